From an optimization exercise on the open Yosys and OpenROAD flow, aimed at small area, a short achievable clock period and few clock cycles per item; shortcuts taken in it are not production practice.
Only simulation tests tie the RTL to the original design; equivalence was not proved.
Runs are listed by start time; runs that overlapped did not see each other's results, and the first one shown may already differ from the original design.
Not every run is shown, and edits may drop behaviour that the tests do not exercise.
No activity file was given, so power comes from the tool's default toggle rates.

[flow/run.sh]
#!/bin/bash
# synth_recipe.tcl (not shown) runs the flow's synth.tcl, then flattens the netlist and writes it again
# the make line also repeats each setting of config.mk as NAME=value (left out here)
make -C /OpenROAD-flow-scripts/flow DESIGN_CONFIG=/design/flow/config.mk WORK_HOME=/design/flow/orfs CLKGATE_MAP_FILE= SYNTH_SCRIPT=/design/flow/synth_recipe.tcl finish
[flow/config.mk]
export PLATFORM = sky130hd
export DESIGN_NAME = ammod
export DESIGN_NICKNAME = ammod
export VERILOG_FILES = /design/flow/design.v
export SDC_FILE = /design/flow/constraint.sdc
export NUM_CORES = 4
export LEC_CHECK = 0
export CAP_MARGIN = 20
export CORE_MARGIN = 2
export CORE_UTILIZATION = 40
export PLACE_DENSITY = 0.6
export SLEW_MARGIN = 20
[flow/constraint.sdc]
create_clock -name core_clock -period 24.0 [get_ports {clk}]
set_input_delay 4.8000 -clock core_clock [delete_from_list [all_inputs] [get_ports {clk}]]
set_output_delay 4.8000 -clock core_clock [all_outputs]
set_load 0.01 [all_outputs]
[flow/design.v]
module ammod_fmul (
    input  wire [31:0] a,
    input  wire [31:0] b,
    output reg  [31:0] y
);
    localparam [31:0] QNAN = 32'h7FC00000;
    wire        sa = a[31], sb = b[31];
    wire [7:0]  ea = a[30:23], eb = b[30:23];
    wire [22:0] fa = a[22:0],  fb = b[22:0];
    wire a_nan  = (ea == 8'hFF) && (fa != 0);
    wire b_nan  = (eb == 8'hFF) && (fb != 0);
    wire a_inf  = (ea == 8'hFF) && (fa == 0);
    wire b_inf  = (eb == 8'hFF) && (fb == 0);
    wire a_zero = (ea == 8'h00) && (fa == 0);
    wire b_zero = (eb == 8'h00) && (fb == 0);
    wire sy     = sa ^ sb;
    wire [23:0] ma = {ea != 0, fa};
    wire [23:0] mb = {eb != 0, fb};
    reg  [4:0]  lza, lzb;
    integer i;
    always @* begin
        lza = 0;
        for (i = 0; i < 24; i = i + 1) if (ma[i]) lza = 5'd23 - i[4:0];
        lzb = 0;
        for (i = 0; i < 24; i = i + 1) if (mb[i]) lzb = 5'd23 - i[4:0];
    end
    wire [23:0] na = ma << lza;
    wire [23:0] nb = mb << lzb;
    wire signed [10:0] xa = (ea == 0) ? 11'sd1 - $signed({6'd0, lza}) : $signed({3'd0, ea});
    wire signed [10:0] xb = (eb == 0) ? 11'sd1 - $signed({6'd0, lzb}) : $signed({3'd0, eb});
    wire [47:0] p  = na * nb;                      
    wire [47:0] pn = p[47] ? p : {p[46:0], 1'b0};  
    wire signed [10:0] er = xa + xb - 11'sd127 + $signed({10'd0, p[47]});
    wire signed [10:0] dsh = 11'sd1 - er;
    reg  [47:0] pm;
    reg         stk;
    reg  [7:0]  ef;
    always @* begin
        if (er >= 11'sd1) begin
            pm  = pn;
            stk = 1'b0;
            ef  = er[7:0];
        end else if (dsh >= 11'sd48) begin
            pm  = 48'd0;
            stk = |pn;
            ef  = 8'd0;
        end else begin
            pm  = pn >> dsh[5:0];
            stk = |(pn & ~({48{1'b1}} << dsh[5:0]));
            ef  = 8'd0;
        end
    end
    wire        g   = pm[23];
    wire        s   = stk | (|pm[22:0]);
    wire        rup = g & (s | pm[24]);
    wire [30:0] mag = {ef, pm[46:24]} + {30'd0, rup};
    always @* begin
        if (a_nan || b_nan || (a_inf && b_zero) || (b_inf && a_zero))
            y = QNAN;
        else if (a_inf || b_inf)
            y = {sy, 8'hFF, 23'd0};
        else if (a_zero || b_zero)
            y = {sy, 31'd0};
        else if (er >= 11'sd255)
            y = {sy, 8'hFF, 23'd0};
        else
            y = {sy, mag};
    end
endmodule
module ammod_fadd (
    input  wire [31:0] a,
    input  wire [31:0] b,
    output reg  [31:0] y
);
    localparam [31:0] QNAN = 32'h7FC00000;
    wire a_nan = (a[30:23] == 8'hFF) && (a[22:0] != 0);
    wire b_nan = (b[30:23] == 8'hFF) && (b[22:0] != 0);
    wire a_inf = (a[30:23] == 8'hFF) && (a[22:0] == 0);
    wire b_inf = (b[30:23] == 8'hFF) && (b[22:0] == 0);
    wire        swap = b[30:0] > a[30:0];
    wire [31:0] l = swap ? b : a;
    wire [31:0] r = swap ? a : b;
    wire [7:0]  el = (l[30:23] == 0) ? 8'd1 : l[30:23];
    wire [7:0]  er = (r[30:23] == 0) ? 8'd1 : r[30:23];
    wire [26:0] ml = {l[30:23] != 0, l[22:0], 3'b000};
    wire [26:0] mr = {r[30:23] != 0, r[22:0], 3'b000};
    wire [7:0]  d  = el - er;
    wire        sub = l[31] ^ r[31];
    reg [26:0] mra;
    always @* begin
        if (d >= 8'd27)
            mra = {26'd0, |mr};
        else
            mra = (mr >> d[4:0]) | {26'd0, |(mr & ~({27{1'b1}} << d[4:0]))};
    end
    wire [27:0] sum = sub ? {1'b0, ml} - {1'b0, mra} : {1'b0, ml} + {1'b0, mra};
    reg  [4:0]  lz;
    integer i;
    always @* begin
        lz = 5'd27;
        for (i = 0; i < 27; i = i + 1) if (sum[i]) lz = 5'd26 - i[4:0];
    end
    reg [26:0] mn;
    reg [8:0]  en;
    reg [7:0]  ef;
    always @* begin
        if (sum[27]) begin
            mn = {sum[27:2], sum[1] | sum[0]};
            en = {1'b0, el} + 9'd1;
        end else if ({4'd0, lz} < el) begin
            mn = sum[26:0] << lz;
            en = {1'b0, el} - {4'd0, lz};
        end else begin
            mn = sum[26:0] << (el - 8'd1);
            en = 9'd1;
        end
        ef = mn[26] ? en[7:0] : 8'd0;
    end
    wire        rup = mn[2] & (mn[1] | mn[0] | mn[3]);
    wire [30:0] mag = {ef, mn[25:3]} + {30'd0, rup};
    always @* begin
        if (a_nan || b_nan || (a_inf && b_inf && (a[31] != b[31])))
            y = QNAN;
        else if (a_inf)
            y = a;
        else if (b_inf)
            y = b;
        else if (sum == 28'd0)
            y = {a[31] & b[31], 31'd0};
        else if (en >= 9'd255)
            y = {l[31], 8'hFF, 23'd0};
        else
            y = {l[31], mag};
    end
endmodule
module ammod (
    input  wire        clk,
    input  wire        rst,
    input  wire        cmd_valid,
    input  wire [31:0] cmd,
    input  wire [31:0] midx,
    input  wire [31:0] x,
    input  wire [2:0]  err_clr,
    output wire        cmd_ready,
    output reg  [31:0] yre,
    output reg  [31:0] yim,
    output reg  [31:0] nidx,
    output reg         created,
    output reg  [1:0]  lasterr,
    output reg  [2:0]  errflags
);
    localparam N = 19;
    localparam D = 9;
    localparam [31:0] ONE = 32'h3F800000;
    localparam [2:0] S_IDLE = 3'd0,
                     S_EXEC = 3'd1,
                     S_MUL  = 3'd2,
                     S_ADD  = 3'd3,
                     S_FIR  = 3'd4,
                     S_DONE = 3'd5;
    localparam [1:0] E_OK = 2'd0, E_PARAM = 2'd1, E_ILL = 2'd2, E_STATE = 2'd3;
    function [31:0] coef;
        input [4:0] k;
        case (k)
            5'd0:  coef = 32'hBBB96DD0;
            5'd2:  coef = 32'hBC8BC81A;
            5'd4:  coef = 32'hBD6FF656;
            5'd6:  coef = 32'hBE275216;
            5'd8:  coef = 32'hBF1E741A;
            5'd10: coef = 32'h3F1E741A;
            5'd12: coef = 32'h3E275216;
            5'd14: coef = 32'h3D6FF656;
            5'd16: coef = 32'h3C8BC81A;
            5'd18: coef = 32'h3BB96DD0;
            default: coef = 32'h00000000;
        endcase
    endfunction
    reg [2:0]  state;
    reg [31:0] cmd_r, midx_r, x_r;
    reg [31:0] m;
    reg [1:0]  sb;
    reg        sc;
    reg [31:0] line [0:N-1];
    reg [31:0] t;        
    reg [31:0] prod;     
    reg [31:0] acc;      
    reg [4:0]  k;        
    reg        pvalid;   
    reg  [31:0] mul_a, mul_b, add_a, add_b;
    wire [31:0] mul_y, add_y;
    ammod_fmul u_mul (.a(mul_a), .b(mul_b), .y(mul_y));
    ammod_fadd u_add (.a(add_a), .b(add_b), .y(add_y));
    always @* begin
        mul_a = m;
        mul_b = x_r;
        add_a = t;
        add_b = ONE;
        if (state == S_FIR) begin
            mul_a = coef(k);
            mul_b = (k < N) ? line[k] : 32'd0;
            add_a = acc;
            add_b = prod;
        end
    end
    wire [7:0] op = cmd_r[7:0];
    wire legal = (op == 8'h01) ? (cmd_r[31:11] == 0) :
                 (op == 8'h00 || op == 8'h02 || op == 8'h03) ? (cmd_r[31:8] == 0) : 1'b0;
    wire m_ok = !midx_r[31] && (midx_r[30:0] != 0) && (midx_r[30:0] <= 31'h3F800000);
    wire cfg_ok = m_ok && (cmd_r[9:8] != 2'd3);
    assign cmd_ready = (state == S_IDLE);
    integer j;
    task finish;
        input [1:0] code;
        begin
            lasterr <= code;
            if (code != E_OK) errflags[code - 2'd1] <= 1'b1;
            state <= S_IDLE;
        end
    endtask
    always @(posedge clk) begin
        if (rst) begin
            state    <= S_IDLE;
            created  <= 1'b0;
            m        <= 32'd0;
            sb       <= 2'd0;
            sc       <= 1'b0;
            yre      <= 32'd0;
            yim      <= 32'd0;
            nidx     <= 32'd0;
            lasterr  <= E_OK;
            errflags <= 3'd0;
        end else begin
            case (state)
                S_IDLE: begin
                    errflags <= errflags & ~err_clr;
                    if (cmd_valid) begin
                        cmd_r  <= cmd;
                        midx_r <= midx;
                        x_r    <= x;
                        state  <= S_EXEC;
                    end
                end
                S_EXEC: begin
                    if (!legal) begin
                        finish(E_ILL);
                    end else if (op == 8'h00) begin
                        finish(E_OK);
                    end else if (op == 8'h01) begin
                        if (created) finish(E_STATE);
                        else if (!cfg_ok) finish(E_PARAM);
                        else begin
                            created <= 1'b1;
                            m       <= midx_r;
                            sb      <= cmd_r[9:8];
                            sc      <= cmd_r[10];
                            yre     <= 32'd0;
                            yim     <= 32'd0;
                            nidx    <= 32'd0;
                            for (j = 0; j < N; j = j + 1) line[j] <= 32'd0;
                            finish(E_OK);
                        end
                    end else if (!created) begin
                        finish(E_STATE);
                    end else if (op == 8'h02) begin
                        state <= S_MUL;
                    end else begin
                        created <= 1'b0;
                        m       <= 32'd0;
                        sb      <= 2'd0;
                        sc      <= 1'b0;
                        yre     <= 32'd0;
                        yim     <= 32'd0;
                        nidx    <= 32'd0;
                        for (j = 0; j < N; j = j + 1) line[j] <= 32'd0;
                        finish(E_OK);
                    end
                end
                S_MUL: begin
                    t     <= mul_y;
                    state <= S_ADD;
                end
                S_ADD: begin
                    if (sb == 2'd0) begin
                        yre   <= sc ? t : add_y;
                        yim   <= 32'd0;
                        nidx  <= nidx + 32'd1;
                        finish(E_OK);
                    end else begin
                        for (j = N - 1; j > 0; j = j - 1) line[j] <= line[j-1];
                        line[0] <= sc ? t : add_y;
                        acc     <= 32'd0;
                        k       <= 5'd0;
                        pvalid  <= 1'b0;
                        state   <= S_FIR;
                    end
                end
                S_FIR: begin
                    if (pvalid) acc <= add_y;
                    if (k == N) begin
                        state <= S_DONE;
                    end else begin
                        prod   <= mul_y;
                        pvalid <= 1'b1;
                        k      <= k + 5'd1;
                    end
                end
                S_DONE: begin
                    yre  <= line[D];
                    yim  <= (sb == 2'd1) ? acc : {~acc[31], acc[30:0]};
                    nidx <= nidx + 32'd1;
                    finish(E_OK);
                end
                default: state <= S_IDLE;
            endcase
        end
    end
endmodule
==> metrics.md, run 1 <==
| Metric | Value |
|---|---|
| Ys flop type | edfxtp_1 |
| GRT Total Usage | 0.281 |
| Leak Pwr | 37.0 nW |
| Largest net degree at the start of global routing | 263 |
| Vias per inst | 6.15 |
| Clock Path Buffers | 3 |
| Final Cycle Share | 0.912 |
| Layout Utilization | 0.443 |
| Initial antenna violation count | 10 |
| Share of cells above drive strength 1 | 0.0691 |
| Postcts setup bufs | 0 |
| Peak Freq | 0.0457 GHz |
| Final hold vios | 0 |
| Pwr Density | 41.3 mW/mm² |
| Worst slew margin relative to its limit | 0.206 |
| Synth-to-Final Area Change | 10.3% |
| Die height | 452 µm |
| WL final | 293 mm |
| Hold crit path type | flop to flop |
| Slew Limit Fails | 0 |
| Hold_ws | 0.454 ns |
| Crit path max-delay cell type | a2111oi_1 |
| Largest family of logic cells by synthesized area | simple AND/OR/NAND/NOR gates |
| Xor/xnor share of the synthesized area | 0.0190 |
| Post-synth EDFFs | 806 |
| Final Instance Area | 0.0884 mm² |
| First-pass GRT wire length | 439 mm |
| Hold Buf Count CTS | 0 |
| Die area | 0.204 mm² |
| Clk root buf | clkbuf_16 |
| Ys Warns | 4 |
| CP Class | flop to flop |
| Vias in the first global route | 68.1k |
| Drt first pass iters | 8 |
| Gate count of the mapped netlist | 8,716 |
| Compound-cell area share of the yosys netlist | 0.155 |
| Cell Area, Synth | 0.0802 mm² |
| Post-synthesis mux area share | 0.0481 |
| Minimum clock period | 21.90 ns |
| Buffers on Ports | 204 |
| H-tree Lvls | 3 |
| Slowest stage delay, CP | 0.96 ns |
| Num CTS Buffers | 99 |
| # setup viols final | 0 |
| Outcome | finished clean |
| Placer congestion estimate | 0.977 |
| Crit path required time | 24.50 ns |
| Clk sinks | 963 |
| Final nets | 9,504 |
| Startpoint Class | flop |
| Max FO, Critical Path | 33 |
| Drc violations | 0 |
| Async S/R FF share, synth | 0 |
| Initial DRC Count | 8,510 |
| Placed cell areas | 0.0851 mm² |
| Syn avg cell area | 9.20 µm² |
| Die X | 452 µm |
| Post-synth top area share | 0.302 |
| Largest cells by area after synthesis | edfxtp_1 30%, fa_1 12%, and3_1 5.0%, nand2_1 4.9%, ha_1 4.8% |
| PostCTS Resize Cnt | 0 |
| GR Overflow Total | 0 |
| Register area share after synthesis | 0.341 |
| Setup TNS | 0 ns |
| Peak VDD IR | 0.0000621 V |
| Worst-path clk slew | 0.06 ns |
| Adder-Cell Fraction of Synth Area | 0.169 |
| Skew-Pair Late Insertion Delay | 0.75 ns |
| Distinct cells, synth | 132 |
| Core region area | 0.199 mm² |
| RSZ-0062 raised after global routing | no |
| Synth Register Bits | 963 |
| Crit. End Element | flop |
| Critical Path AT | 22.40 ns |
| Worst slew pin tran | 1.19 ns |
| CTS tree | built |
| Detailed-route via count | 69.9k |
| Syn nets | 9,611 |
| DP HPWL | 216 mm |
| Clock Skew | 0.0634 ns |
| Drt wl/cell | 25.8 µm |
| Ports | 205 |
| Initial core utilization | 0.402 |
| Max-cap violations | 0 |
| Post-DRT Antenna Nets | 0 |
| Final-layout fill cell count | 19.3k |
| Total power | 3.66 mW |
| Cell taking the most area after synthesis | edfxtp_1 |
| Simple-gate share of the synthesized area | 0.202 |
| Site Rows | 164 |
==> cell type report <==
class                   count  area [µm²]  share of cell area
multi-input cells        6394       48100               0.544
flip-flops and latches    963       27400               0.309
repair buffers            385        3460              0.0392
well taps                2656        3320              0.0376
inverters                 766        2880              0.0325
clock buffers             135        2660              0.0301
clock inverters            49         662             0.00748
diodes                      6        15.0            0.000170
==> sequential cells by signal (all words and copies together), names as in the netlist, 2 cells and up, named ones only <==
signal    flops
line        608
acc          32
cmd_r        32
m            32
midx_r       32
nidx         32
prod         32
t            32
x_r          32
yim          32
yre          32
k             5
errflags      3
state         3
lasterr       2
sb            2
==> routing by layer <==
layer,track usage,vias up,wire length [µm]
li1,-,30900,-
met1,0.386,34800,122000
met2,0.442,3480,133000
met3,0.0364,613,23900
met4,0.126,4,14700
met5,0,-,32
==> path summary, 6_finish.rpt <==
check / cells past startpoint / startpoint / to / slack (ns)
setup reg to reg: 74 / k[4]$_DFFE_PP_ / prod[30]$_DFFE_PP_ / 2.10
hold / removal: 2 / m[4]$_SDFFE_PP0P_ / m[4]$_SDFFE_PP0P_ / 0.45
hold reg to reg: 2 / m[4]$_SDFFE_PP0P_ / m[4]$_SDFFE_PP0P_ / 0.45
setup / recovery: 74 / k[4]$_DFFE_PP_ / prod[30]$_DFFE_PP_ / 2.10
==> cells in the final DEF (no fill, tap or decap), drive strengths merged, types with 104 or more instances in the layout <==
cell | synthesis | routed
clkdlybuf4s50 | 0 | 203
mux2i | 253 | 253
a21oi | 453 | 453
a22oi | 198 | 198
and2 | 169 | 169
and3 | 639 | 639
dfxtp | 157 | 157
buf | 80 | 181
inv | 764 | 768
nand4 | 104 | 104
nand2 | 1042 | 1042
nand3 | 191 | 191
o21ai | 311 | 311
clkbuf | 513 | 136
ha | 307 | 307
fa | 486 | 486
edfxtp | 806 | 806
nor3 | 172 | 172
nor2 | 616 | 616
==> metrics by stage <==
stage,setup WS [ns],instances
after floorplan,4.09,8716
after global placement,2.51,11200
after detailed placement,2.33,11200
after CTS,2.20,11300
after global routing,0.494,11400
final,2.10,11400
==> cell usage after synthesis, types with 71 or more instances <==
cell / number
fa_1: 486
a22oi_1: 197
and2_1: 166
nand4_1: 102
o21ai_0: 284
a21oi_1: 451
inv_1: 759
mux2i_1: 249
nand2_1: 1042
ha_1: 307
a211oi_1: 72
xor2_1: 71
and3_1: 638
nand3_1: 190
clkbuf_1: 513
nor2_1: 613
dfxtp_1: 157
edfxtp_1: 806
xnor2_1: 103
nor3_1: 169
==> logic make-up (layout without fill, tap and decap cells) <==
logic type	Yosys count	in the layout
AND/OR/NAND/NOR	3268	3268
AO/OA/AOI/OAI	1819	1819
buffers and inverters	1359	1335
flip-flops	963	963
adder cells (fa/ha/maj)	794	794
multiplexers	339	339
XOR/XNOR	174	174
other	0	6
==> power by group <==
part           internal (mW)  switching, mW  total, mW  leakage (nW)
Sequential              1.83         0.0184       1.85          8.67
Clock                  0.896          0.696       1.59          1.60
Combinational         0.0644          0.151      0.216          26.8
==> worst max-delay path: cells and delay by family, from the launching register on <==
family          cells  cell delay (ns)
xor+xnor            3             0.91
fa+ha+maj          11             4.43
flops               1             0.89
buf+inv            13             2.53
mux                 2             0.66
compound gates     26             6.48
simple gates       19             5.73
Testbench counts, summed over its fixed seeds: cycles 55,488, steps 3,072.
==> run 2, diff against run 1 <==
==> flow/design.v (replaced) <==
module ammod_booth24 (
    input  wire [23:0] x,
    input  wire [23:0] y,
    output wire [47:0] p
);
    wire [25:0] xb = {2'b00, x};
    wire [47:0] row [0:14];
    wire [12:0] negs;
    genvar i;
    generate for (i = 0; i < 13; i = i + 1) begin : g
        wire b0 = (i == 0) ? 1'b0 : xb[2*i-1];
        wire b1 = xb[2*i];
        wire b2 = xb[2*i+1];
        wire one = b1 ^ b0;
        wire two = (b2 & ~b1 & ~b0) | (~b2 & b1 & b0);
        wire neg = b2 & ~(b1 & b0);
        wire [24:0] sel = ({25{one}} & {1'b0, y}) | ({25{two}} & {y, 1'b0});
        wire [24:0] e = sel ^ {25{neg}};
        assign row[i] = {22'd0, ~neg, e} << (2*i);
        assign negs[i] = neg;
    end endgenerate
    genvar j;
    wire [47:0] hots;
    generate for (j = 0; j < 13; j = j + 1) begin : hh
        assign hots[2*j]   = negs[j];
        assign hots[2*j+1] = 1'b0;
    end endgenerate
    assign hots[47:26] = 22'd0;
    assign row[13] = hots;
    assign row[14] = 48'h555556000000;
    wire [47:0] w0s = row[0] ^ row[1] ^ row[2];
    wire [47:0] w0c = ((row[0] & row[1]) | (row[0] & row[2]) | (row[1] & row[2])) << 1;
    wire [47:0] w1s = row[3] ^ row[4] ^ row[5];
    wire [47:0] w1c = ((row[3] & row[4]) | (row[3] & row[5]) | (row[4] & row[5])) << 1;
    wire [47:0] w2s = row[6] ^ row[7] ^ row[8];
    wire [47:0] w2c = ((row[6] & row[7]) | (row[6] & row[8]) | (row[7] & row[8])) << 1;
    wire [47:0] w3s = row[9] ^ row[10] ^ row[11];
    wire [47:0] w3c = ((row[9] & row[10]) | (row[9] & row[11]) | (row[10] & row[11])) << 1;
    wire [47:0] w4s = row[12] ^ row[13] ^ row[14];
    wire [47:0] w4c = ((row[12] & row[13]) | (row[12] & row[14]) | (row[13] & row[14])) << 1;
    wire [47:0] w5s = w0s ^ w0c ^ w1s;
    wire [47:0] w5c = ((w0s & w0c) | (w0s & w1s) | (w0c & w1s)) << 1;
    wire [47:0] w6s = w1c ^ w2s ^ w2c;
    wire [47:0] w6c = ((w1c & w2s) | (w1c & w2c) | (w2s & w2c)) << 1;
    wire [47:0] w7s = w3s ^ w3c ^ w4s;
    wire [47:0] w7c = ((w3s & w3c) | (w3s & w4s) | (w3c & w4s)) << 1;
    wire [47:0] w8s = w5s ^ w5c ^ w6s;
    wire [47:0] w8c = ((w5s & w5c) | (w5s & w6s) | (w5c & w6s)) << 1;
    wire [47:0] w9s = w6c ^ w7s ^ w7c;
    wire [47:0] w9c = ((w6c & w7s) | (w6c & w7c) | (w7s & w7c)) << 1;
    wire [47:0] w10s = w8s ^ w8c ^ w9s;
    wire [47:0] w10c = ((w8s & w8c) | (w8s & w9s) | (w8c & w9s)) << 1;
    wire [47:0] w11s = w10s ^ w10c ^ w9c;
    wire [47:0] w11c = ((w10s & w10c) | (w10s & w9c) | (w10c & w9c)) << 1;
    wire [47:0] w12s = w11s ^ w11c ^ w4c;
    wire [47:0] w12c = ((w11s & w11c) | (w11s & w4c) | (w11c & w4c)) << 1;
    assign p = w12s + w12c;
endmodule
module ammod_fmul2 (
    input  wire        clk,
    input  wire        sa,
    input  wire signed [9:0] ea,
    input  wire [23:0] ma,
    input  wire [31:0] b,
    output reg  [31:0] y
);
    localparam [31:0] QNAN = 32'h7FC00000;
    wire [7:0]  eb = b[30:23];
    wire [23:0] mb = {eb != 8'd0, b[22:0]};
    wire b_nan  = (eb == 8'hFF) && (b[22:0] != 0);
    wire b_inf  = (eb == 8'hFF) && (b[22:0] == 0);
    wire b_zero = (b[30:0] == 0);
    wire signed [11:0] ep = $signed({ea[9], ea[9], ea}) + $signed({4'd0, eb | {7'd0, eb == 8'd0}}) - 12'sd126;
    wire [47:0] p;
    ammod_booth24 u_b (.x(ma), .y(mb), .p(p));
    reg [4:0] tza, tzb;
    integer i;
    always @* begin
        tza = 5'd24;
        for (i = 23; i >= 0; i = i - 1) if (ma[i]) tza = i[4:0];
        tzb = 5'd24;
        for (i = 23; i >= 0; i = i - 1) if (mb[i]) tzb = i[4:0];
    end
    wire stk_lo1 = ({1'b0, tza} + {1'b0, tzb}) < 6'd22;
    reg [25:0] s_w;
    reg        s_stk;
    reg signed [11:0] s_ep;
    reg        s_sign, s_nan, s_inf, s_zero;
    always @(posedge clk) begin
        s_w    <= p[47:22];
        s_stk  <= stk_lo1;
        s_ep   <= ep;
        s_sign <= sa ^ b[31];
        s_nan  <= b_nan;
        s_inf  <= b_inf;
        s_zero <= b_zero;
    end
    wire        need_rs = (s_ep < 12'sd1);
    wire signed [11:0] rsw = 12'sd1 - s_ep;
    wire [4:0]  rs = !need_rs ? 5'd0 : (rsw > 12'sd26) ? 5'd26 : rsw[4:0];
    wire [25:0] w1 = s_w >> rs;
    wire        lost = |(s_w & ~({26{1'b1}} << rs));
    wire        stk1 = s_stk | lost;
    wire signed [11:0] e1 = need_rs ? 12'sd1 : s_ep;
    wire        ladj = !w1[25] && (e1 >= 12'sd2);
    wire [22:0] mant = ladj ? w1[23:1] : w1[24:2];
    wire        g    = ladj ? w1[0]    : w1[1];
    wire        st   = ladj ? stk1     : (w1[0] | stk1);
    wire        top  = ladj ? w1[24]   : w1[25];
    wire signed [11:0] e2 = ladj ? e1 - 12'sd1 : e1;
    wire [7:0]  ef   = top ? e2[7:0] : 8'd0;
    wire        rup  = g & (st | mant[0]);
    wire [30:0] mag  = {ef, mant} + {30'd0, rup};
    wire        ovf  = (e2 >= 12'sd255);
    always @* begin
        if (s_nan)
            y = QNAN;
        else if (s_inf || ovf)
            y = {s_sign, 8'hFF, 23'd0};
        else if (s_zero)
            y = {s_sign, 31'd0};
        else
            y = {s_sign, mag};
    end
endmodule
module ammod_fadd (
    input  wire [31:0] a,
    input  wire [31:0] b,
    input  wire        a_nan,
    input  wire        zs,
    output reg  [31:0] y
);
    localparam [31:0] QNAN = 32'h7FC00000;
    wire [7:0] ea = a[30:23], eb = b[30:23];
    wire an = (ea == 8'hFF) && (a[22:0] != 0);
    wire bn = (eb == 8'hFF) && (b[22:0] != 0);
    wire ai = (ea == 8'hFF) && (a[22:0] == 0);
    wire bi = (eb == 8'hFF) && (b[22:0] == 0);
    wire az = (a[30:0] == 0), bz = (b[30:0] == 0);
    wire [7:0]  ea1 = ea | {7'd0, ea == 8'd0};
    wire [7:0]  eb1 = eb | {7'd0, eb == 8'd0};
    wire [23:0] ma = {ea != 8'd0, a[22:0]};
    wire [23:0] mb = {eb != 8'd0, b[22:0]};
    wire        sub = a[31] ^ b[31];
    wire [8:0]  dab = {1'b0, ea1} - {1'b0, eb1};
    wire [8:0]  dba = {1'b0, eb1} - {1'b0, ea1};
    wire        bgt = dab[8];               
    wire [7:0]  el = bgt ? eb1 : ea1;
    wire [7:0]  d  = bgt ? dba[7:0] : dab[7:0];
    wire [23:0] ml = bgt ? mb : ma;
    wire [23:0] mr = bgt ? ma : mb;
    wire        sl = bgt ? b[31] : a[31];
    wire [26:0] mrx = {mr, 3'b000};
    wire [4:0]  dsh = (d > 8'd26) ? 5'd27 : d[4:0];
    wire [26:0] mra = (mrx >> dsh) | {26'd0, |(mrx & ~({27{1'b1}} << dsh))};
    wire [27:0] fs = sub ? {1'b0, ml, 3'b000} - {1'b0, mra} : {1'b0, ml, 3'b000} + {1'b0, mra};
    reg  [26:0] fm;
    reg  [8:0]  fe;
    always @* begin
        if (fs[27]) begin
            fm = {fs[27:2], fs[1] | fs[0]};
            fe = {1'b0, el} + 9'd1;
        end else if (!fs[26] && el > 8'd1) begin
            fm = {fs[25:0], 1'b0};
            fe = {1'b0, el} - 9'd1;
        end else begin
            fm = fs[26:0];
            fe = {1'b0, el};
        end
    end
    wire        frup = fm[2] & (fm[1] | fm[0] | fm[3]);
    wire [7:0]  fef = fm[26] ? fe[7:0] : 8'd0;
    wire [30:0] fmag = {fef, fm[25:3]} + {30'd0, frup};
    wire        fovf = fe[8] | (fe[7:0] == 8'hFF);
    wire        d0  = (ea1 == eb1);
    wire [25:0] nab = {1'b0, ma, 1'b0} - {1'b0, mb, 1'b0};
    wire [25:0] nba = {1'b0, mb, 1'b0} - {1'b0, ma, 1'b0};
    wire [24:0] n1a = {ma, 1'b0} - {1'b0, mb};
    wire [24:0] n1b = {mb, 1'b0} - {1'b0, ma};
    reg  [24:0] nd;
    reg         ns;
    always @* begin
        if (d0) begin
            if (nab[25]) begin nd = nba[24:0]; ns = b[31]; end
            else         begin nd = nab[24:0]; ns = a[31]; end
        end else if (bgt) begin
            nd = n1b; ns = b[31];
        end else begin
            nd = n1a; ns = a[31];
        end
    end
    wire [4:0]  lim = (el - 8'd1 > 8'd24) ? 5'd24 : el[4:0] - 5'd1;   
    wire [24:0] lmask = 25'h1000000 >> lim;
    wire [24:0] nz = nd | lmask;
    reg  [4:0]  nlz;
    integer k;
    always @* begin
        nlz = 5'd24;
        for (k = 0; k < 25; k = k + 1) if (nz[k]) nlz = 5'd24 - k[4:0];
    end
    wire [24:0] nn = nd << nlz;
    wire [8:0]  ne = {1'b0, el} - {4'd0, nlz};   
    wire [7:0]  nef = nn[24] ? ne[7:0] : 8'd0;
    wire [30:0] nmag = {nef, nn[23:1]};
    wire        near_ok = sub && (d0 || (d == 8'd1 && !nd[24]));
    wire        nzero = (nd == 25'd0);
    always @* begin
        if (an || bn || a_nan || (ai && bi && sub))
            y = QNAN;
        else if (ai)
            y = a;
        else if (bi)
            y = b;
        else if (az && bz)
            y = {a[31] & zs & b[31], 31'd0};
        else if (near_ok) begin
            if (nzero) y = 32'd0;
            else       y = {ns, nmag};
        end else if (fovf)
            y = {sl, 8'hFF, 23'd0};
        else
            y = {sl, fmag};
    end
endmodule
module ammod (
    input  wire        clk,
    input  wire        rst,
    input  wire        cmd_valid,
    input  wire [31:0] cmd,
    input  wire [31:0] midx,
    input  wire [31:0] x,
    input  wire [2:0]  err_clr,
    output reg         cmd_ready,
    output reg  [31:0] yre,
    output wire [31:0] yim,
    output reg  [31:0] nidx,
    output reg         created,
    output reg  [1:0]  lasterr,
    output reg  [2:0]  errflags
);
    localparam N = 19;
    localparam [31:0] ONE = 32'h3F800000;
    localparam [1:0] E_OK = 2'd0, E_PARAM = 2'd1, E_ILL = 2'd2, E_STATE = 2'd3;
    localparam [1:0] S_IDLE = 2'd0, S_EXEC = 2'd1, S_NORM = 2'd2, S_RUN = 2'd3;
    function [31:0] hmag;
        input [2:0] j;
        case (j)
            3'd0: hmag = 32'h3BB96DD0;
            3'd1: hmag = 32'h3C8BC81A;
            3'd2: hmag = 32'h3D6FF656;
            3'd3: hmag = 32'h3E275216;
            default: hmag = 32'h3F1E741A;
        endcase
    endfunction
    reg [1:0]  state;
    reg [3:0]  ph;           
    reg        c_nop, c_create, c_step, c_destroy;
    reg [1:0]  c_sb;
    reg        c_sc;
    reg [23:0] m_sig;        
    reg signed [9:0] m_exp;  
    reg [1:0]  sb;
    reg        sc;
    reg [31:0] line [0:N-1];
    reg [N-1:0] vld;
    reg  [31:0] opb;         
    reg  [31:0] preg;        
    reg  [31:0] acc;         
    assign yim = acc;
    wire        dsb = (sb == 2'd0);
    reg         mul_sa;
    reg signed [9:0] mul_ea;
    reg  [23:0] mul_ma;
    reg  [31:0] hc;
    always @* begin
        hc = hmag(3'd1);
        mul_sa = 1'b1;
        if (state == S_RUN) begin
            if (ph == 4'd4) begin
                hc = hmag(3'd0);
            end else if (ph >= 4'd5) begin
                case (ph)
                    4'd5:  hc = hmag(3'd2);
                    4'd6:  hc = hmag(3'd3);
                    4'd7:  hc = hmag(3'd4);
                    4'd8:  hc = hmag(3'd4);
                    4'd9:  hc = hmag(3'd3);
                    4'd10: hc = hmag(3'd2);
                    4'd11: hc = hmag(3'd1);
                    default: hc = hmag(3'd0);
                endcase
                mul_sa = (ph <= 4'd7);
            end
        end
        if (state == S_RUN) begin
            mul_ea = $signed({2'b00, hc[30:23]});
            mul_ma = {1'b1, hc[22:0]};
        end else begin
            mul_sa = 1'b0;
            mul_ea = m_exp;
            mul_ma = m_sig;
        end
    end
    wire [31:0] mo;
    ammod_fmul2 u_mul (.clk(clk), .sa(mul_sa), .ea(mul_ea), .ma(mul_ma), .b(opb), .y(mo));
    reg  [4:0]  zk;
    always @* zk = {ph, 1'b0} - 5'd11;
    wire [31:0] zl = line[zk];
    wire        zv = vld[zk];
    wire        fir_add = (state == S_RUN) && !dsb && (ph >= 4'd6);
    wire        z_nan = fir_add && zv && (zl[30:23] == 8'hFF);
    wire        z_s   = !fir_add || (ph != 4'd6 && zv && zl[31]);
    wire [31:0] ao;
    ammod_fadd u_add (.a(acc), .b(preg), .a_nan(z_nan), .zs(z_s), .y(ao));
    wire m_ok = !opb[31] && (opb[30:0] != 31'd0) && (opb[30:0] <= 31'h3F800000);
    wire [7:0] op = cmd[7:0];
    wire hi0 = (cmd[31:11] == 21'd0);
    wire mid0 = (cmd[10:8] == 3'd0);
    reg  [4:0]  tk;
    always @* tk = (state == S_EXEC) ? 5'd1 : {ph, 1'b0} - 5'd4;
    wire [31:0] tap = line[tk] & {32{vld[tk]}};
    wire last = (ph == 4'd14) || (dsb && (sc ? ph == 4'd2 : ph == 4'd3));
    wire push = (state == S_RUN) && !dsb && (sc ? ph == 4'd2 : ph == 4'd3);
    wire [31:0] pval = sc ? mo : ao;
    integer j;
    task finish;
        input [1:0] code;
        begin
            lasterr <= code;
            if (code != E_OK) errflags[code - 2'd1] <= 1'b1;
            state <= S_IDLE;
            cmd_ready <= 1'b1;
        end
    endtask
    always @(posedge clk) begin
        preg <= mo;
        if (push) begin
            for (j = N - 1; j > 0; j = j - 1) line[j] <= line[j-1];
            line[0] <= pval;
        end
    end
    always @(posedge clk) begin
        case (state)
            S_IDLE: opb <= cmd[0] ? midx : x;
            S_EXEC: opb <= tap;
            default: begin
                if (push && sc) opb <= mo;
                else if (push) opb <= ao;
                else opb <= tap;
            end
        endcase
    end
    always @(posedge clk) begin
        if (rst) begin
            state     <= S_IDLE;
            cmd_ready <= 1'b1;
            created   <= 1'b0;
            yre       <= 32'd0;
            acc       <= 32'd0;
            nidx      <= 32'd0;
            lasterr   <= E_OK;
            errflags  <= 3'd0;
        end else begin
            case (state)
                S_IDLE: begin
                    errflags <= errflags & ~err_clr;
                    c_nop     <= (op == 8'h00) && hi0 && mid0;
                    c_create  <= (op == 8'h01) && hi0;
                    c_step    <= (op == 8'h02) && hi0 && mid0;
                    c_destroy <= (op == 8'h03) && hi0 && mid0;
                    c_sb      <= cmd[9:8];
                    c_sc      <= cmd[10];
                    if (cmd_valid) begin
                        state     <= S_EXEC;
                        cmd_ready <= 1'b0;
                    end
                end
                S_EXEC: begin
                    if (!(c_nop || c_create || c_step || c_destroy)) begin
                        finish(E_ILL);
                    end else if (c_nop) begin
                        finish(E_OK);
                    end else if (c_create) begin
                        if (created) finish(E_STATE);
                        else if (!m_ok || c_sb == 2'd3) finish(E_PARAM);
                        else begin
                            created <= 1'b1;
                            sb      <= c_sb;
                            sc      <= c_sc;
                            m_sig   <= {opb[30:23] != 8'd0, opb[22:0]};
                            m_exp   <= (opb[30:23] == 8'd0) ? 10'sd1 : $signed({2'b00, opb[30:23]});
                            vld     <= {N{1'b0}};
                            yre     <= 32'd0;
                            acc     <= 32'd0;
                            nidx    <= 32'd0;
                            lasterr <= E_OK;
                            if (opb[30:23] == 8'd0) state <= S_NORM;
                            else begin
                                state     <= S_IDLE;
                                cmd_ready <= 1'b1;
                            end
                        end
                    end else if (!created) begin
                        finish(E_STATE);
                    end else if (c_step) begin
                        if (!(dsb && sc)) acc <= ONE;
                        ph    <= 4'd2;
                        state <= S_RUN;
                    end else begin
                        created <= 1'b0;
                        yre     <= 32'd0;
                        acc     <= 32'd0;
                        nidx    <= 32'd0;
                        finish(E_OK);
                    end
                end
                S_NORM: begin
                    m_sig <= m_sig << 1;
                    m_exp <= m_exp - 10'sd1;
                    if (m_sig[22]) begin
                        state     <= S_IDLE;
                        cmd_ready <= 1'b1;
                    end
                end
                default: begin  
                    ph <= (sc && ph == 4'd2) ? 4'd4 : ph + 4'd1;
                    if (push) begin
                        vld <= {vld[N-2:0], 1'b1};
                        yre <= line[8] & {32{vld[8]}};
                    end
                    if (!dsb && (sc ? ph == 4'd4 : ph == 4'd3)) acc <= mo;
                    if (fir_add) acc <= (ph == 4'd14 && sb == 2'd2) ? {~ao[31], ao[30:0]} : ao;
                    if (last) begin
                        if (dsb) begin
                            yre <= sc ? mo : ao;
                            acc <= 32'd0;
                        end
                        nidx <= nidx + 32'd1;
                        finish(E_OK);
                    end
                end
            endcase
        end
    end
endmodule
==> metrics.md, run 2 <==
| Metric | Value |
|---|---|
| Ys Warns | 5 |
| Syn avg cell area | 9.30 µm² |
| Register area share after synthesis | 0.347 |
| DP HPWL | 210 mm |
| Vias per inst | 6.28 |
| Clk sinks | 887 |
| Worst-path clk slew | 0.07 ns |
| Num CTS Buffers | 94 |
| Gate count of the mapped netlist | 7,595 |
| Crit path required time | 24.46 ns |
| Die height | 424 µm |
| Async S/R FF share, synth | 0 |
| Most common cell after layout, fill and taps aside | edfxtp_1 |
| Peak Freq | 0.0703 GHz |
| Post-synth top area share | 0.287 |
| Drc violations | 0 |
| Post-synth EDFFs | 675 |
| Ys flop type | edfxtp_1 |
| Max FO, Critical Path | 28 |
| Count leader, synth | edfxtp_1 |
| Slowest stage delay, CP | 0.75 ns |
| Postcts setup bufs | 0 |
| Cell taking the most area after synthesis | edfxtp_1 |
| Clock Skew | 0.0437 ns |
| Core region area | 0.176 mm² |
| Final worst slack | 9.77 ns |
| Initial core utilization | 0.402 |
| Drt first pass iters | 9 |
| Worst setup endpoint | line[0][27]$_DFFE_PP_ |
| RSZ-0062 raised after global routing | no |
| Die X | 424 µm |
| Vias in the first global route | 61.2k |
| Setup TNS | 0 ns |
| Startpoint Class | flop |
| Post-DRT Antenna Nets | 0 |
| Post-synth top cells | 675 x edfxtp_1, 591 x nand2_1, 540 x inv_1 |
| Die area | 0.180 mm² |
| Distinct cells, synth | 106 |
| Critical Path AT | 14.69 ns |
| Worst Path Buf+Inv | 5 |
| Largest cells by area after synthesis | edfxtp_1 29%, fa_1 7.8%, ha_1 6.5%, dfxtp_1 6.0%, xnor2_1 4.3% |
| GR Overflow Total | 0 |
| Synth Register Bits | 887 |
| Clock Path Buffers | 3 |
| Share of cells above drive strength 1 | 0.0758 |
| CTS tree | built |
| First-pass GRT wire length | 414 mm |
| FF-to-FF path depth | 45 |
| Slew Limit Fails | 0 |
| Hold Buf Count CTS | 0 |
| Final Cycle Share | 0.593 |
| Setup slack, reg-to-reg | 9.77 ns |
| Ports | 205 |
| Worst path top cell family by delay | compound AO/OA/AOI/OAI gates |
| Syn nets | 8,335 |
| Initial DRC Count | 8,241 |
| Max reg flops | 608 |
| Final hold vios | 0 |
| WL final | 283 mm |
| Worst slew pin tran | 1.25 ns |
| FF-to-FF Start | acc[26]$_SDFFE_PP0P_ |
| Initial antenna violation count | 19 |
| Hold crit path type | flop to flop |
| Drt wl/cell | 28.2 µm |
| Biggest register | line |
| Critical Path Stages | 45 |
| Final-layout fill cell count | 17.0k |
| Most common cell on crit path | a21oi_1 |
| # setup viols final | 0 |
| Placement Setup Slack | 10.23 ns |
| Worst slew margin relative to its limit | 0.161 |
| Reg2reg end | line[0][27]$_DFFE_PP_ |
| Final nets | 8,361 |
| Synth-to-Final Area Change | 11.7% |
| Most frequent cells in the layout | 675 x edfxtp_1, 590 x nand2_1, 540 x inv_1, 509 x nor2_1, 469 x a21oi_1 |
| Site Rows | 154 |
| Cell Area, Synth | 0.0706 mm² |
| CP Class | flop to flop |
| Clk root buf | clkbuf_16 |
| Crit path max-delay cell type | nor3_2 |
| Buffers on Ports | 204 |
| Max-cap violations | 0 |
| GRT Total Usage | 0.304 |
| Outcome | finished clean |
| Largest net degree at the start of global routing | 202 |
| Detailed-route via count | 63.1k |
| H-tree Lvls | 3 |
| Placer congestion estimate | 1.00 |
| PostCTS Resize Cnt | 0 |
| Skew-Pair Late Insertion Delay | 0.74 ns |
| Critical Path Source | acc[26]$_SDFFE_PP0P_ |
| Minimum clock period | 14.23 ns |
| Crit. End Element | flop |
## run 2: cell count changes in the layout (fill, tap and decap cells not counted), moves of 61 or more
cell	before	now
and3_1	631	65
nand2_1	1042	590
xnor2_1	100	343
inv_1	759	540
fa_1	485	274
a22oi_1	196	338
edfxtp_1	806	675
o21ai_0	275	401
nor2_1	611	509
and2_1	164	90
xor2_1	69	142
mux2i_1	245	184
## run 2: worst min path at each step
stage	start	end	slack [ns]	depth (start not counted)
after floorplan	line[9][0]$_DFFE_PP_	line[10][0]$_DFFE_PP_	0.40	0
after global placement	line[9][15]$_DFFE_PP_	line[10][15]$_DFFE_PP_	0.40	0
after detailed placement	line[11][5]$_DFFE_PP_	line[12][5]$_DFFE_PP_	0.40	0
after CTS	line[11][22]$_DFFE_PP_	line[12][22]$_DFFE_PP_	0.38	0
after global routing	line[11][22]$_DFFE_PP_	line[12][22]$_DFFE_PP_	0.38	0
final	line[11][22]$_DFFE_PP_	line[12][22]$_DFFE_PP_	0.39	0
## run 2: area by class of cell
| class | instances | area, µm² | share of cell area |
|---|---|---|---|
| repair buffers | 400 | 3520 | 0.0447 |
| clock inverters | 59 | 717 | 0.00909 |
| well taps | 2340 | 2930 | 0.0371 |
| multi-input cells | 5682 | 42500 | 0.539 |
| diodes | 5 | 12.5 | 0.000159 |
| flip-flops and latches | 887 | 24500 | 0.311 |
| inverters | 556 | 2090 | 0.0266 |
| clock buffers | 118 | 2530 | 0.0321 |
## run 2: worst reg2reg max path: cells and delay by family (launching register included)
| kind | cells | cell delay [ns] |
|---|---|---|
| AO/OA/AOI/OAI | 22 | 6.25 |
| AND/OR/NAND/NOR | 13 | 4.64 |
| buffers and inverters | 5 | 1.04 |
| adder cells (fa/ha/maj) | 3 | 0.86 |
| flip-flops | 1 | 0.47 |
| XOR/XNOR | 1 | 0.39 |
| multiplexers | 1 | 0.35 |
## run 2: per-stage QoR
step	instances	area [µm²]	util	hold WS (ns)
2_1_floorplan	7595	70600	-	0.400
3_3_place_gp	9863	75600	0.430	0.400
3_5_place_dp	9863	75600	0.430	0.405
4_1_cts	10000	78800	0.449	0.382
5_1_grt	10000	78900	0.449	0.381
6_report	10000	78900	0.449	0.386
## run 2: cell families after synthesis
logic type,synth area share
adders and majority gates,0.142
buffers and inverters,0.0549
xor gates and xnor gates,0.0609
DFF,0.347
and+or+nand+nor,0.141
AOI/OAI and AO/OA,0.209
muxes,0.0443
## run 2: layer usage
layer,global-route usage,share of wire,up-vias,wire length (µm)
met3,0.0424,0.082,675,23300
met2,0.488,0.46,3270,129000
met1,0.403,0.40,31200,114000
met4,0.152,0.057,2,16000
li1,-,-,27900,-
met5,0,0.000025,-,7
Testbench counts for the RTL of run 2, summed over its fixed seeds: cycles 33,486, steps 3,072.
Power of run 2 is not shown: default switching activity piles up to over one toggle a cycle in this logic, so the estimate is an artifact.
==> run 3, diff against run 2 <==
--- a/flow/design.v
+++ b/flow/design.v
@@ -1,3 +1,5 @@
 module ammod_booth24 (
-    input  wire [23:0] x,
+    input  wire [12:0] one,
+    input  wire [12:0] two,
+    input  wire [12:0] neg,
     input  wire [23:0] y,
@@ -5,3 +7,2 @@
 );
-    wire [25:0] xb = {2'b00, x};
     wire [47:0] row [0:14];
@@ -10,12 +11,6 @@
     generate for (i = 0; i < 13; i = i + 1) begin : g
-        wire b0 = (i == 0) ? 1'b0 : xb[2*i-1];
-        wire b1 = xb[2*i];
-        wire b2 = xb[2*i+1];
-        wire one = b1 ^ b0;
-        wire two = (b2 & ~b1 & ~b0) | (~b2 & b1 & b0);
-        wire neg = b2 & ~(b1 & b0);
-        wire [24:0] sel = ({25{one}} & {1'b0, y}) | ({25{two}} & {y, 1'b0});
-        wire [24:0] e = sel ^ {25{neg}};
-        assign row[i] = {22'd0, ~neg, e} << (2*i);
-        assign negs[i] = neg;
+        wire [24:0] sel = ({25{one[i]}} & {1'b0, y}) | ({25{two[i]}} & {y, 1'b0});
+        wire [24:0] e = sel ^ {25{neg[i]}};
+        assign row[i] = {22'd0, ~neg[i], e} << (2*i);
+        assign negs[i] = neg[i];
     end endgenerate
@@ -58,7 +53,9 @@
 endmodule
-module ammod_fmul2 (
-    input  wire        clk,
+module ammod_fmul (
     input  wire        sa,
     input  wire signed [9:0] ea,
-    input  wire [23:0] ma,
+    input  wire [12:0] a_one,
+    input  wire [12:0] a_two,
+    input  wire [12:0] a_neg,
+    input  wire [4:0]  tza,
     input  wire [31:0] b,
@@ -72,10 +69,9 @@
     wire b_zero = (b[30:0] == 0);
+    wire sy = sa ^ b[31];
     wire signed [11:0] ep = $signed({ea[9], ea[9], ea}) + $signed({4'd0, eb | {7'd0, eb == 8'd0}}) - 12'sd126;
     wire [47:0] p;
-    ammod_booth24 u_b (.x(ma), .y(mb), .p(p));
-    reg [4:0] tza, tzb;
+    ammod_booth24 u_b (.one(a_one), .two(a_two), .neg(a_neg), .y(mb), .p(p));
+    reg [4:0] tzb;
     integer i;
     always @* begin
-        tza = 5'd24;
-        for (i = 23; i >= 0; i = i - 1) if (ma[i]) tza = i[4:0];
         tzb = 5'd24;
@@ -83,23 +79,11 @@
     end
-    wire stk_lo1 = ({1'b0, tza} + {1'b0, tzb}) < 6'd22;
-    reg [25:0] s_w;
-    reg        s_stk;
-    reg signed [11:0] s_ep;
-    reg        s_sign, s_nan, s_inf, s_zero;
-    always @(posedge clk) begin
-        s_w    <= p[47:22];
-        s_stk  <= stk_lo1;
-        s_ep   <= ep;
-        s_sign <= sa ^ b[31];
-        s_nan  <= b_nan;
-        s_inf  <= b_inf;
-        s_zero <= b_zero;
-    end
-    wire        need_rs = (s_ep < 12'sd1);
-    wire signed [11:0] rsw = 12'sd1 - s_ep;
+    wire        stk_lo = ({1'b0, tza} + {1'b0, tzb}) < 6'd22;
+    wire [25:0] w = p[47:22];
+    wire        need_rs = (ep < 12'sd1);
+    wire signed [11:0] rsw = 12'sd1 - ep;
     wire [4:0]  rs = !need_rs ? 5'd0 : (rsw > 12'sd26) ? 5'd26 : rsw[4:0];
-    wire [25:0] w1 = s_w >> rs;
-    wire        lost = |(s_w & ~({26{1'b1}} << rs));
-    wire        stk1 = s_stk | lost;
-    wire signed [11:0] e1 = need_rs ? 12'sd1 : s_ep;
+    wire [25:0] w1 = w >> rs;
+    wire        lost = |(w & ~({26{1'b1}} << rs));
+    wire        stk1 = stk_lo | lost;
+    wire signed [11:0] e1 = need_rs ? 12'sd1 : ep;
     wire        ladj = !w1[25] && (e1 >= 12'sd2);
@@ -115,10 +99,10 @@
     always @* begin
-        if (s_nan)
+        if (b_nan)
             y = QNAN;
-        else if (s_inf || ovf)
-            y = {s_sign, 8'hFF, 23'd0};
-        else if (s_zero)
-            y = {s_sign, 31'd0};
+        else if (b_inf || ovf)
+            y = {sy, 8'hFF, 23'd0};
+        else if (b_zero)
+            y = {sy, 31'd0};
         else
-            y = {s_sign, mag};
+            y = {sy, mag};
     end
@@ -240,3 +224,3 @@
 );
-    localparam N = 19;
+    localparam N = 18;
     localparam [31:0] ONE = 32'h3F800000;
@@ -270,44 +254,84 @@
     wire        dsb = (sb == 2'd0);
-    reg         mul_sa;
-    reg signed [9:0] mul_ea;
-    reg  [23:0] mul_ma;
-    reg  [31:0] hc;
-    always @* begin
-        hc = hmag(3'd1);
-        mul_sa = 1'b1;
-        if (state == S_RUN) begin
-            if (ph == 4'd4) begin
-                hc = hmag(3'd0);
-            end else if (ph >= 4'd5) begin
-                case (ph)
-                    4'd5:  hc = hmag(3'd2);
-                    4'd6:  hc = hmag(3'd3);
-                    4'd7:  hc = hmag(3'd4);
-                    4'd8:  hc = hmag(3'd4);
-                    4'd9:  hc = hmag(3'd3);
-                    4'd10: hc = hmag(3'd2);
-                    4'd11: hc = hmag(3'd1);
-                    default: hc = hmag(3'd0);
-                endcase
-                mul_sa = (ph <= 4'd7);
+    wire        run = (state == S_RUN);
+    function [38:0] benc;
+        input [23:0] v;
+        reg [25:0] xb;
+        reg b0, b1, b2;
+        integer i;
+        begin
+            xb = {2'b00, v};
+            for (i = 0; i < 13; i = i + 1) begin
+                b0 = (i == 0) ? 1'b0 : xb[2*i-1];
+                b1 = xb[2*i];
+                b2 = xb[2*i+1];
+                benc[i]      = b1 ^ b0;
+                benc[13 + i] = (b2 & ~b1 & ~b0) | (~b2 & b1 & b0);
+                benc[26 + i] = b2 & ~(b1 & b0);
             end
         end
-        if (state == S_RUN) begin
-            mul_ea = $signed({2'b00, hc[30:23]});
-            mul_ma = {1'b1, hc[22:0]};
+    endfunction
+    function [4:0] tz24;
+        input [23:0] v;
+        integer i;
+        begin
+            tz24 = 5'd24;
+            for (i = 23; i >= 0; i = i - 1) if (v[i]) tz24 = i[4:0];
+        end
+    endfunction
+    reg  [3:0]  phn;
+    reg  [31:0] hc;
+    reg         an_sa;
+    reg signed [9:0] an_ea;
+    reg  [23:0] an_ma;
+    always @* begin
+        phn = (state == S_EXEC) ? 4'd2 : ph + 4'd1;
+        case (phn)
+            4'd2:  hc = sc ? hmag(3'd0) : hmag(3'd1);
+            4'd3:  hc = sc ? hmag(3'd1) : hmag(3'd0);
+            4'd4:  hc = hmag(3'd2);
+            4'd5:  hc = hmag(3'd3);
+            4'd6:  hc = hmag(3'd4);
+            4'd7:  hc = hmag(3'd4);
+            4'd8:  hc = hmag(3'd3);
+            4'd9:  hc = hmag(3'd2);
+            4'd10: hc = hmag(3'd1);
+            default: hc = hmag(3'd0);
+        endcase
+        if (state == S_EXEC || state == S_RUN) begin
+            an_sa = (phn <= 4'd6);
+            an_ea = $signed({2'b00, hc[30:23]});
+            an_ma = {1'b1, hc[22:0]};
         end else begin
-            mul_sa = 1'b0;
-            mul_ea = m_exp;
-            mul_ma = m_sig;
+            an_sa = 1'b0;
+            an_ea = m_exp;
+            an_ma = m_sig;
         end
     end
+    reg         a_sa;
+    reg signed [9:0] a_ea;
+    reg  [12:0] a_one, a_two, a_neg;
+    reg  [4:0]  a_tz;
+    always @(posedge clk) begin
+        a_sa <= an_sa;
+        a_ea <= an_ea;
+        {a_neg, a_two, a_one} <= benc(an_ma);
+        a_tz <= tz24(an_ma);
+    end
     wire [31:0] mo;
-    ammod_fmul2 u_mul (.clk(clk), .sa(mul_sa), .ea(mul_ea), .ma(mul_ma), .b(opb), .y(mo));
-    reg  [4:0]  zk;
-    always @* zk = {ph, 1'b0} - 5'd11;
-    wire [31:0] zl = line[zk];
-    wire        zv = vld[zk];
-    wire        fir_add = (state == S_RUN) && !dsb && (ph >= 4'd6);
-    wire        z_nan = fir_add && zv && (zl[30:23] == 8'hFF);
-    wire        z_s   = !fir_add || (ph != 4'd6 && zv && zl[31]);
+    ammod_fmul u_mul (.sa(a_sa), .ea(a_ea), .a_one(a_one), .a_two(a_two), .a_neg(a_neg),
+                      .tza(a_tz), .b(opb), .y(mo));
+    wire        fir_add = run && !dsb && (ph >= 4'd4);
+    reg         zn, zsg;
+    integer q;
+    always @* begin
+        zn = 1'b0;
+        zsg = 1'b0;
+        for (q = 0; q < 9; q = q + 1)
+            if (ph == q + 4) begin
+                zn  = vld[2*q] && (line[2*q][30:23] == 8'hFF);
+                zsg = vld[2*q] && line[2*q][31];
+            end
+    end
+    wire        z_nan = fir_add && zn;
+    wire        z_s   = !fir_add || (ph != 4'd4 && zsg);
     wire [31:0] ao;
@@ -318,8 +342,16 @@
     wire mid0 = (cmd[10:8] == 3'd0);
-    reg  [4:0]  tk;
-    always @* tk = (state == S_EXEC) ? 5'd1 : {ph, 1'b0} - 5'd4;
-    wire [31:0] tap = line[tk] & {32{vld[tk]}};
-    wire last = (ph == 4'd14) || (dsb && (sc ? ph == 4'd2 : ph == 4'd3));
-    wire push = (state == S_RUN) && !dsb && (sc ? ph == 4'd2 : ph == 4'd3);
-    wire [31:0] pval = sc ? mo : ao;
+    reg  [31:0] tap;
+    integer r;
+    always @* begin
+        tap = ({32{state == S_EXEC && vld[1]}} & line[1])
+            | ({32{run && ph == 4'd2 && vld[1]}} & line[1]);
+        for (r = 2; r < 10; r = r + 1)
+            tap = tap | ({32{run && ph == r + 1 && vld[2*r-1]}} & line[2*r-1]);
+    end
+    wire go     = c_step && created;                   
+    wire newa_s = (state == S_EXEC) && go && !dsb && sc;
+    wire newa_c = run && !dsb && !sc && (ph == 4'd2);
+    wire newa   = newa_s || newa_c;
+    wire [31:0] aval = sc ? mo : ao;
+    wire push   = run && !dsb && (ph == 4'd12);
     integer j;
@@ -338,3 +370,3 @@
             for (j = N - 1; j > 0; j = j - 1) line[j] <= line[j-1];
-            line[0] <= pval;
+            line[0] <= yre;
         end
@@ -342,11 +374,8 @@
     always @(posedge clk) begin
-        case (state)
-            S_IDLE: opb <= cmd[0] ? midx : x;
-            S_EXEC: opb <= tap;
-            default: begin
-                if (push && sc) opb <= mo;
-                else if (push) opb <= ao;
-                else opb <= tap;
-            end
-        endcase
+        if (state == S_IDLE)
+            opb <= cmd[0] ? midx : x;
+        else if (newa)
+            opb <= aval;
+        else
+            opb <= tap;
     end
@@ -363,2 +392,7 @@
         end else begin
+            if (newa) yre <= aval;
+            if (push) begin
+                vld <= {vld[N-2:0], 1'b1};
+                yre <= line[8] & {32{vld[8]}};
+            end
             case (state)
@@ -405,5 +439,12 @@
                     end else if (c_step) begin
-                        if (!(dsb && sc)) acc <= ONE;
-                        ph    <= 4'd2;
-                        state <= S_RUN;
+                        if (dsb && sc) begin
+                            yre  <= mo;
+                            acc  <= 32'd0;
+                            nidx <= nidx + 32'd1;
+                            finish(E_OK);
+                        end else begin
+                            if (!sc) acc <= ONE;
+                            ph    <= 4'd2;
+                            state <= S_RUN;
+                        end
                     end else begin
@@ -425,16 +466,15 @@
                 default: begin  
-                    ph <= (sc && ph == 4'd2) ? 4'd4 : ph + 4'd1;
-                    if (push) begin
-                        vld <= {vld[N-2:0], 1'b1};
-                        yre <= line[8] & {32{vld[8]}};
-                    end
-                    if (!dsb && (sc ? ph == 4'd4 : ph == 4'd3)) acc <= mo;
-                    if (fir_add) acc <= (ph == 4'd14 && sb == 2'd2) ? {~ao[31], ao[30:0]} : ao;
-                    if (last) begin
-                        if (dsb) begin
-                            yre <= sc ? mo : ao;
-                            acc <= 32'd0;
-                        end
+                    ph <= ph + 4'd1;
+                    if (dsb) begin
+                        yre  <= ao;
+                        acc  <= 32'd0;
                         nidx <= nidx + 32'd1;
                         finish(E_OK);
+                    end else begin
+                        if (ph == 4'd2) acc <= mo;           
+                        if (fir_add) acc <= (ph == 4'd12 && sb == 2'd2) ? {~ao[31], ao[30:0]} : ao;
+                        if (ph == 4'd12) begin
+                            nidx <= nidx + 32'd1;
+                            finish(E_OK);
+                        end
                     end
--- a/flow/config.mk
+++ b/flow/config.mk
@@ -7,6 +7,7 @@
 export LEC_CHECK = 0
-export CAP_MARGIN = 20
+export CAP_MARGIN = 60
 export CORE_MARGIN = 2
 export CORE_UTILIZATION = 40
+export GPL_TIMING_DRIVEN = 1
 export PLACE_DENSITY = 0.6
-export SLEW_MARGIN = 20
+export SLEW_MARGIN = 60
==> metrics.md, run 3 <==
| Metric | Value |
|---|---|
| Cell Area, Synth | 0.0705 mm² |
| Critical Path Source | opb[3]$_DFF_P_ |
| Minimum clock period | 12.26 ns |
| H-tree Lvls | 3 |
| Share of cells above drive strength 1 | 0.0948 |
| Startpoint Class | flop |
| Max-cap violations | 0 |
| Gate count of the mapped netlist | 7,683 |
| Distinct cells, synth | 138 |
| Ys flop type | edfxtp_1 |
| Worst-path clk slew | 0.06 ns |
| Detailed-route via count | 64.4k |
| Postcts setup bufs | 0 |
| Placer congestion estimate | 1.04 |
| # setup viols final | 0 |
| Clk sinks | 864 |
| Num CTS Buffers | 94 |
| Syn nets | 8,417 |
| Clk root buf | clkbuf_16 |
| Ys Warns | 5 |
| Post-synth top area share | 0.274 |
| Die height | 424 µm |
| Final-layout fill cell count | 16.8k |
| Cell taking the most area after synthesis | edfxtp_1 |
| Initial core utilization | 0.401 |
| Clock Path Buffers | 3 |
| Post-synth top cells | 642 x edfxtp_1, 629 x nand2_1, 540 x nor2_1 |
| Peak Freq | 0.0816 GHz |
| CTS tree | built |
| Reg area | 0.0238 mm² |
| Final Cycle Share | 0.511 |
| Hold Buf Count CTS | 0 |
| DP HPWL | 211 mm |
| Initial DRC Count | 8,577 |
| Ports | 205 |
| Most frequent cells in the layout | 642 x edfxtp_1, 626 x nand2_1, 519 x nor2_1, 516 x inv_1, 417 x a21oi_1 |
| Count leader, synth | edfxtp_1 |
| Hold path start | line[2][11]$_DFFE_PP_ |
| Vias per inst | 6.37 |
| Largest net degree at the start of global routing | 134 |
| Crit. End Element | flop |
| Clock Skew | 0.0866 ns |
| Hold crit path type | flop to flop |
| GR Overflow Total | 0 |
| Slew Limit Fails | 0 |
| Critical Path AT | 12.89 ns |
| WL final | 285 mm |
| Die X | 424 µm |
| GRT Total Usage | 0.306 |
| Skew-Pair Late Insertion Delay | 0.76 ns |
| Biggest register | line |
| Register area share after synthesis | 0.337 |
| Final worst slack | 11.74 ns |
| Crit path required time | 24.63 ns |
| Drt first pass iters | 8 |
| PostCTS Resize Cnt | 0 |
| Outcome | finished clean |
| Site Rows | 154 |
| Placement Setup Slack | 12.13 ns |
| Post-DRT Antenna Nets | 0 |
| Synth-to-Final Area Change | 12.7% |
| Max reg flops | 576 |
| First-pass GRT wire length | 415 mm |
| Worst slew margin relative to its limit | 0.543 |
| Multi-input logic area | 0.0438 mm² |
| Drc violations | 0 |
| Async S/R FF share, synth | 0 |
| FF-to-FF Start | opb[3]$_DFF_P_ |
| Post-synth EDFFs | 642 |
| RSZ-0062 raised after global routing | no |
| Buffers on Ports | 204 |
| Vias in the first global route | 61.4k |
| Setup TNS | 0 ns |
| Max FO, Critical Path | 30 |
| Final hold vios | 0 |
| Syn avg cell area | 9.17 µm² |
| Core region area | 0.176 mm² |
| Final nets | 8,429 |
| CP Class | flop to flop |
| Most common cell on crit path | fa_1 |
| Initial antenna violation count | 3 |
| Most common cell after layout, fill and taps aside | edfxtp_1 |
| Slowest stage delay, CP | 0.58 ns |
| Worst slew pin tran | 0.684 ns |
| Die area | 0.180 mm² |
| Largest cells by area after synthesis | edfxtp_1 27%, fa_1 7.8%, ha_1 6.4%, dfxtp_1 6.3%, xnor2_1 4.7% |
| Synth Register Bits | 864 |
| Crit path max-delay cell type | fa_1 |
| Drt wl/cell | 28.1 µm |
==> run 3: final cells by class <==
type,instances,share of cell area
clock buffer,120,0.0311
antenna,1,0.0000315
sequential,864,0.300
clock inverter,56,0.00806
multi-input combinational,5799,0.551
inverter,533,0.0256
tap,2340,0.0369
timing repair buffer,403,0.0474
==> run 3: critical path, delay by kind of cell (launching register included) <==
kind | cells | cell delay, ns
AOI/OAI and AO/OA | 16 | 4.96
adders and majority gates | 8 | 3.46
and+or+nand+nor | 6 | 1.75
buffers and inverters | 6 | 1.08
DFF | 1 | 0.51
xor gates and xnor gates | 1 | 0.19
muxes | 1 | 0.18
==> run 3: worst paths after layout <==
check,depth (start not counted),to,slack (ns)
worst max-delay path,38,yre[16]$_SDFF_PP0_,11.74
worst min-delay path,0,line[3][11]$_DFFE_PP_,0.38
worst max register to register,38,yre[16]$_SDFF_PP0_,11.74
worst min register to register,0,line[3][11]$_DFFE_PP_,0.38
==> run 3: per-stage QoR <==
stage                      util  instance area, µm²  hold slack, ns  instances
after floorplan               -               70500           0.400       7683
after global placement    0.426               74700           0.400       9898
after detailed placement  0.432               75900           0.405       9926
after CTS                 0.450               79000           0.375      10100
after global routing      0.453               79400           0.390      10100
final                     0.453               79400           0.381      10100
==> run 3: cell families (layout without fill, tap and decap cells) <==
group / Yosys count / count (layout) / share of synthesized area
other: 0 / 1 / 0
xor gates and xnor gates: 517 / 517 / 0.0650
adders and majority gates: 632 / 632 / 0.141
and+or+nand+nor: 2172 / 2172 / 0.150
muxes: 148 / 148 / 0.0216
AOI/OAI and AO/OA: 2330 / 2330 / 0.229
buffers and inverters: 1020 / 1112 / 0.0570
DFF: 864 / 864 / 0.337
==> run 3: metal layers <==
layer / global-route usage / vias to the layer above / part of all wire / wire, µm
met5: 0 / - / 0 / 0
met4: 0.192 / 0 / 0.075 / 21400
met3: 0.0542 / 824 / 0.096 / 27300
met2: 0.455 / 3799 / 0.43 / 121000
met1: 0.412 / 31400 / 0.40 / 115000
li1: - / 28400 / - / -
Testbench counts for the RTL of run 3, summed over its fixed seeds: cycles 29,390, steps 3,072.
Power of run 3 is left out for the same reason.
==> run 4, diff against run 3 <==
--- a/flow/design.v
+++ b/flow/design.v
@@ -243,2 +243,4 @@
     reg        c_sc;
+    reg [31:0] p2r;
+    reg        p2pend;
     reg [23:0] m_sig;        
@@ -286,6 +288,6 @@
     always @* begin
-        phn = (state == S_EXEC) ? 4'd2 : ph + 4'd1;
+        phn = (state == S_EXEC) ? (sc ? 4'd3 : 4'd2) : ph + 4'd1;
         case (phn)
-            4'd2:  hc = sc ? hmag(3'd0) : hmag(3'd1);
-            4'd3:  hc = sc ? hmag(3'd1) : hmag(3'd0);
+            4'd2:  hc = hmag(3'd1);
+            4'd3:  hc = hmag(3'd0);
             4'd4:  hc = hmag(3'd2);
@@ -297,2 +299,3 @@
             4'd10: hc = hmag(3'd1);
+            4'd13: hc = hmag(3'd1);
             default: hc = hmag(3'd0);
@@ -300,3 +303,3 @@
         if (state == S_EXEC || state == S_RUN) begin
-            an_sa = (phn <= 4'd6);
+            an_sa = (phn <= 4'd6) || (phn == 4'd13);
             an_ea = $signed({2'b00, hc[30:23]});
@@ -346,3 +349,3 @@
         tap = ({32{state == S_EXEC && vld[1]}} & line[1])
-            | ({32{run && ph == 4'd2 && vld[1]}} & line[1]);
+            | ({32{run && ph == 4'd12 && vld[0]}} & line[0]);
         for (r = 2; r < 10; r = r + 1)
@@ -391,2 +394,3 @@
             errflags  <= 3'd0;
+            p2pend    <= 1'b0;
         end else begin
@@ -399,2 +403,4 @@
                 S_IDLE: begin
+                    if (p2pend) p2r <= mo;
+                    p2pend   <= 1'b0;
                     errflags <= errflags & ~err_clr;
@@ -426,2 +432,4 @@
                             vld     <= {N{1'b0}};
+                            p2r     <= 32'h80000000;     
+                            p2pend  <= 1'b0;
                             yre     <= 32'd0;
@@ -445,4 +453,4 @@
                         end else begin
-                            if (!sc) acc <= ONE;
-                            ph    <= 4'd2;
+                            acc   <= sc ? p2r : ONE;
+                            ph    <= sc ? 4'd3 : 4'd2;
                             state <= S_RUN;
@@ -476,2 +484,3 @@
                         if (ph == 4'd12) begin
+                            p2pend <= 1'b1;
                             nidx <= nidx + 32'd1;
==> metrics.md, run 4 <==
| Metric | Value |
|---|---|
| Die X | 428 µm |
| FF-to-FF Start | preg[25]$_DFF_P_ |
| Initial core utilization | 0.403 |
| Critical Path Source | preg[25]$_DFF_P_ |
| Worst slew margin relative to its limit | 0.564 |
| Post-synth top cells | 674 x edfxtp_1, 636 x nand2_1, 550 x nor2_1 |
| Cell taking the most area after synthesis | edfxtp_1 |
| Initial antenna violation count | 6 |
| Critical Path AT | 13.43 ns |
| Worst slew pin tran | 0.649 ns |
| Clk sinks | 897 |
| Crit path max-delay cell type | a2111oi_1 |
| Hold Buf Count CTS | 0 |
| DP HPWL | 219 mm |
| Clk root buf | clkbuf_16 |
| Crit path required time | 24.58 ns |
| Gate count of the mapped netlist | 7,768 |
| First-pass GRT wire length | 428 mm |
| Drt wl/cell | 28.8 µm |
| H-tree Lvls | 3 |
| Max-cap violations | 0 |
| Reg area | 0.0247 mm² |
| GRT Total Usage | 0.309 |
| Core region area | 0.179 mm² |
| Drc violations | 0 |
| Most frequent cells in the layout | 674 x edfxtp_1, 629 x nand2_1, 537 x inv_1, 526 x nor2_1, 447 x a21oi_1 |
| Num CTS Buffers | 93 |
| Ys Warns | 5 |
| Detailed-route via count | 66.0k |
| Worst path top cell family by delay | compound AO/OA/AOI/OAI gates |
| CTS tree | built |
| Distinct cells, synth | 123 |
| Post-synth top area share | 0.281 |
| DR top layer | met5 |
| Peak Freq | 0.0778 GHz |
| CP Class | flop to flop |
| Die area | 0.184 mm² |
| # setup viols final | 0 |
| Hold_ws | 0.406 ns |
| Clock Skew | 0.0622 ns |
| Final-layout fill cell count | 17.0k |
| Post-DRT Antenna Nets | 0 |
| Worst Path Buf+Inv | 3 |
| Minimum clock period | 12.85 ns |
| Crit. End Element | flop |
| Buffers on Ports | 204 |
| Vias per inst | 6.44 |
| Count leader, synth | edfxtp_1 |
| Hold path start | line[2][5]$_DFFE_PP_ |
| Startpoint Class | flop |
| Worst-path clk slew | 0.07 ns |
| Max reg flops | 576 |
| Synth Register Bits | 897 |
| Met2 wire len | 124 mm |
| Largest net degree at the start of global routing | 101 |
| Ports | 205 |
| Register area share after synthesis | 0.343 |
| GR Overflow Total | 0 |
| PostCTS Resize Cnt | 0 |
| Site Rows | 155 |
| Met3 WL | 32.6 mm |
| Postcts setup bufs | 0 |
| Drt first pass iters | 9 |
| Slowest stage delay, CP | 0.56 ns |
| RSZ-0062 raised after global routing | no |
| Final hold vios | 0 |
| Hold crit path type | flop to flop |
| Vias in the first global route | 62.4k |
| Share of cells above drive strength 1 | 0.102 |
| Final Instance Area | 0.0818 mm² |
| WL final | 295 mm |
| Slew Limit Fails | 0 |
| Placer congestion estimate | 1.00 |
| Biggest register | line |
| Most common cell after layout, fill and taps aside | edfxtp_1 |
| Syn avg cell area | 9.27 µm² |
| Final Cycle Share | 0.535 |
| Placed cell areas | 0.0781 mm² |
| Syn nets | 8,506 |
| Async S/R FF share, synth | 0 |
| Synth-to-Final Area Change | 13.5% |
| Cell Area, Synth | 0.0720 mm² |
| Skew-Pair Late Insertion Delay | 0.70 ns |
| Outcome | finished clean |
| Ys flop type | edfxtp_1 |
| Die height | 428 µm |
| Max FO, Critical Path | 29 |
| Final nets | 8,553 |
| Largest cells by area after synthesis | edfxtp_1 28%, fa_1 7.6%, ha_1 6.3%, dfxtp_1 6.2%, xnor2_1 4.7% |
| Post-synth EDFFs | 674 |
| Met1 wire length | 122 mm |
| Initial DRC Count | 9,255 |
| Setup TNS | 0 ns |
| Clock Path Buffers | 3 |
| Multi-input logic area | 0.0447 mm² |
==> run 4: cell count changes after synthesis, sizes merged, moves of 16 or more <==
cell and delta:
edfxtp +32, buf -22, o22ai -28, clkbuf +16, o21ai -69, a211oi -18
a22oi -65, a222oi +59, mux2i +37, inv +25, a21oi +34
==> run 4: per-layer routing <==
layer | vias up | GRT usage
met5 | - | 0
met4 | 10 | 0.153
met3 | 662 | 0.0682
met2 | 4031 | 0.452
met1 | 32500 | 0.429
li1 | 28800 | -
==> run 4: per-stage QoR <==
stage / setup WS (ns) / std cells / util
6_report: 11.15 / 10200 / 0.458
5_1_grt: 10.35 / 10200 / 0.458
4_1_cts: 11.42 / 10200 / 0.455
3_5_place_dp: 11.51 / 10100 / 0.437
3_3_place_gp: 10.94 / 10000 / 0.429
2_1_floorplan: 5.26 / 7768 / -
==> run 4: path summary, 6_finish.rpt <==
kind,slack [ns],end,cells after the start
min reg2reg,0.41,line[3][5]$_DFFE_PP_,0
max,11.15,acc[25]$_SDFFE_PP0P_,43
max reg2reg,11.15,acc[25]$_SDFFE_PP0P_,43
min,0.41,line[3][5]$_DFFE_PP_,0
==> run 4: layout make-up <==
cell class / count / share of cell area
Multi-Input combinational cell: 5831 / 0.547
Sequential cell: 897 / 0.302
Timing Repair Buffer: 433 / 0.0488
Tap cell: 2355 / 0.0360
Clock buffer: 113 / 0.0304
Inverter: 559 / 0.0259
Clock inverter: 60 / 0.00940
Antenna cell: 1 / 0.0000306
==> run 4: cell families after synthesis <==
kind of cell	synth area share
AO/OA/AOI/OAI	0.220
AND/OR/NAND/NOR	0.148
flip-flops	0.343
XOR/XNOR	0.0647
buffers and inverters	0.0556
adder cells (fa/ha/maj)	0.139
multiplexers	0.0290
==> run 4: worst register-to-register path, delay by kind of cell (launching register included) <==
kind | cells | cell delay [ns]
AO/OA/AOI/OAI | 20 | 6.09
XOR/XNOR | 1 | 0.14
adder cells (fa/ha/maj) | 3 | 0.98
buffers and inverters | 3 | 0.46
flip-flops | 1 | 0.38
multiplexers | 1 | 0.37
AND/OR/NAND/NOR | 15 | 4.29
Testbench counts for the RTL of run 4, summed over its fixed seeds: cycles 28,366, steps 3,072.
Power of run 4 is left out for the same reason.
==> run 5, diff against run 4 <==
--- a/flow/config.mk
+++ b/flow/config.mk
@@ -7,2 +7,3 @@
 export LEC_CHECK = 0
+export ABC_AREA = 1
 export CAP_MARGIN = 60
==> metrics.md, run 5 <==
| Metric | Value |
|---|---|
| # setup viols final | 0 |
| Crit. End Element | flop |
| Initial DRC Count | 8,241 |
| Num CTS Buffers | 90 |
| Site Rows | 153 |
| Placement Setup Slack | 12.15 ns |
| Post-synthesis mux area share | 0.00219 |
| Post-Layout Cell Count | 11.3k |
| Final hold vios | 0 |
| Ports | 205 |
| Worst path top cell family by delay | simple AND/OR/NAND/NOR gates |
| Multi-input logic area | 0.0395 mm² |
| Clock Skew | 0.0239 ns |
| Placed cell count | 11.1k |
| PostCTS Resize Cnt | 0 |
| Max FO, Critical Path | 54 |
| Drc violations | 0 |
| Largest cells by area after synthesis | edfxtp_1 29%, nand2_1 9.2%, fa_1 7.8%, ha_1 6.5%, inv_1 6.4% |
| Vias per inst | 5.80 |
| First-pass GRT wire length | 411 mm |
| Post-DRT Antenna Nets | 0 |
| CP Class | flop to flop |
| Post-synth top cells | 1,719 x nand2_1, 1,192 x inv_1, 705 x nor2_1 |
| Biggest register | line |
| Final worst slack | 11.60 ns |
| Die height | 423 µm |
| Reg area | 0.0247 mm² |
| Slew Limit Fails | 0 |
| Max reg flops | 576 |
| Slowest stage delay, CP | 0.55 ns |
| Worst slew pin tran | 0.671 ns |
| Clk root buf | clkbuf_16 |
| Hold crit path type | flop to flop |
| Gate count of the mapped netlist | 8,796 |
| Clk sinks | 897 |
| Final-layout fill cell count | 17.2k |
| Syn nets | 9,535 |
| Simple-gate share of the synthesized area | 0.203 |
| Detailed-route via count | 65.3k |
| Vias in the first global route | 61.0k |
| Distinct cells, synth | 83 |
| Syn avg cell area | 7.97 µm² |
| Largest net degree at the start of global routing | 84 |
| Skew-Pair Late Insertion Delay | 0.67 ns |
| Post-synth EDFFs | 674 |
| GR Overflow Total | 0 |
| Final nets | 9,592 |
| Initial core utilization | 0.403 |
| Drt wl/cell | 25.0 µm |
| Async S/R FF share, synth | 0 |
| Max-cap violations | 0 |
| Cell Area, Synth | 0.0701 mm² |
| Share of cells above drive strength 1 | 0.0661 |
| Most common cell on crit path | nand2_1 |
| GRT Total Usage | 0.304 |
| Outcome | finished clean |
| Count leader, synth | nand2_1 |
| Setup TNS | 0 ns |
| Worst-path clk slew | 0.07 ns |
| Adder-Cell Fraction of Synth Area | 0.143 |
| Worst Path Buf+Inv | 9 |
| Ys Warns | 5 |
| Clock Path Buffers | 3 |
| RSZ-0062 raised after global routing | no |
| Final Cycle Share | 0.517 |
| Initial antenna violation count | 8 |
| Most frequent cells in the layout | 1,715 x nand2_1, 1,161 x inv_1, 678 x nor2_1, 674 x edfxtp_1, 498 x o21ai_0 |
| WL final | 281 mm |
| Crit path max-delay cell type | o21ai_0 |
| DP HPWL | 215 mm |
| Worst slew margin relative to its limit | 0.553 |
| Die area | 0.179 mm² |
| Placer congestion estimate | 1.02 |
| Post-synth top area share | 0.289 |
| H-tree Lvls | 3 |
| Synth Register Bits | 897 |
| Postcts setup bufs | 0 |
| Compound-cell area share of the yosys netlist | 0.156 |
| CTS tree | built |
| Cell taking the most area after synthesis | edfxtp_1 |
| Synth-to-Final Area Change | 11.4% |
| Crit path required time | 24.58 ns |
| Critical Path AT | 12.98 ns |
| Die X | 423 µm |
| Drt first pass iters | 8 |
| Register area share after synthesis | 0.352 |
| Largest family of logic cells by synthesized area | simple AND/OR/NAND/NOR gates |
| Xor/xnor share of the synthesized area | 0.0528 |
| Ys flop type | edfxtp_1 |
| Most common cell after layout, fill and taps aside | nand2_1 |
| Peak Freq | 0.0807 GHz |
| Hold Buf Count CTS | 0 |
| Core region area | 0.174 mm² |
| Startpoint Class | flop |
| Minimum clock period | 12.40 ns |
| Buffers on Ports | 204 |
[run 5: worst paths after layout]
path	start	to	slack [ns]	cells past startpoint
worst max-delay path	preg[28]$_DFF_P_	opb[8]$_DFF_P_	11.60	74
worst min-delay path	line[10][0]$_DFFE_PP_	line[11][0]$_DFFE_PP_	0.42	0
worst max register to register	preg[28]$_DFF_P_	opb[8]$_DFF_P_	11.60	74
worst min register to register	line[10][0]$_DFFE_PP_	line[11][0]$_DFFE_PP_	0.42	0
[run 5: logic make-up after synthesis]
logic type,after synthesis
AOI/OAI and AO/OA,1871
xor gates and xnor gates,420
adders and majority gates,637
buffers and inverters,1645
DFF,897
muxes,15
and+or+nand+nor,3311
[run 5: cell type report]
class | instances | share of cell area
Multi-Input combinational cell | 6254 | 0.506
Sequential cell | 897 | 0.316
Inverter | 1281 | 0.0619
Timing Repair Buffer | 329 | 0.0411
Tap cell | 2325 | 0.0372
Clock buffer | 122 | 0.0318
Clock inverter | 43 | 0.00541
Antenna cell | 3 | 0.0000961
[run 5: per-layer routing]
layer	vias up	global-route usage	wire length, µm
li1	29700	-	-
met1	31500	0.430	120000
met2	3415	0.445	119000
met3	595	0.0566	25700
met4	6	0.147	16400
met5	-	0	41
[run 5: metrics by stage]
stage,util,hold slack (ns),instance area [µm²]
2_1_floorplan,-,0.400,70100
3_3_place_gp,0.428,0.400,74500
3_5_place_dp,0.431,0.405,75000
4_1_cts,0.448,0.417,77900
5_1_grt,0.449,0.421,78100
6_report,0.449,0.415,78100
Power of run 5 is left out for the same reason.
==> run 6, diff against run 5 <==
--- a/flow/design.v
+++ b/flow/design.v
@@ -243,4 +243,2 @@
     reg        c_sc;
-    reg [31:0] p2r;
-    reg        p2pend;
     reg [23:0] m_sig;        
@@ -288,6 +286,6 @@
     always @* begin
-        phn = (state == S_EXEC) ? (sc ? 4'd3 : 4'd2) : ph + 4'd1;
+        phn = (state == S_EXEC) ? 4'd2 : ph + 4'd1;
         case (phn)
-            4'd2:  hc = hmag(3'd1);
-            4'd3:  hc = hmag(3'd0);
+            4'd2:  hc = sc ? hmag(3'd0) : hmag(3'd1);
+            4'd3:  hc = sc ? hmag(3'd1) : hmag(3'd0);
             4'd4:  hc = hmag(3'd2);
@@ -299,3 +297,2 @@
             4'd10: hc = hmag(3'd1);
-            4'd13: hc = hmag(3'd1);
             default: hc = hmag(3'd0);
@@ -303,3 +300,3 @@
         if (state == S_EXEC || state == S_RUN) begin
-            an_sa = (phn <= 4'd6) || (phn == 4'd13);
+            an_sa = (phn <= 4'd6);
             an_ea = $signed({2'b00, hc[30:23]});
@@ -349,3 +346,3 @@
         tap = ({32{state == S_EXEC && vld[1]}} & line[1])
-            | ({32{run && ph == 4'd12 && vld[0]}} & line[0]);
+            | ({32{run && ph == 4'd2 && vld[1]}} & line[1]);
         for (r = 2; r < 10; r = r + 1)
@@ -394,3 +391,2 @@
             errflags  <= 3'd0;
-            p2pend    <= 1'b0;
         end else begin
@@ -403,4 +399,2 @@
                 S_IDLE: begin
-                    if (p2pend) p2r <= mo;
-                    p2pend   <= 1'b0;
                     errflags <= errflags & ~err_clr;
@@ -432,4 +426,2 @@
                             vld     <= {N{1'b0}};
-                            p2r     <= 32'h80000000;     
-                            p2pend  <= 1'b0;
                             yre     <= 32'd0;
@@ -453,4 +445,4 @@
                         end else begin
-                            acc   <= sc ? p2r : ONE;
-                            ph    <= sc ? 4'd3 : 4'd2;
+                            if (!sc) acc <= ONE;
+                            ph    <= 4'd2;
                             state <= S_RUN;
@@ -484,3 +476,2 @@
                         if (ph == 4'd12) begin
-                            p2pend <= 1'b1;
                             nidx <= nidx + 32'd1;
==> metrics.md, run 6 <==
| Metric | Value |
|---|---|
| Outcome | finished clean |
| Distinct cells, synth | 80 |
| Ports | 205 |
| Max-cap violations | 0 |
| Buffers on Ports | 204 |
| Critical Path AT | 13.40 ns |
| Postcts setup bufs | 0 |
| RSZ-0062 raised after global routing | no |
| Ys flop type | edfxtp_1 |
| Startpoint Class | flop |
| Final hold vios | 0 |
| First-pass GRT wire length | 392 mm |
| Worst-path clk slew | 0.06 ns |
| Max FO, Critical Path | 51 |
| Vias in the first global route | 59.0k |
| DP HPWL | 207 mm |
| Detailed-route via count | 62.9k |
| Drt first pass iters | 6 |
| Peak Freq | 0.0780 GHz |
| Cell taking the most area after synthesis | edfxtp_1 |
| Site Rows | 151 |
| Core region area | 0.169 mm² |
| Compound-cell area share of the yosys netlist | 0.152 |
| Simple-gate share of the synthesized area | 0.209 |
| Post-synth top cells | 1,801 x nand2_1, 1,106 x inv_1, 642 x edfxtp_1 |
| Clk sinks | 864 |
| Crit path required time | 24.58 ns |
| Share of cells above drive strength 1 | 0.0706 |
| Final Cycle Share | 0.534 |
| Minimum clock period | 12.82 ns |
| CTS tree | built |
| Post-synthesis mux area share | 0.00106 |
| Initial core utilization | 0.403 |
| Xor/xnor share of the synthesized area | 0.0551 |
| Clock Path Buffers | 3 |
| Async S/R FF share, synth | 0 |
| GRT Total Usage | 0.299 |
| PostCTS Resize Cnt | 0 |
| Final nets | 9,360 |
| Syn avg cell area | 7.96 µm² |
| Hold_ws | 0.391 ns |
| Slowest stage delay, CP | 0.41 ns |
| Gate count of the mapped netlist | 8,563 |
| Skew-Pair Late Insertion Delay | 0.69 ns |
| Adder-Cell Fraction of Synth Area | 0.146 |
| CP Class | flop to flop |
| Largest cells by area after synthesis | edfxtp_1 28%, nand2_1 9.9%, fa_1 8.0%, ha_1 6.6%, dfxtp_1 6.5% |
| Worst slew margin relative to its limit | 0.537 |
| Die X | 417 µm |
| Register area share after synthesis | 0.348 |
| Vias per inst | 5.76 |
| Clock Skew | 0.0458 ns |
| Setup TNS | 0 ns |
| Drc violations | 0 |
| Most common cell after layout, fill and taps aside | nand2_1 |
| # setup viols final | 0 |
| Biggest register | line |
| Hold Path Depth | 0 |
| FF-to-FF path depth | 75 |
| GR Overflow Total | 0 |
| Post-synth top area share | 0.283 |
| Max reg flops | 576 |
| Clk root buf | clkbuf_16 |
| Hold Buf Count CTS | 0 |
| Ys Warns | 5 |
| Slew Limit Fails | 0 |
| Hold crit path type | flop to flop |
| Synth-to-Final Area Change | 11.8% |
| Crit path max-delay cell type | nor2_1 |
| Placer congestion estimate | 1.00 |
| Drt wl/cell | 24.6 µm |
| Die height | 417 µm |
| Synth Register Bits | 864 |
| Num CTS Buffers | 90 |
| Die area | 0.174 mm² |
| Cell Area, Synth | 0.0681 mm² |
| Initial antenna violation count | 9 |
| H-tree Lvls | 3 |
| Worst slew pin tran | 0.690 ns |
| Crit. End Element | flop |
| Most frequent cells in the layout | 1,797 x nand2_1, 1,078 x inv_1, 642 x edfxtp_1, 579 x nor2_1, 538 x a21oi_1 |
| Post-DRT Antenna Nets | 0 |
| Count leader, synth | nand2_1 |
| Initial DRC Count | 7,793 |
| WL final | 268 mm |
| Syn nets | 9,297 |
| Post-synth EDFFs | 642 |
| Largest net degree at the start of global routing | 85 |
| Most common cell on crit path | nand2_1 |
| Largest family of logic cells by synthesized area | simple AND/OR/NAND/NOR gates |
## run 6: cell count changes in the layout (fill, tap and decap cells not counted), moves of 13 or more
cell / before / now
edfxtp_1: 674 / 642
nand4_1: 99 / 118
o2111ai_1: 20 / 3
a221oi_1: 80 / 50
nor2_1: 678 / 579
a22o_1: 0 / 31
o211ai_1: 43 / 71
o21ai_0: 498 / 420
a211oi_1: 55 / 14
nand2_1: 1715 / 1797
xnor2_1: 29 / 42
o21ai_1: 141 / 120
inv_1: 1161 / 1078
a21oi_1: 491 / 538
## run 6: worst paths after layout
path,start,endpoint,slack [ns]
max reg2reg,preg[24]$_DFF_P_,opb[18]$_DFF_P_,11.18
min,line[6][3]$_DFFE_PP_,line[7][3]$_DFFE_PP_,0.39
max,preg[24]$_DFF_P_,opb[18]$_DFF_P_,11.18
min reg2reg,line[6][3]$_DFFE_PP_,line[7][3]$_DFFE_PP_,0.39
## run 6: critical path, delay by kind of cell (launching register included)
family / cells / cell delay (ns)
and+or+nand+nor: 48 / 6.88
DFF: 1 / 0.38
adders and majority gates: 4 / 1.35
xor gates and xnor gates: 1 / 0.08
buffers and inverters: 10 / 1.50
AOI/OAI and AO/OA: 12 / 2.48
## run 6: cells by family (layout without fill, tap and decap cells)
group	Yosys count	after routing
xor+xnor	426	426
other cells	0	3
flops	864	864
fa+ha+maj	632	632
compound gates	1775	1775
mux	6	6
buf+inv	1554	1691
simple gates	3306	3306
## run 6: routing by layer
layer | vias up | GRT usage | share of wire
li1 | 28900 | - | -
met1 | 30500 | 0.427 | 0.43
met2 | 3070 | 0.452 | 0.43
met3 | 460 | 0.0400 | 0.083
met4 | 2 | 0.132 | 0.051
met5 | - | 0 | 0.000048
## run 6: metrics by stage
| stage | util | setup slack, ns | instances | area (µm²) |
|---|---|---|---|---|
| detailed placement | 0.431 | 11.50 | 10700 | 72900 |
| finish | 0.450 | 11.18 | 10900 | 76200 |
| floorplan | - | 5.57 | 8563 | 68100 |
| global placement | 0.427 | 10.74 | 10700 | 72300 |
| global route | 0.450 | 9.88 | 10900 | 76200 |
| CTS | 0.449 | 11.47 | 10900 | 76000 |
## run 6: layout make-up
class	instances	area, µm²
fill	16800	93100
multi-input combinational	6145	38900
sequential	864	23700
inverter	1201	4550
timing repair buffer	324	3140
tap	2218	2780
clock buffer	115	2460
clock inverter	51	627
antenna	3	7.51
Testbench counts for the RTL of run 6, summed over its fixed seeds: cycles 29,390, steps 3,072.
Power of run 6 is left out for the same reason.
==> run 7, diff against run 6 <==
--- a/flow/design.v
+++ b/flow/design.v
@@ -133,8 +133,14 @@
     wire [7:0]  d  = bgt ? dba[7:0] : dab[7:0];
-    wire [23:0] ml = bgt ? mb : ma;
-    wire [23:0] mr = bgt ? ma : mb;
-    wire        sl = bgt ? b[31] : a[31];
-    wire [26:0] mrx = {mr, 3'b000};
-    wire [4:0]  dsh = (d > 8'd26) ? 5'd27 : d[4:0];
-    wire [26:0] mra = (mrx >> dsh) | {26'd0, |(mrx & ~({27{1'b1}} << dsh))};
+    wire        fswap = (eb > ea);
+    wire [7:0]  rab = ea - eb, rba = eb - ea;
+    wire [7:0]  draw = fswap ? rba : rab;
+    wire [23:0] ml = fswap ? mb : ma;
+    wire [23:0] mr = fswap ? ma : mb;
+    wire        sl = fswap ? b[31] : a[31];
+    wire        rz = fswap ? (ea == 8'd0) : (eb == 8'd0);
+    wire        fix = rz && (draw != 8'd0);
+    wire [27:0] mrv = fix ? {mr, 4'b0000} : {1'b0, mr, 3'b000};
+    wire [4:0]  dsh = (draw > 8'd27) ? 5'd28 : draw[4:0];
+    wire [27:0] mrs = mrv >> dsh;
+    wire [26:0] mra = mrs[26:0] | {26'd0, |(mrv & ~({28{1'b1}} << dsh))};
     wire [27:0] fs = sub ? {1'b0, ml, 3'b000} - {1'b0, mra} : {1'b0, ml, 3'b000} + {1'b0, mra};
@@ -243,2 +249,4 @@
     reg        c_sc;
+    reg [31:0] p2r;
+    reg        p2pend;
     reg [23:0] m_sig;        
@@ -286,6 +294,6 @@
     always @* begin
-        phn = (state == S_EXEC) ? 4'd2 : ph + 4'd1;
+        phn = (state == S_EXEC) ? (sc ? 4'd3 : 4'd2) : ph + 4'd1;
         case (phn)
-            4'd2:  hc = sc ? hmag(3'd0) : hmag(3'd1);
-            4'd3:  hc = sc ? hmag(3'd1) : hmag(3'd0);
+            4'd2:  hc = hmag(3'd1);
+            4'd3:  hc = hmag(3'd0);
             4'd4:  hc = hmag(3'd2);
@@ -297,2 +305,3 @@
             4'd10: hc = hmag(3'd1);
+            4'd13: hc = hmag(3'd1);
             default: hc = hmag(3'd0);
@@ -300,3 +309,3 @@
         if (state == S_EXEC || state == S_RUN) begin
-            an_sa = (phn <= 4'd6);
+            an_sa = (phn <= 4'd6) || (phn == 4'd13);
             an_ea = $signed({2'b00, hc[30:23]});
@@ -346,3 +355,3 @@
         tap = ({32{state == S_EXEC && vld[1]}} & line[1])
-            | ({32{run && ph == 4'd2 && vld[1]}} & line[1]);
+            | ({32{run && ph == 4'd12 && vld[0]}} & line[0]);
         for (r = 2; r < 10; r = r + 1)
@@ -391,2 +400,3 @@
             errflags  <= 3'd0;
+            p2pend    <= 1'b0;
         end else begin
@@ -399,2 +409,4 @@
                 S_IDLE: begin
+                    if (p2pend) p2r <= mo;
+                    p2pend   <= 1'b0;
                     errflags <= errflags & ~err_clr;
@@ -426,2 +438,4 @@
                             vld     <= {N{1'b0}};
+                            p2r     <= 32'h80000000;     
+                            p2pend  <= 1'b0;
                             yre     <= 32'd0;
@@ -445,4 +459,4 @@
                         end else begin
-                            if (!sc) acc <= ONE;
-                            ph    <= 4'd2;
+                            acc   <= sc ? p2r : ONE;
+                            ph    <= sc ? 4'd3 : 4'd2;
                             state <= S_RUN;
@@ -476,2 +490,3 @@
                         if (ph == 4'd12) begin
+                            p2pend <= 1'b1;
                             nidx <= nidx + 32'd1;
==> metrics.md, run 7 <==
| Metric | Value |
|---|---|
| Largest cells by area after synthesis | edfxtp_1 28%, nand2_1 9.6%, fa_1 7.8%, ha_1 6.4%, inv_1 6.4% |
| Crit path required time | 24.52 ns |
| PostCTS Resize Cnt | 0 |
| RSZ-0062 raised after global routing | no |
| Startpoint Class | flop |
| Max-cap violations | 0 |
| Worst slew pin tran | 0.648 ns |
| GR Overflow Total | 0 |
| Synth-to-Final Area Change | 11.1% |
| Hold Buf Count CTS | 0 |
| Biggest register | line |
| Detailed-route via count | 66.1k |
| FF-to-FF path depth | 68 |
| Count leader, synth | nand2_1 |
| CTS tree | built |
| Initial core utilization | 0.403 |
| Core region area | 0.176 mm² |
| Drc violations | 0 |
| Ys flop type | edfxtp_1 |
| Distinct cells, synth | 85 |
| Most common cell on crit path | nand2_1 |
| Clock Path Buffers | 3 |
| Max FO, Critical Path | 98 |
| CP Class | flop to flop |
| Postcts setup bufs | 0 |
| Die X | 426 µm |
| Drt first pass iters | 8 |
| Die height | 426 µm |
| Cell Area, Synth | 0.0711 mm² |
| Minimum clock period | 11.46 ns |
| Setup TNS | 0 ns |
| Clock Skew | 0.0428 ns |
| Placer congestion estimate | 1.03 |
| Syn nets | 9,709 |
| Hold crit path type | flop to flop |
| Clk root buf | clkbuf_16 |
| Ys Warns | 5 |
| Outcome | finished clean |
| Most common cell after layout, fill and taps aside | nand2_1 |
| WL final | 282 mm |
| Setup slack, reg-to-reg | 12.54 ns |
| Peak Freq | 0.0873 GHz |
| Register area share after synthesis | 0.348 |
| Critical Path AT | 11.98 ns |
| Critical Path Source | acc[24]$_SDFFE_PP0P_ |
| Syn avg cell area | 7.93 µm² |
| Site Rows | 154 |
| First-pass GRT wire length | 413 mm |
| Synth Register Bits | 897 |
| Final hold vios | 0 |
| Post-synth EDFFs | 674 |
| Vias in the first global route | 62.3k |
| DP HPWL | 217 mm |
| Largest net degree at the start of global routing | 99 |
| Worst slew margin relative to its limit | 0.564 |
| FF-to-FF Start | acc[24]$_SDFFE_PP0P_ |
| Crit path max-delay cell type | dfxtp_1 |
| Post-synth top cells | 1,822 x nand2_1, 1,209 x inv_1, 674 x edfxtp_1 |
| Buffers on Ports | 204 |
| H-tree Lvls | 3 |
| Share of cells above drive strength 1 | 0.0653 |
| Max reg flops | 576 |
| Final Cycle Share | 0.477 |
| Num CTS Buffers | 93 |
| Most frequent cells in the layout | 1,817 x nand2_1, 1,173 x inv_1, 674 x edfxtp_1, 643 x nor2_1, 517 x o21ai_0 |
| Crit. End Element | flop |
| Worst-path clk slew | 0.07 ns |
| Worst setup endpoint | opb[16]$_DFF_P_ |
| Cell taking the most area after synthesis | edfxtp_1 |
| Vias per inst | 5.78 |
| # setup viols final | 0 |
| Post-DRT Antenna Nets | 0 |
| Gate count of the mapped netlist | 8,965 |
| Reg2reg end | opb[16]$_DFF_P_ |
| Async S/R FF share, synth | 0 |
| Initial DRC Count | 8,316 |
| Slew Limit Fails | 0 |
| Skew-Pair Late Insertion Delay | 0.71 ns |
| Final nets | 9,747 |
| Final-layout fill cell count | 17.5k |
| Initial antenna violation count | 12 |
| Drt wl/cell | 24.7 µm |
| Clk sinks | 897 |
| Ports | 205 |
| Slowest stage delay, CP | 0.59 ns |
| Post-synth top area share | 0.285 |
| GRT Total Usage | 0.303 |
| Die area | 0.181 mm² |
==> run 7: critical path: cells and delay by family, from the launching register on <==
family,cells,cell delay (ns)
and+or+nand+nor,41,4.70
AOI/OAI and AO/OA,17,3.59
buffers and inverters,7,1.21
adders and majority gates,3,1.17
DFF,1,0.59
==> run 7: worst min-delay path by stage <==
stage,cells past startpoint,start,endpoint
after global routing,0,line[14][18]$_DFFE_PP_,line[15][18]$_DFFE_PP_
after CTS,0,line[10][19]$_DFFE_PP_,line[11][19]$_DFFE_PP_
final,0,line[12][18]$_DFFE_PP_,line[13][18]$_DFFE_PP_
after floorplan,0,line[10][0]$_DFFE_PP_,line[11][0]$_DFFE_PP_
after detailed placement,0,line[10][1]$_DFFE_PP_,line[11][1]$_DFFE_PP_
after global placement,0,line[14][2]$_DFFE_PP_,line[15][2]$_DFFE_PP_
==> run 7: final cells by class <==
cell class,count,area [µm²],area share
multi-input cells,6396,40200,0.510
flip-flops and latches,897,24700,0.313
inverters,1293,4890,0.0619
repair buffers,322,3140,0.0398
well taps,2340,2930,0.0371
clock buffers,123,2590,0.0328
clock inverters,53,448,0.00567
diodes,2,5.00,0.0000634
==> run 7: kinds of logic after synthesis <==
| group | count (synthesis) | share of synthesized area |
|---|---|---|
| AOI/OAI and AO/OA | 1899 | 0.158 |
| adders and majority gates | 642 | 0.142 |
| buffers and inverters | 1672 | 0.0921 |
| muxes | 11 | 0.00157 |
| xor gates and xnor gates | 430 | 0.0532 |
| DFF | 897 | 0.348 |
| and+or+nand+nor | 3414 | 0.205 |
==> run 7: layer usage <==
layer  vias to the layer above  GRT usage  share of wire
li1                      30200          -              -
met1                     31900      0.436           0.44
met2                      3362      0.436           0.41
met3                       585     0.0544          0.091
met4                         8      0.145          0.057
met5                         -          0        0.00075
==> run 7: per-stage QoR <==
step / worst slack, ns / area, µm² / hold WS, ns / std cells / utilization
6_report: 12.54 / 78900 / 0.410 / 11400 / 0.448
5_1_grt: 11.74 / 78900 / 0.416 / 11400 / 0.448
4_1_cts: 12.80 / 78700 / 0.402 / 11400 / 0.446
3_5_place_dp: 12.87 / 75700 / 0.405 / 11200 / 0.429
3_3_place_gp: 11.92 / 75200 / 0.400 / 11200 / 0.427
2_1_floorplan: 5.34 / 71100 / 0.400 / 8965 / -
Testbench counts for the RTL of run 7, summed over its fixed seeds: cycles 28,366, steps 3,072.
Power of run 7 is left out for the same reason.
==> run 8, diff against run 7 <==
--- a/flow/design.v
+++ b/flow/design.v
@@ -133,14 +133,8 @@
     wire [7:0]  d  = bgt ? dba[7:0] : dab[7:0];
-    wire        fswap = (eb > ea);
-    wire [7:0]  rab = ea - eb, rba = eb - ea;
-    wire [7:0]  draw = fswap ? rba : rab;
-    wire [23:0] ml = fswap ? mb : ma;
-    wire [23:0] mr = fswap ? ma : mb;
-    wire        sl = fswap ? b[31] : a[31];
-    wire        rz = fswap ? (ea == 8'd0) : (eb == 8'd0);
-    wire        fix = rz && (draw != 8'd0);
-    wire [27:0] mrv = fix ? {mr, 4'b0000} : {1'b0, mr, 3'b000};
-    wire [4:0]  dsh = (draw > 8'd27) ? 5'd28 : draw[4:0];
-    wire [27:0] mrs = mrv >> dsh;
-    wire [26:0] mra = mrs[26:0] | {26'd0, |(mrv & ~({28{1'b1}} << dsh))};
+    wire [23:0] ml = bgt ? mb : ma;
+    wire [23:0] mr = bgt ? ma : mb;
+    wire        sl = bgt ? b[31] : a[31];
+    wire [26:0] mrx = {mr, 3'b000};
+    wire [4:0]  dsh = (d > 8'd26) ? 5'd27 : d[4:0];
+    wire [26:0] mra = (mrx >> dsh) | {26'd0, |(mrx & ~({27{1'b1}} << dsh))};
     wire [27:0] fs = sub ? {1'b0, ml, 3'b000} - {1'b0, mra} : {1'b0, ml, 3'b000} + {1'b0, mra};
--- a/flow/config.mk
+++ b/flow/config.mk
@@ -10,5 +10,5 @@
 export CORE_MARGIN = 2
-export CORE_UTILIZATION = 40
+export CORE_UTILIZATION = 45
 export GPL_TIMING_DRIVEN = 1
-export PLACE_DENSITY = 0.6
+export PLACE_DENSITY = 0.65
 export SLEW_MARGIN = 60
==> metrics.md, run 8 <==
| Metric | Value |
|---|---|
| Outcome | finished clean |
| Layout Utilization | 0.503 |
| Ys Warns | 5 |
| Initial antenna violation count | 10 |
| H-tree Lvls | 3 |
| Syn avg cell area | 7.97 µm² |
| Skew-Pair Late Insertion Delay | 0.69 ns |
| First-pass GRT wire length | 395 mm |
| Final Instance Area | 0.0777 mm² |
| WL final | 268 mm |
| Die X | 399 µm |
| Crit. End Element | flop |
| Initial core utilization | 0.454 |
| Most common cell after layout, fill and taps aside | nand2_1 |
| Worst slew margin relative to its limit | 0.581 |
| Hold Buf Count CTS | 0 |
| Worst-path clk slew | 0.07 ns |
| Initial DRC Count | 8,568 |
| Clock Path Buffers | 3 |
| Drt first pass iters | 9 |
| Post-synth EDFFs | 674 |
| Clock Skew | 0.0514 ns |
| Most common cell on crit path | nand2_1 |
| Syn nets | 9,535 |
| Synth Register Bits | 897 |
| PostCTS Resize Cnt | 0 |
| Count leader, synth | nand2_1 |
| Synth-to-Final Area Change | 10.7% |
| Drc violations | 0 |
| Num CTS Buffers | 83 |
| Final hold vios | 0 |
| Critical Path AT | 13.24 ns |
| CP Class | flop to flop |
| Post-DRT Antenna Nets | 0 |
| Cell taking the most area after synthesis | edfxtp_1 |
| Placer congestion estimate | 1.02 |
| Die area | 0.159 mm² |
| Largest cells by area after synthesis | edfxtp_1 29%, nand2_1 9.2%, fa_1 7.8%, ha_1 6.5%, inv_1 6.4% |
| Buffers on Ports | 204 |
| Die height | 399 µm |
| DP HPWL | 205 mm |
| Clk root buf | clkbuf_16 |
| Post-synth top cells | 1,719 x nand2_1, 1,192 x inv_1, 705 x nor2_1 |
| Setup TNS | 0 ns |
| Final-layout fill cell count | 14.8k |
| Crit path required time | 24.53 ns |
| Vias in the first global route | 60.8k |
| # setup viols final | 0 |
| Reg area | 0.0247 mm² |
| Final Cycle Share | 0.530 |
| CTS tree | built |
| Ys flop type | edfxtp_1 |
| Postcts setup bufs | 0 |
| Final nets | 9,589 |
| Ports | 205 |
| Max reg flops | 576 |
| Share of cells above drive strength 1 | 0.0660 |
| Vias per inst | 5.96 |
| Site Rows | 144 |
| Drt wl/cell | 24.4 µm |
| Cell Area, Synth | 0.0701 mm² |
| Register area share after synthesis | 0.352 |
| RSZ-0062 raised after global routing | no |
| Multi-input logic area | 0.0395 mm² |
| Crit path max-delay cell type | nor2_1 |
| Distinct cells, synth | 83 |
| Post-synth top area share | 0.289 |
| Slowest stage delay, CP | 0.47 ns |
| Async S/R FF share, synth | 0 |
| Gate count of the mapped netlist | 8,796 |
| Clk sinks | 897 |
| Startpoint Class | flop |
| Core region area | 0.154 mm² |
| Placed cell areas | 0.0747 mm² |
| Peak Freq | 0.0787 GHz |
| Max FO, Critical Path | 59 |
| Max-cap violations | 0 |
| Biggest register | line |
| Largest net degree at the start of global routing | 81 |
| Detailed-route via count | 65.3k |
| Slew Limit Fails | 0 |
| Hold_ws | 0.404 ns |
| Hold crit path type | flop to flop |
| Minimum clock period | 12.71 ns |
| Worst slew pin tran | 0.622 ns |
| Most frequent cells in the layout | 1,715 x nand2_1, 1,160 x inv_1, 683 x nor2_1, 674 x edfxtp_1, 508 x o21ai_0 |
| GRT Total Usage | 0.328 |
| GR Overflow Total | 0 |
[run 8: cell types whose count changed after synthesis, sizes merged, moves of 8 or more]
cell,delta
nand2,-116
o211ai,-9
nand3,-31
nand4,-17
buf,-12
nor2,+52
o21bai,-9
xnor2,-8
nor4,+8
o21ai,+15
inv,-14
[run 8: stage by stage]
step | setup WS, ns | cells
2_1_floorplan | 5.12 | 8796
3_3_place_gp | 11.40 | 10800
3_5_place_dp | 11.62 | 10800
4_1_cts | 11.63 | 11000
5_1_grt | 10.33 | 11000
6_report | 11.29 | 11000
[run 8: worst max-delay path, delay by kind of cell, from the launching register on]
family / cells / cell delay, ns
XOR/XNOR: 1 / 0.15
AO/OA/AOI/OAI: 15 / 3.04
adder cells (fa/ha/maj): 5 / 1.30
flip-flops: 1 / 0.33
AND/OR/NAND/NOR: 44 / 6.03
buffers and inverters: 9 / 1.61
[run 8: kinds of logic after synthesis]
family / count (synthesis) / synth area share
buffers and inverters: 1645 / 0.0905
adders and majority gates: 637 / 0.143
muxes: 15 / 0.00219
xor gates and xnor gates: 420 / 0.0528
DFF: 897 / 0.352
and+or+nand+nor: 3311 / 0.203
AOI/OAI and AO/OA: 1871 / 0.156
[run 8: worst paths after layout]
check | from | endpoint | slack [ns] | cells after the start
setup / recovery | preg[27]$_DFF_P_ | opb[8]$_DFF_P_ | 11.29 | 74
hold / removal | line[12][6]$_DFFE_PP_ | line[13][6]$_DFFE_PP_ | 0.40 | 0
setup reg to reg | preg[27]$_DFF_P_ | opb[8]$_DFF_P_ | 11.29 | 74
hold reg to reg | line[12][6]$_DFFE_PP_ | line[13][6]$_DFFE_PP_ | 0.40 | 0
[run 8: final cells by class]
class                           count  share of cell area
Inverter                         1281              0.0624
Sequential cell                   897               0.318
Clock inverter                     48             0.00677
Antenna cell                        7            0.000226
Tap cell                         2044              0.0329
Clock buffer                      106              0.0286
Multi-Input combinational cell   6254               0.509
Timing Repair Buffer              333              0.0418
[run 8: metal layers]
metal	part of all wire	vias to the layer above	GRT usage
met5	0.00016	-	0
met4	0.046	6	0.129
met3	0.11	598	0.0712
met2	0.43	3752	0.492
met1	0.42	31300	0.459
li1	-	29700	-
Testbench counts for the RTL of run 8, summed over its fixed seeds: cycles 28,366, steps 3,072.
Power of run 8 is left out for the same reason.
==> run 9, diff against run 8 <==
--- a/flow/design.v
+++ b/flow/design.v
@@ -133,8 +133,14 @@
     wire [7:0]  d  = bgt ? dba[7:0] : dab[7:0];
-    wire [23:0] ml = bgt ? mb : ma;
-    wire [23:0] mr = bgt ? ma : mb;
-    wire        sl = bgt ? b[31] : a[31];
-    wire [26:0] mrx = {mr, 3'b000};
-    wire [4:0]  dsh = (d > 8'd26) ? 5'd27 : d[4:0];
-    wire [26:0] mra = (mrx >> dsh) | {26'd0, |(mrx & ~({27{1'b1}} << dsh))};
+    wire        fswap = (eb > ea);
+    wire [7:0]  rab = ea - eb, rba = eb - ea;
+    wire [7:0]  draw = fswap ? rba : rab;
+    wire [23:0] ml = fswap ? mb : ma;
+    wire [23:0] mr = fswap ? ma : mb;
+    wire        sl = fswap ? b[31] : a[31];
+    wire        rz = fswap ? (ea == 8'd0) : (eb == 8'd0);
+    wire        fix = rz && (draw != 8'd0);
+    wire [27:0] mrv = fix ? {mr, 4'b0000} : {1'b0, mr, 3'b000};
+    wire [4:0]  dsh = (draw > 8'd27) ? 5'd28 : draw[4:0];
+    wire [27:0] mrs = mrv >> dsh;
+    wire [26:0] mra = mrs[26:0] | {26'd0, |(mrv & ~({28{1'b1}} << dsh))};
     wire [27:0] fs = sub ? {1'b0, ml, 3'b000} - {1'b0, mra} : {1'b0, ml, 3'b000} + {1'b0, mra};
--- a/flow/config.mk
+++ b/flow/config.mk
@@ -10,5 +10,5 @@
 export CORE_MARGIN = 2
-export CORE_UTILIZATION = 45
+export CORE_UTILIZATION = 40
 export GPL_TIMING_DRIVEN = 1
-export PLACE_DENSITY = 0.65
+export PLACE_DENSITY = 0.55
 export SLEW_MARGIN = 60
==> metrics.md, run 9 <==
| Metric | Value |
|---|---|
| Outcome | finished clean |
| Syn nets | 9,709 |
| Clk root buf | clkbuf_16 |
| Initial antenna violation count | 12 |
| Cell Area, Synth | 0.0711 mm² |
| Worst-path clk slew | 0.07 ns |
| Synth-to-Final Area Change | 11.3% |
| Slew Limit Fails | 0 |
| Cell taking the most area after synthesis | edfxtp_1 |
| Post-synth top area share | 0.285 |
| Critical Path AT | 12.18 ns |
| Ports | 205 |
| Die height | 426 µm |
| GR Overflow Total | 0 |
| Ys Warns | 5 |
| Setup TNS | 0 ns |
| RSZ-0062 raised after global routing | no |
| Syn avg cell area | 7.93 µm² |
| Gate count of the mapped netlist | 8,965 |
| Share of cells above drive strength 1 | 0.0659 |
| Vias per inst | 5.75 |
| Count leader, synth | nand2_1 |
| Worst slew margin relative to its limit | 0.542 |
| Drt wl/cell | 24.9 µm |
| Crit. End Element | flop |
| Clock Skew | 0.0354 ns |
| Max FO, Critical Path | 46 |
| Worst slew pin tran | 0.686 ns |
| Vias in the first global route | 61.6k |
| GRT Total Usage | 0.305 |
| WL final | 284 mm |
| Post-synth top cells | 1,822 x nand2_1, 1,209 x inv_1, 674 x edfxtp_1 |
| Die X | 426 µm |
| Post-DRT Antenna Nets | 0 |
| Biggest register | line |
| First-pass GRT wire length | 414 mm |
| CTS tree | built |
| Buffers on Ports | 204 |
| Max-cap violations | 0 |
| Placement Setup Slack | 12.35 ns |
| Register area share after synthesis | 0.348 |
| Hold_ws | 0.412 ns |
| Minimum clock period | 11.67 ns |
| H-tree Lvls | 3 |
| Die area | 0.181 mm² |
| Slowest stage delay, CP | 0.69 ns |
| Async S/R FF share, synth | 0 |
| Initial DRC Count | 7,570 |
| Clock Path Buffers | 3 |
| Hold crit path type | flop to flop |
| Max reg flops | 576 |
| Final Cycle Share | 0.486 |
| Postcts setup bufs | 0 |
| Final nets | 9,748 |
| Largest cells by area after synthesis | edfxtp_1 28%, nand2_1 9.6%, fa_1 7.8%, ha_1 6.4%, inv_1 6.4% |
| Synth Register Bits | 897 |
| Peak Freq | 0.0857 GHz |
| # setup viols final | 0 |
| Detailed-route via count | 65.7k |
| PostCTS Resize Cnt | 0 |
| Drt first pass iters | 8 |
| Final worst slack | 12.33 ns |
| Ys flop type | edfxtp_1 |
| Placer congestion estimate | 0.981 |
| Crit path max-delay cell type | dfxtp_1 |
| Hold Buf Count CTS | 0 |
| Clk sinks | 897 |
| Initial core utilization | 0.403 |
| Post-synth EDFFs | 674 |
| Largest net degree at the start of global routing | 76 |
| CP Class | flop to flop |
| Final-layout fill cell count | 17.7k |
| Most frequent cells in the layout | 1,816 x nand2_1, 1,176 x inv_1, 674 x edfxtp_1, 646 x nor2_1, 516 x o21ai_0 |
| Startpoint Class | flop |
| Most common cell after layout, fill and taps aside | nand2_1 |
| Most common cell on crit path | nand2_1 |
| DP HPWL | 219 mm |
| Crit path required time | 24.52 ns |
| Drc violations | 0 |
| Distinct cells, synth | 85 |
| Site Rows | 154 |
| Num CTS Buffers | 90 |
| Core region area | 0.176 mm² |
| Skew-Pair Late Insertion Delay | 0.71 ns |
| Final hold vios | 0 |
-- run 9: cell type report --
class | instances | area, µm² | area share
diodes | 5 | 12.5 | 0.000158
flip-flops and latches | 897 | 24700 | 0.312
repair buffers | 326 | 3170 | 0.0401
multi-input cells | 6396 | 40300 | 0.509
clock inverters | 51 | 507 | 0.00640
clock buffers | 115 | 2610 | 0.0330
inverters | 1293 | 4890 | 0.0618
well taps | 2340 | 2930 | 0.0370
-- run 9: critical path: cells and delay by family (launching register included) --
family / cells / cell delay [ns]
and+or+nand+nor: 40 / 5.12
buffers and inverters: 8 / 1.05
AOI/OAI and AO/OA: 16 / 3.39
DFF: 1 / 0.69
adders and majority gates: 3 / 1.19
-- run 9: metrics by stage --
stage          utilization  cells  area [µm²]
3_3_place_gp         0.427  11200       75300
4_1_cts              0.448  11400       79000
3_5_place_dp         0.430  11200       75800
5_1_grt              0.449  11400       79100
2_1_floorplan            -   8965       71100
6_report             0.449  11400       79100
-- run 9: worst paths after layout --
kind         slack [ns]                 start  cells past startpoint                    to
min reg2reg        0.41  line[2][3]$_DFFE_PP_                      0  line[3][3]$_DFFE_PP_
max reg2reg       12.33  acc[24]$_SDFFE_PP0P_                     67       opb[16]$_DFF_P_
min                0.41  line[2][3]$_DFFE_PP_                      0  line[3][3]$_DFFE_PP_
max               12.33  acc[24]$_SDFFE_PP0P_                     67       opb[16]$_DFF_P_
-- run 9: metal layers --
layer	routed length, µm	global-route usage	vias up
met2	121000	0.450	2865
met4	12700	0.119	8
met3	24200	0.0545	461
li1	-	-	30300
met5	54	0	-
met1	126000	0.441	32100
-- run 9: cells by family after synthesis --
kind of cell    Yosys count  synth area share
compound gates         1899             0.158
xor+xnor                430            0.0532
fa+ha+maj               642             0.142
buf+inv                1672            0.0921
flops                   897             0.348
mux                      11           0.00157
simple gates           3414             0.205
Testbench counts for the RTL of run 9, summed over its fixed seeds: cycles 28,366, steps 3,072.
Power of run 9 is left out for the same reason.
==> run 10, diff against run 9 <==
--- a/flow/config.mk
+++ b/flow/config.mk
@@ -8,3 +8,3 @@
 export ABC_AREA = 1
-export CAP_MARGIN = 60
+export CAP_MARGIN = 40
 export CORE_MARGIN = 2
@@ -12,3 +12,3 @@
 export GPL_TIMING_DRIVEN = 1
-export PLACE_DENSITY = 0.55
-export SLEW_MARGIN = 60
+export PLACE_DENSITY = 0.6
+export SLEW_MARGIN = 40
==> metrics.md, run 10 <==
| Metric | Value |
|---|---|
| Post-synth EDFFs | 674 |
| Die X | 426 µm |
| Final-layout fill cell count | 17.5k |
| Vias in the first global route | 62.2k |
| Post-synthesis mux area share | 0.00157 |
| DP HPWL | 216 mm |
| Ys Warns | 5 |
| Adder-Cell Fraction of Synth Area | 0.142 |
| Final nets | 9,737 |
| Minimum clock period | 12.04 ns |
| Clock Path Buffers | 3 |
| Drt first pass iters | 8 |
| Grt met1 use | 0.434 |
| GR Util met2 | 0.440 |
| Xor/xnor share of the synthesized area | 0.0532 |
| GRT Total Usage | 0.302 |
| CP Class | flop to flop |
| Synth Register Bits | 897 |
| PostCTS Resize Cnt | 0 |
| Outcome | finished clean |
| Peak Freq | 0.0831 GHz |
| Most common cell on crit path | nand2_1 |
| Biggest register | line |
| Largest net degree at the start of global routing | 99 |
| Met3 Use GR | 0.0558 |
| Cell taking the most area after synthesis | edfxtp_1 |
| Skew-Pair Late Insertion Delay | 0.70 ns |
| Final Cycle Share | 0.502 |
| Cell Area, Synth | 0.0711 mm² |
| Most common cell after layout, fill and taps aside | nand2_1 |
| Most frequent cells in the layout | 1,818 x nand2_1, 1,181 x inv_1, 674 x edfxtp_1, 650 x nor2_1, 555 x o21ai_0 |
| Post-synth top area share | 0.285 |
| Critical Path AT | 12.56 ns |
| Placed cell areas | 0.0753 mm² |
| Crit path max-delay cell type | buf_4 |
| Async S/R FF share, synth | 0 |
| Worst-path clk slew | 0.07 ns |
| Die area | 0.181 mm² |
| Simple-gate share of the synthesized area | 0.205 |
| GRT busiest layer | met2 |
| Compound-cell area share of the yosys netlist | 0.158 |
| Die height | 426 µm |
| Startpoint Class | flop |
| # setup viols final | 0 |
| First-pass GRT wire length | 413 mm |
| Initial antenna violation count | 4 |
| Max-cap violations | 0 |
| WL final | 283 mm |
| Syn avg cell area | 7.93 µm² |
| CTS tree | built |
| Ys flop type | edfxtp_1 |
| Clk root buf | clkbuf_16 |
| Hold Buf Count CTS | 0 |
| Post-DRT Antenna Nets | 0 |
| Initial DRC Count | 7,995 |
| Clock Skew | 0.0394 ns |
| Gate count of the mapped netlist | 8,965 |
| Max FO, Critical Path | 98 |
| Largest family of logic cells by synthesized area | simple AND/OR/NAND/NOR gates |
| Crit. End Element | flop |
| Worst slew pin tran | 1.04 ns |
| Crit path required time | 24.52 ns |
| Setup slack, reg-to-reg | 11.96 ns |
| Setup TNS | 0 ns |
| Final Instance Area | 0.0786 mm² |
| GR Overflow Total | 0 |
| Core region area | 0.176 mm² |
| Syn nets | 9,709 |
| Vias per inst | 5.82 |
| Count leader, synth | nand2_1 |
| Slew Limit Fails | 0 |
| Postcts setup bufs | 0 |
| Drt wl/cell | 24.8 µm |
| H-tree Lvls | 3 |
| Post-synth top cells | 1,822 x nand2_1, 1,209 x inv_1, 674 x edfxtp_1 |
| Hold crit path type | flop to flop |
| Distinct cells, synth | 85 |
| Synth-to-Final Area Change | 10.5% |
| Share of cells above drive strength 1 | 0.0588 |
| Final hold vios | 0 |
| RSZ-0062 raised after global routing | no |
| Detailed-route via count | 66.4k |
| Largest cells by area after synthesis | edfxtp_1 28%, nand2_1 9.6%, fa_1 7.8%, ha_1 6.4%, inv_1 6.4% |
| Initial core utilization | 0.403 |
| Site Rows | 154 |
| Ports | 205 |
| Placer congestion estimate | 1.03 |
| Num CTS Buffers | 92 |
| Worst slew margin relative to its limit | 0.297 |
| Buffers on Ports | 204 |
| Clk sinks | 897 |
| Register area share after synthesis | 0.348 |
| Drc violations | 0 |
| Max reg flops | 576 |
| Slowest stage delay, CP | 0.65 ns |
-- run 10: critical path, delay by kind of cell, from the launching register on --
kind                       cells  cell delay, ns
adders and majority gates      3            1.16
DFF                            1            0.47
xor gates and xnor gates       1            0.21
and+or+nand+nor               35            4.00
AOI/OAI and AO/OA             19            4.55
buffers and inverters          9            1.44
-- run 10: cell type report --
type                       count  area, µm²  share of cell area
antenna                        3       7.51           0.0000956
clock buffer                 118       2620              0.0333
clock inverter                55        538             0.00685
inverter                    1293       4870              0.0620
multi-input combinational   6396      40000               0.509
sequential                   897      24700               0.314
tap                         2340       2930              0.0373
timing repair buffer         313       2920              0.0371
-- run 10: cells by family after synthesis --
| family | after synthesis |
|---|---|
| compound gates | 1899 |
| xor+xnor | 430 |
| fa+ha+maj | 642 |
| buf+inv | 1672 |
| flops | 897 |
| mux | 11 |
| simple gates | 3414 |
-- run 10: metal layers --
| metal | vias to the layer above | share of wire | routed length (µm) |
|---|---|---|---|
| met3 | 578 | 0.098 | 27700 |
| met1 | 32000 | 0.43 | 122000 |
| li1 | 30200 | - | - |
| met5 | - | 0.000042 | 12 |
| met4 | 2 | 0.052 | 14700 |
| met2 | 3668 | 0.42 | 119000 |
-- run 10: final timing paths --
kind | from | end | depth (start not counted)
hold / removal | line[14][18]$_DFFE_PP_ | line[15][18]$_DFFE_PP_ | 0
setup reg to reg | acc[26]$_SDFFE_PP0P_ | opb[2]$_DFF_P_ | 67
hold reg to reg | line[14][18]$_DFFE_PP_ | line[15][18]$_DFFE_PP_ | 0
setup / recovery | acc[26]$_SDFFE_PP0P_ | opb[2]$_DFF_P_ | 67
-- run 10: metrics by stage --
step	hold WS [ns]	util	instances	worst slack [ns]
finish	0.407	0.446	11400	11.96
global route	0.408	0.446	11400	11.17
CTS	0.409	0.445	11400	12.43
detailed placement	0.405	0.427	11200	12.44
global placement	0.400	0.427	11200	11.92
floorplan	0.400	-	8965	5.34
Power of run 10 is left out for the same reason.

what the ideal ports hide:
No port has a modelled driver above. Below, the same layouts with a new extraction and two added sets of constraints.
Step 1, drivers: a clkbuf_16 drives clk and a buf_2 each remaining input, both assumed.
Step 2 times the ports against the registers' clock, not the clock port: input delays grow and output delays shrink by t, the midpoint of the rising clock arrivals with the driver on.
Slacks: ideal ports / drivers / drivers and shift; pairs: ideal ports / drivers.
| run | t (ns) | setup WS [ns] | worst setup path after step 2 |
|---|---|---|---|
| run 1 | 0.797 | 2.100 / 2.100 / 2.100 | register to register |
| run 2 | 0.793 | 9.768 / 9.768 / 9.768 | register to register |
| run 3 | 0.799 | 11.743 / 11.743 / 11.743 | register to register |
| run 4 | 0.741 | 11.152 / 11.152 / 11.152 | register to register |
| run 5 | 0.732 | 11.602 / 11.602 / 11.602 | register to register |
| run 6 | 0.738 | 11.184 / 11.184 / 11.184 | register to register |
| run 7 | 0.754 | 12.544 / 12.544 / 12.544 | register to register |
| run 8 | 0.744 | 11.290 / 11.290 / 11.290 | register to register |
| run 9 | 0.768 | 12.334 / 12.334 / 12.334 | register to register |
| run 10 | 0.754 | 11.959 / 11.959 / 11.959 | register to register |
After both steps setup and hold are still met in every run listed.
